From an optimization exercise on the open Yosys and OpenROAD flow, aimed at small area; shortcuts taken in it are not production practice. RTL that was checked went through simulation tests only; none was proved equivalent to the original. Order is by start time. A run may have started before the one above it ended, and the first run may already hold edits. Some runs may be left out. An edit can pass the tests and still lose a function that they never use. Only the layout flow was run in run 3; the RTL was not checked for function there. The flow treats the clock pin as an ideal source, which a real chip does not have.

==> design.v <==
module ffm_sensor_link (
    input  wire        clk,
    input  wire        rst,
    input  wire        rx_valid,
    input  wire [7:0]  rx_data,
    output reg         adc_req,
    output reg  [1:0]  adc_chan,
    input  wire        adc_valid,
    input  wire [11:0] adc_data,
    output wire        tx_valid,
    output wire [7:0]  tx_data,
    input  wire        tx_ready
);
    localparam [7:0]  QLEN      = 8'h04;
    localparam [3:0]  CMD_PROBE = 4'h8;
    localparam [3:0]  CMD_TYPE  = 4'h9;
    localparam [3:0]  CMD_VALUE = 4'hA;
    localparam [15:0] TYPE0 = 16'h0201;     
    localparam [15:0] TYPE1 = 16'h0403;     
    localparam [1:0]  CHAN0 = 2'd1;
    localparam [1:0]  CHAN1 = 2'd2;
    localparam integer K1   = 3300;
    localparam integer OFF1 = 500;
    localparam integer K2   = 36300;
    localparam [1:0] S_LISTEN = 2'd0;
    localparam [1:0] S_ADC    = 2'd1;
    localparam [1:0] S_TX     = 2'd2;
    reg [1:0]  state;
    reg [1:0]  n;             
    reg [15:0] ck;            
    reg [7:0]  qcmd;          
    reg [7:0]  prev;          
    reg        sens;          
    reg        seeded [0:1];
    reg [18:0] acc    [0:1];
    reg [7:0]  rb [0:7];
    reg [3:0]  rb_len;
    reg [3:0]  rb_pos;
    integer i;
    wire [15:0] trailer = {rx_data, prev};
    wire [3:0]  q_idx   = qcmd[3:0];
    wire [3:0]  q_op    = qcmd[7:4];
    wire [15:0] q_type  = (q_idx == 4'd1) ? TYPE0 : (q_idx == 4'd2) ? TYPE1 : 16'h0000;
    wire        q_wd_ok = (q_type[15:8] == 8'd2) || (q_type[15:8] == 8'd4);
    wire [15:0] type_ck = 16'hFFFF - (16'd6 + qcmd + q_type[7:0] + q_type[15:8]);
    wire [18:0] acc_old  = acc[sens];
    wire [18:0] acc_new  = seeded[sens] ? ({7'd0, adc_data} + acc_old - (acc_old >> 7))
                                        : {adc_data, 7'd0};
    wire [11:0] filt     = acc_new[18:7];
    wire [31:0] prod0    = filt * K1;
    wire [31:0] prod1    = filt * K2;
    wire [31:0] value0   = (prod0 >> 12) - OFF1;
    wire [31:0] value1   = prod1 >> 12;
    wire [7:0]  val_len  = sens ? 8'd8 : 8'd6;
    wire [31:0] value    = sens ? value1 : value0;
    wire [15:0] val_sum  = val_len + qcmd + value[7:0] + value[15:8] +
                           (sens ? (value[23:16] + value[31:24]) : 16'd0);
    wire [15:0] val_ck   = 16'hFFFF - val_sum;
    assign tx_valid = (state == S_TX);
    assign tx_data  = rb[rb_pos[2:0]];
    always @(posedge clk) begin
        if (rst) begin
            state    <= S_LISTEN;
            n        <= 2'd0;
            ck       <= 16'd0;
            qcmd     <= 8'd0;
            prev     <= 8'd0;
            sens     <= 1'b0;
            adc_req  <= 1'b0;
            adc_chan <= 2'd0;
            rb_len   <= 4'd0;
            rb_pos   <= 4'd0;
            for (i = 0; i < 2; i = i + 1) begin
                seeded[i] <= 1'b0;
                acc[i]    <= 19'd0;
            end
            for (i = 0; i < 8; i = i + 1)
                rb[i] <= 8'd0;
        end else begin
            case (state)
                S_LISTEN: begin
                    if (rx_valid) begin
                        case (n)
                            2'd0: begin
                                if (rx_data == QLEN) begin
                                    ck <= 16'hFFFF - QLEN;
                                    n  <= 2'd1;
                                end
                            end
                            2'd1: begin
                                qcmd <= rx_data;
                                ck   <= ck - rx_data;
                                n    <= 2'd2;
                            end
                            2'd2: begin
                                prev <= rx_data;
                                n    <= 2'd3;
                            end
                            default: begin
                                n    <= 2'd0;
                                prev <= 8'd0;
                                if (trailer == ck && q_idx != 4'd0 && q_type != 16'd0) begin
                                    case (q_op)
                                        CMD_PROBE: begin
                                            rb[0]  <= QLEN;
                                            rb[1]  <= qcmd;
                                            rb[2]  <= prev;
                                            rb[3]  <= rx_data;
                                            rb_len <= 4'd4;
                                            rb_pos <= 4'd0;
                                            state  <= S_TX;
                                        end
                                        CMD_TYPE: begin
                                            rb[0]  <= 8'd6;
                                            rb[1]  <= qcmd;
                                            rb[2]  <= q_type[7:0];
                                            rb[3]  <= q_type[15:8];
                                            rb[4]  <= type_ck[7:0];
                                            rb[5]  <= type_ck[15:8];
                                            rb_len <= 4'd6;
                                            rb_pos <= 4'd0;
                                            state  <= S_TX;
                                        end
                                        CMD_VALUE: begin
                                            if (q_wd_ok) begin
                                                sens     <= (q_idx == 4'd2);
                                                adc_chan <= (q_idx == 4'd2) ? CHAN1 : CHAN0;
                                                adc_req  <= 1'b1;
                                                state    <= S_ADC;
                                            end
                                        end
                                        default: ;
                                    endcase
                                end
                            end
                        endcase
                    end
                end
                S_ADC: begin
                    if (adc_valid) begin
                        adc_req      <= 1'b0;
                        acc[sens]    <= acc_new;
                        seeded[sens] <= 1'b1;
                        rb[0] <= val_len;
                        rb[1] <= qcmd;
                        rb[2] <= value[7:0];
                        rb[3] <= value[15:8];
                        if (sens) begin
                            rb[4] <= value[23:16];
                            rb[5] <= value[31:24];
                            rb[6] <= val_ck[7:0];
                            rb[7] <= val_ck[15:8];
                        end else begin
                            rb[4] <= val_ck[7:0];
                            rb[5] <= val_ck[15:8];
                        end
                        rb_len <= val_len[3:0];
                        rb_pos <= 4'd0;
                        state  <= S_TX;
                    end
                end
                S_TX: begin
                    if (tx_ready) begin
                        rb_pos <= rb_pos + 4'd1;
                        if (rb_pos + 4'd1 == rb_len)
                            state <= S_LISTEN;
                    end
                end
                default: state <= S_LISTEN;
            endcase
        end
    end
endmodule
==> run.sh <==
#!/bin/bash
# synth_recipe.tcl (not shown) runs the flow's synth.tcl, then flattens the netlist and writes it again
# the make line also repeats each setting of config.mk as NAME=value (left out here)
make -C /OpenROAD-flow-scripts/flow DESIGN_CONFIG=/design/flow/config.mk WORK_HOME=/design/flow/orfs CLKGATE_MAP_FILE= SYNTH_SCRIPT=/design/flow/synth_recipe.tcl finish
==> config.mk <==
export PLATFORM = sky130hd
export DESIGN_NAME = ffm_sensor_link
export DESIGN_NICKNAME = ffm_sensor_link
export VERILOG_FILES = /design/flow/design.v
export SDC_FILE = /design/flow/constraint.sdc
export NUM_CORES = 4
export LEC_CHECK = 0
export CAP_MARGIN = 20
export CORE_MARGIN = 2
export CORE_UTILIZATION = 40
export SLEW_MARGIN = 20
==> constraint.sdc <==
create_clock -name core_clock -period 20.0 [get_ports {clk}]
set_input_delay 4.0000 -clock core_clock [delete_from_list [all_inputs] [get_ports {clk}]]
set_output_delay 4.0000 -clock core_clock [all_outputs]
set_load 0.01 [all_outputs]
==> run summary, run 1 <==
DP Cell Count=2,100; fillcell total=roughly 3,500; fraction of registers with async set/reset=0%; register area share after synthesis=between 20 and 25%; dpl hpwl=about 31 mm; fraction of layout cells with a size suffix above 1=between 4 and 5%; area growth from synthesis to layout=9.71%; H-tree levels=4; crit path from=adc_data[4]; synth cell count leaders=inv_1 (235), ha_1 (201), nor2_1 (148); Finished Layout Cells=roughly 2,100; Synth Flop Type=dfxtp_1; R2R Path End=rb[5][2]; Clock Sinks=135; crit-path max FO=7; TritonCTS clock tree=built; clock latency on the worst-skew pair=0.43 ns; Die ar.=between 30,000 and 40,000 um2; wire per inst=18.4 um; fin. max-slew vios=0; most frequent cell after synthesis=inv_1; YS warnings=2; status=timing/DRC/antenna clean; NumNets Final=between 1,500 and 2,000; setup bufs post-CTS=0; RSZ-0062 raised after global routing=no; Cells after Synth=~1,700; I/O pin total=37; IO Port Bufs=36; via count=~12,000; Multi-input gate area=approximately 10,000 um2; DR DRC count=0; reg2reg setup slack=approximately 5.8 ns; Die W=about 190 um; row cnt=slightly below 70; DRT iter0 DRCs=698; routability congestion estimate from global placement=approximately 0.90; Crit. End Element=register; final setup violation count=0; Synth top area share=around 17%; slew margin rel.=a little under a third; CTS Root Cell=clkbuf_16; Worst Hold Class=register to register; CP delay by family, top=adder cells; CP max-delay cell=a21oi_1; fin util=approximately 45%; Vert. Die Dim=around 190 um; Worst path max stage delay=0.80 ns; Peak Freq=60.1 MHz; Worst setup SP type=input port; initial antenna violation count=0; Sequential Area=between 3000 and 4000 um2; hold-fix buffers at CTS=0; Hold WS=0.458 ns; Required @ worst endpoint=roughly 20 ns; Mapped Avg Cell Area=between 8 and 9 um2; Syn Std Cell Area=~14,000 um2; syn nets=roughly 2,000; Pre-Repair DR Iteration Count=5; synth top area cells=ha_1 (17%), fa_1 (14%), dfxtp_1 (13%), edfxtp_1 (7.9%), inv_1 (6.1%); CP dominant cell by count=inv_1; post-layout minimum cycle time=between 15 and 20 ns; Post-Route WL=39.1 mm; CP Depth=just over 50; Slew @ Worst Pin=around 1.0 ns; Yosys cell types=just over 80; number of diodes=0; register clock-pin slew on the reported worst setup and hold paths=approximately 0.07 ns; drt via density=between 5 and 6; WP data arrival=roughly 17 ns; # resized after CTS=0; Tcrit/Tclk final=between 80% and 90%; number of synthesized register bits=135; Overflow after GRT=0; Core Footprint=approximately 35,000 um2; Max clock buf depth=2; CP bufs+invs=9; setup_tns=0 ns; max cap viols=0; EDFF count, synth=38; Synth area leader=ha_1; Fin. Hold Viols=0; vias in the first global route=between 10,000 and 15,000; Total Routing Usage GR=about a fifth; Clock Skews=between 0.01 and 0.015 ns; first-pass GRT wire length=between 60 and 70 mm; Crit Path Category=input port to register; worst setup path endpoint=rb[5][2]; Initial Utilization=40.6%; Inserted Clock Buffers=17; largest net degree at the start of global routing=64; post-route ant nets=0; Reg2Reg Depth=52
[cells by family (layout without fill, tap and decap cells)]
logic type,count (synthesis),count (layout),share of synthesized area (%)
AOI/OAI and AO/OA,355,355,16.2
xor gates and xnor gates,101,101,6.14
adders and majority gates,301,301,31.4
buffers and inverters,298,316,7.83
DFF,135,135,21.4
muxes,48,48,3.52
other,2,2,0.0521
and+or+nand+nor,413,413,13.5
[through the flow]
| step | instance area (um2) | setup WS (ns) |
|---|---|---|
| floorplan | 14400 | 4.82 |
| global placement | 15200 | 3.40 |
| detailed placement | 15200 | 3.06 |
| CTS | 15800 | 3.50 |
| global route | 15800 | 2.52 |
| finish | 15800 | 3.37 |
[worst reg2reg max path: cells and delay by family, from the launching register on]
family	cells	cell delay (ns)
AO/OA/AOI/OAI	14	3.24
flip-flops	1	0.78
multiplexers	2	0.76
buffers and inverters	9	1.18
AND/OR/NAND/NOR	12	2.28
XOR/XNOR	1	0.17
adder cells (fa/ha/maj)	14	5.78
[worst min path at each step]
stage	start	slack, ns	endpoint	cells past startpoint
2_1_floorplan	rb[6][0]	0.42	rb[6][0]	2
3_3_place_gp	rb[6][0]	0.44	rb[6][0]	2
3_5_place_dp	rb[6][0]	0.44	rb[6][0]	2
4_1_cts	rb[6][0]	0.46	rb[6][0]	2
5_1_grt	rb[1][5]	0.48	rb[1][5]	2
6_report	rb[1][5]	0.46	rb[1][5]	2
[cells in the final DEF, fill, tap and decap left out, types with 14 or more instances in the layout]
master and count:
clkbuf_16 17, xnor2_1 60, dfxtp_1 97, fa_1 100, o21ai_0 61, inv_1 235, and3_1 14, ha_1 201
clkdlybuf4s50_1 35, xor2_1 41, edfxtp_1 38, a21oi_1 115, nor3_1 30, nand2_1 102, nand2b_1 18, a21o_1 31
mux2i_1 38, nand3_1 29, a31oi_1 14, nor2_1 148
[metal layers]
metal  GRT usage, %  up-vias  wire [um]
li1               -     5665          -
met1           28.6     5672      18200
met2           35.2      236      18100
met3           2.78       64       1350
met4           8.17        0       1450
met5              0        -          0
[state kept, by name (all words and copies together), names as in the netlist, named ones only]
name / cells
rb: 48
acc: 38
ck: 16
prev: 8
qcmd: 8
rb_pos: 4
rb_len: 3
adc_chan: 2
n: 2
seeded: 2
state: 2
adc_req: 1
[cell type report]
type | instances | share of cell area (%)
Tap cell | 461 | 3.65
Inverter | 237 | 5.63
Clock buffer | 19 | 2.80
Multi-Input combinational cell | 1220 | 64.6
Sequential cell | 135 | 19.5
Clock inverter | 13 | 1.05
Timing Repair Buffer | 47 | 2.77
Power of run 1 is not shown: the default activity estimate is doubtful for this run.
==> inputs of run 2 (changes only) <==
==> design.v (replaced) <==
module ffm_sensor_link (
    input  wire        clk,
    input  wire        rst,
    input  wire        rx_valid,
    input  wire [7:0]  rx_data,
    output wire        adc_req,
    output wire [1:0]  adc_chan,
    input  wire        adc_valid,
    input  wire [11:0] adc_data,
    output wire        tx_valid,
    output wire [7:0]  tx_data,
    input  wire        tx_ready
);
    localparam [2:0] IDLE = 3'd0;    
    localparam [2:0] ADC  = 3'd1;    
    localparam [2:0] UW   = 3'd2;    
    localparam [2:0] UR   = 3'd3;    
    localparam [2:0] BW   = 3'd4;    
    localparam [2:0] BR   = 3'd5;    
    localparam [2:0] TX   = 3'd6;    
    localparam [1:0] OP_P = 2'd0, OP_T = 2'd1, OP_V = 2'd2, OP_X = 2'd3;
    reg [2:0]  st;
    reg [4:0]  ph;       
    reg        lap2;     
    reg [1:0]  n;        
    reg [1:0]  op;       
    reg        s;        
    reg [2:0]  bp;       
    reg [18:0] a0, a1;   
    reg        sd0, sd1; 
    reg [11:0] tr;       
    reg [1:0]  cu;       
    reg        bw;       
    reg [1:0]  cc;       
    reg        d1, c1;
    reg        e1, e2, c2;
    reg        f1, f2, c3;
    reg        g1, g2, g3;
    reg [1:0]  c4;
    reg        h1, h2, h3;
    reg [1:0]  c5;
    assign adc_req  = (st == ADC);
    assign adc_chan = {s, ~s};
    assign tx_valid = (st == TX);
    assign tx_data  = tr[11:4];
    wire is_v   = (op == OP_V);
    wire cklo   = is_v & (s ? (bp == 3'd6) : (bp == 3'd4));
    wire vlo    = is_v & (bp == 3'd2);
    wire vhi    = is_v & (bp == 3'd3);
    wire comp   = vlo | vhi | cklo;
    wire last   = (op == OP_P) ? (bp == 3'd3) : (is_v & s) ? (bp == 3'd7) : (bp == 3'd5);
    wire [7:0] cmd_b = {2'b10, op, 2'b00, s, ~s};
    reg  [7:0] cbyte;
    always @(*) begin
        cbyte = 8'h00;
        case (op)
            OP_P: case (bp[1:0])
                2'd0: cbyte = 8'h04;
                2'd1: cbyte = cmd_b;
                2'd2: cbyte = s ? 8'h79 : 8'h7A;
                default: cbyte = 8'hFF;
            endcase
            OP_T: case (bp)
                3'd0: cbyte = 8'h06;
                3'd1: cbyte = cmd_b;
                3'd2: cbyte = s ? 8'h03 : 8'h01;
                3'd3: cbyte = s ? 8'h04 : 8'h02;
                3'd4: cbyte = s ? 8'h60 : 8'h65;
                default: cbyte = 8'hFF;
            endcase
            default: case (bp)
                3'd0: cbyte = s ? 8'h08 : 8'h06;
                3'd1: cbyte = cmd_b;
                3'd4, 3'd5: cbyte = s ? 8'h00 : {6'b111111, ~cc};
                default: cbyte = {6'b111111, ~cc};
            endcase
        endcase
    end
    wire cbit = cbyte[ph[2:0]];
    wire [5:0] tau = lap2 ? ({1'b0, ph} + 6'd12) : ({1'b0, ph} - 6'd7);
    wire w1 = (tau >= 6'd10) && (tau <= 6'd17);
    wire w2 = (tau >= 6'd18) && (tau <= 6'd25);
    wire [4:0] j = tau[4:0] - 5'd10;        
    wire a_h  = s ? a1[0] : a0[0];
    wire a_7  = s ? a1[7] : a0[7];
    wire sd   = s ? sd1 : sd0;
    wire lo12 = (ph < 5'd12);
    wire u_r  = lo12 & tr[0];
    wire u_m  = ~lo12 | ~a_7;
    wire [2:0] u_t = {2'b00, a_h} + {2'b00, u_r} + {2'b00, u_m} + {1'b0, cu};
    wire nb   = sd ? u_t[0] : ((ph >= 5'd7) & tr[0]);
    wire u_sh = sd ? lo12 : (ph >= 5'd7);
    wire x  = (st == BR) & comp & ~lap2 & a_h;
    wire y1 = x ^ d1 ^ c1;
    wire y2 = y1 ^ e2 ^ c2;
    wire y3 = y2 ^ f2 ^ c3;
    wire [2:0] t4 = {2'b00, y3} + {2'b00, g1} + {2'b00, g3} + {1'b0, c4};
    wire y4 = t4[0];
    wire [2:0] t5 = {2'b00, y4} + {2'b00, h1} + {2'b00, h3} + {1'b0, c5};
    wire y5 = t5[0];
    wire p  = s ? y5 : y4;
    wire [8:0] k500 = 9'd500;
    wire kb = ~s & (j < 5'd9) & k500[j[3:0]];
    wire v  = p ^ kb ^ bw;
    wire bw_n = (~p & (kb | bw)) | (kb & bw);
    wire [7:0] kc  = s ? 8'hAA : 8'hA7;
    wire kcb = kc[tau[2:0] - 3'd2];
    wire [2:0] t_ck = {2'b00, tr[4]} + {2'b00, v} + {2'b00, kcb} + {1'b0, cc};
    always @(posedge clk) begin
        ph <= (ph == 5'd18) ? 5'd0 : ph + 5'd1;
        d1 <= x;  c1 <= (x & d1) | (x & c1) | (d1 & c1);
        e1 <= y1; e2 <= e1; c2 <= (y1 & e2) | (y1 & c2) | (e2 & c2);
        f1 <= y2; f2 <= f1; c3 <= (y2 & f2) | (y2 & c3) | (f2 & c3);
        g1 <= y3; g2 <= g1; g3 <= g2; c4 <= t4[2:1];
        h1 <= y4; h2 <= h1; h3 <= h2; c5 <= t5[2:1];
        bw <= ((st == BR) && tau >= 6'd10) ? bw_n : 1'b0;
        a0 <= {((st == UR) && !s) ? nb : a0[0], a0[18:1]};
        a1 <= {((st == UR) &&  s) ? nb : a1[0], a1[18:1]};
        cu <= (st == UR) ? u_t[2:1] : 2'd1;
        if (st == BR && cklo)
            cc <= w2 ? t_ck[2:1] : 2'd0;
        if (st == ADC && adc_valid)
            tr <= adc_data;
        else if (st == UR && u_sh)
            tr <= {1'b0, tr[11:1]};
        else if (st == BR && !comp && !ph[4] && !ph[3])
            tr <= {cbit, tr[11:1]};
        else if (st == BR && comp && (w1 && !vhi || w2 && !vlo))
            tr <= {(cklo && w2) ? ~t_ck[0] : v, tr[11:1]};
        if (rst) begin
            st  <= IDLE;
            ph  <= 5'd0;
            n   <= 2'd0;
            sd0 <= 1'b0;
            sd1 <= 1'b0;
        end else begin
            case (st)
                IDLE: if (rx_valid) begin
                    case (n)
                        2'd0: if (rx_data == 8'h04) n <= 2'd1;
                        2'd1: begin
                            n  <= 2'd2;
                            s  <= rx_data[1];
                            if ((rx_data[3:0] == 4'd1 || rx_data[3:0] == 4'd2) &&
                                (rx_data[7:4] == 4'h8 || rx_data[7:4] == 4'h9 || rx_data[7:4] == 4'hA))
                                op <= rx_data[5:4];
                            else
                                op <= OP_X;
                        end
                        2'd2: begin
                            n <= 2'd3;
                            if (rx_data != {2'b01, ~op, 2'b10, ~s, s})
                                op <= OP_X;
                        end
                        default: begin
                            n <= 2'd0;
                            bp <= 3'd0;
                            if (rx_data == 8'hFF && op != OP_X)
                                st <= (op == OP_V) ? ADC : BW;
                        end
                    endcase
                end
                ADC: if (adc_valid) st <= UW;
                UW: if (ph == 5'd18) st <= UR;
                UR: if (ph == 5'd18) begin
                    st <= BR;
                    if (s) sd1 <= 1'b1; else sd0 <= 1'b1;
                end
                BW: if (comp ? (ph == 5'd6) : (ph == 5'd18)) begin
                    st <= BR;
                    lap2 <= 1'b0;
                end
                BR: begin
                    if (ph == 5'd18) lap2 <= 1'b1;
                    if (comp ? (lap2 && ph == (vlo ? 5'd5 : 5'd13)) : (ph == 5'd7))
                        st <= TX;
                end
                TX: if (tx_ready) begin
                    if (last) st <= IDLE;
                    else begin
                        bp <= bp + 3'd1;
                        st <= BW;
                    end
                end
                default: st <= IDLE;
            endcase
        end
    end
endmodule
==> run summary, run 2 <==
Total Routing Usage GR=roughly 15%; Max clock buf depth=2; Slew @ Worst Pin=~0.74 ns; post-route ant nets=0; synth top area cells=dfxtp_1 (30%), edfxtp_1 (13%), ha_1 (6.9%), fa_1 (5.1%), inv_1 (3.5%); fraction of layout cells with a size suffix above 1=between 9 and 10%; final setup violation count=0; # resized after CTS=0; number of diodes=0; number of synthesized register bits=92; Post-Route WL=9.01 mm; Overflow after GRT=0; routability congestion estimate from global placement=0.855; slew margin rel.=between 40% and 50%; Yosys cell types=slightly below 70; clock latency on the worst-skew pair=roughly 0.34 ns; DRT iter0 DRCs=between 200 and 250; initial antenna violation count=0; commonest non-fill, non-tap cell in the layout=dfxtp_1; GRT met2 Usage=around a quarter; Tcrit/Tclk final=33.5%; wire per inst=between 10 and 15 um; WP data arrival=around 6.9 ns; Die ar.=12,600 um2; met1 Usage GRT=between 20% and 30%; IO Port Bufs=36; Initial Utilization=roughly two fifths; YS warnings=1; first-pass GRT wire length=approximately 15 mm; Worst Hold Class=register to register; setup_tns=0 ns; Pre-Repair DR Iteration Count=5; fillcell total=approximately 1,100; Regs by FF count=a0 (19), a1 (19), tr (12); setup bufs post-CTS=0; Required @ worst endpoint=between 20 and 25 ns; max cap viols=0; NumNets Final=~550; drt via density=approximately 5.2; synth cell count leaders=dfxtp_1 (71), inv_1 (44), nor2_1 (39); Clock Sinks=92; register area share after synthesis=43.7%; Peak Freq=~150 MHz; fraction of registers with async set/reset=0%; GR peak layer=met2; post-layout minimum cycle time=~6.7 ns; row cnt=39; status=timing/DRC/antenna clean; Crit Path Category=register to register; hold-fix buffers at CTS=0; DR DRC count=0; I/O pin total=37; register clock-pin slew on the reported worst setup and hold paths=0.07 ns; area growth from synthesis to layout=14.1%; largest net degree at the start of global routing=26; Worst setup SP type=register; most frequent cell after synthesis=dfxtp_1; fin. max-slew vios=0; Mapped Avg Cell Area=about 10 um2; Inserted Clock Buffers=9; Fin. Hold Viols=0; Synth area leader=dfxtp_1; syn nets=between 500 and 600; Die W=112 um; Cells after Synth=around 460; TritonCTS clock tree=built; H-tree levels=3; Synth Flop Type=dfxtp_1; crit-path max FO=12; Vert. Die Dim=~110 um; EDFF count, synth=21; vias in the first global route=about 3,200; most frequent cells in the layout=dfxtp_1 (71), inv_1 (44), nor2_1 (39); Crit. End Element=register; Core Footprint=between 10,000 and 15,000 um2; Syn Std Cell Area=~4700 um2; via count=3,283; CTS Root Cell=clkbuf_16; Synth top area share=between 30% and 40%; dpl hpwl=about 6.6 mm; Multi-input gate area=2280 um2; met3 Use GR=around 3.3%; Sequential Area=between 2000 and 2500 um2; RSZ-0062 raised after global routing=no; Clock Skews=~0.0079 ns
run 2: cell count changes in the layout (fill, tap and decap cells not counted), moves of 30 or more:
cell     delta
inv_1     -191
ha_1      -175
nor2_1    -109
a21oi_1    -98
fa_1       -88
nand2_1    -72
xnor2_1    -51
o21ai_0    -48
xor2_1     -39
a21o_1     -30
run 2: cells by family (layout without fill, tap and decap cells):
| family | Yosys count | after routing | share of synthesized area (%) |
|---|---|---|---|
| simple gates | 139 | 139 | 15.6 |
| buf+inv | 78 | 101 | 7.80 |
| xor+xnor | 12 | 12 | 2.40 |
| flops | 92 | 92 | 43.7 |
| mux | 24 | 24 | 5.75 |
| compound gates | 81 | 81 | 12.7 |
| fa+ha+maj | 38 | 38 | 12.0 |
run 2: per-layer routing:
metal | vias up | routed length (um) | part of all wire, %
met5 | - | 0 | 0
met2 | 84 | 4120 | 46
li1 | 1633 | - | -
met3 | 12 | 409 | 4.5
met1 | 1554 | 4380 | 49
met4 | 0 | 100 | 1.1
run 2: stage by stage:
stage / setup slack [ns] / instance area (um2) / utilization, % / instances / hold WS (ns)
global route: 12.90 / 5360 / 46.9 / 630 / 0.333
finish: 13.30 / 5360 / 46.9 / 630 / 0.327
global placement: 13.49 / 5060 / 44.3 / 614 / 0.311
floorplan: 13.91 / 4700 / - / 464 / 0.310
CTS: 13.30 / 5360 / 46.9 / 630 / 0.324
detailed placement: 13.32 / 5060 / 44.3 / 614 / 0.313
run 2: worst max-delay path, stage by stage, from the launching register on:
cell      delay [ns]
edfxtp_1        0.50
inv_1           0.16
ha_1            0.38
nor2b_1         0.35
o211ai_4        0.17
nand2_2         0.14
nand4_1         0.15
fa_1            0.51
inv_1           0.05
fa_1            0.46
fa_1            0.51
inv_1           0.05
fa_1            0.47
inv_1           0.04
ha_1            0.31
fa_1            0.45
ha_1            0.28
mux2i_1         0.07
fa_1            0.52
inv_1           0.05
ha_1            0.27
and3_1          0.14
a31o_1          0.20
a221oi_2        0.27
run 2: layout make-up:
| class | instances | share of cell area (%) |
|---|---|---|
| multi-input combinational | 294 | 42.5 |
| sequential | 92 | 38.3 |
| timing repair buffer | 38 | 7.00 |
| clock buffer | 9 | 4.20 |
| tap | 143 | 3.34 |
| inverter | 47 | 3.29 |
| clock inverter | 7 | 1.35 |
run 2: final timing paths:
kind | from | to | slack (ns) | depth (start not counted)
worst max-delay path | bp[1] | tr[11] | 13.30 | 23
worst min-delay path | a0[18] | a0[17] | 0.33 | 0
worst max register to register | bp[1] | tr[11] | 13.30 | 23
worst min register to register | a0[18] | a0[17] | 0.33 | 0
Power of run 2 is not shown: the default activity estimate is doubtful for this run.
==> inputs of run 3 (changes only) <==
--- a/design.v
+++ b/design.v
@@ -29,27 +29,26 @@
     reg [18:0] a0, a1;   
     reg        sd0, sd1; 
     reg [11:0] tr;       
-    reg [1:0]  cu;       
+    reg        ca, cb;   
     reg        bw;       
-    reg [1:0]  cc;       
-    reg        d1, c1;
+    reg        c1;
     reg        e1, e2, c2;
     reg        f1, f2, c3;
-    reg        g1, g2, g3;
-    reg [1:0]  c4;
-    reg        h1, h2, h3;
-    reg [1:0]  c5;
+    reg        g1, g2, g3, da, db;
     assign adc_req  = (st == ADC);
     assign adc_chan = {s, ~s};
     assign tx_valid = (st == TX);
     assign tx_data  = tr[11:4];
-    wire is_v   = (op == OP_V);
-    wire cklo   = is_v & (s ? (bp == 3'd6) : (bp == 3'd4));
-    wire vlo    = is_v & (bp == 3'd2);
-    wire vhi    = is_v & (bp == 3'd3);
-    wire comp   = vlo | vhi | cklo;
-    wire last   = (op == OP_P) ? (bp == 3'd3) : (is_v & s) ? (bp == 3'd7) : (bp == 3'd5);
+    wire in_ur = (st == UR);
+    wire in_br = (st == BR);
+    wire is_v = (op == OP_V);
+    wire cklo = is_v & (s ? (bp == 3'd6) : (bp == 3'd4));
+    wire vlo  = is_v & (bp == 3'd2);
+    wire vhi  = is_v & (bp == 3'd3);
+    wire comp = vlo | vhi | cklo;
+    wire last = (op == OP_P) ? (bp == 3'd3) : (is_v & s) ? (bp == 3'd7) : (bp == 3'd5);
     wire [7:0] cmd_b = {2'b10, op, 2'b00, s, ~s};
+    wire [7:0] ckhi  = {6'b111111, ~(ca & cb), ~(ca ^ cb)};
     reg  [7:0] cbyte;
     always @(*) begin
         cbyte = 8'h00;
@@ -71,62 +70,68 @@
             default: case (bp)
                 3'd0: cbyte = s ? 8'h08 : 8'h06;
                 3'd1: cbyte = cmd_b;
-                3'd4, 3'd5: cbyte = s ? 8'h00 : {6'b111111, ~cc};
-                default: cbyte = {6'b111111, ~cc};
+                3'd4, 3'd5: cbyte = s ? 8'h00 : ckhi;
+                default: cbyte = ckhi;
             endcase
         endcase
     end
     wire cbit = cbyte[ph[2:0]];
-    wire [5:0] tau = lap2 ? ({1'b0, ph} + 6'd12) : ({1'b0, ph} - 6'd7);
-    wire w1 = (tau >= 6'd10) && (tau <= 6'd17);
-    wire w2 = (tau >= 6'd18) && (tau <= 6'd25);
-    wire [4:0] j = tau[4:0] - 5'd10;        
-    wire a_h  = s ? a1[0] : a0[0];
-    wire a_7  = s ? a1[7] : a0[7];
+    wire w1 = lap2 ? (ph <= 5'd5) : (ph >= 5'd17);                
+    wire w2 = lap2 & (ph >= 5'd6) & (ph <= 5'd13);                
+    wire g5 = lap2 ? (ph <= 5'd4) : (ph >= 5'd12);                
+    wire a_h  = s ? a1[0]  : a0[0];
+    wire a_7  = s ? a1[7]  : a0[7];
+    wire a_14 = s ? a1[14] : a0[14];
     wire sd   = s ? sd1 : sd0;
+    wire run  = in_br & comp;
+    wire x0   = run & ~lap2 & a_h;        
+    wire x5   = run & g5 & a_14;          
+    wire z    = x0 ^ x5 ^ c1;
+    wire y    = z ^ e2 ^ c2;
+    wire w    = y ^ f2 ^ c3;
+    wire q1   = w ^ g1 ^ da;
+    wire q    = q1 ^ g3 ^ db;
+    wire p    = s ? q : w;
+    wire kb   = ~s & lap2 & ((ph == 5'd0) | ((ph >= 5'd2) & (ph <= 5'd6)));
+    wire v    = p ^ kb ^ bw;
     wire lo12 = (ph < 5'd12);
-    wire u_r  = lo12 & tr[0];
-    wire u_m  = ~lo12 | ~a_7;
-    wire [2:0] u_t = {2'b00, a_h} + {2'b00, u_r} + {2'b00, u_m} + {1'b0, cu};
-    wire nb   = sd ? u_t[0] : ((ph >= 5'd7) & tr[0]);
-    wire u_sh = sd ? lo12 : (ph >= 5'd7);
-    wire x  = (st == BR) & comp & ~lap2 & a_h;
-    wire y1 = x ^ d1 ^ c1;
-    wire y2 = y1 ^ e2 ^ c2;
-    wire y3 = y2 ^ f2 ^ c3;
-    wire [2:0] t4 = {2'b00, y3} + {2'b00, g1} + {2'b00, g3} + {1'b0, c4};
-    wire y4 = t4[0];
-    wire [2:0] t5 = {2'b00, y4} + {2'b00, h1} + {2'b00, h3} + {1'b0, c5};
-    wire y5 = t5[0];
-    wire p  = s ? y5 : y4;
-    wire [8:0] k500 = 9'd500;
-    wire kb = ~s & (j < 5'd9) & k500[j[3:0]];
-    wire v  = p ^ kb ^ bw;
-    wire bw_n = (~p & (kb | bw)) | (kb & bw);
-    wire [7:0] kc  = s ? 8'hAA : 8'hA7;
-    wire kcb = kc[tau[2:0] - 3'd2];
-    wire [2:0] t_ck = {2'b00, tr[4]} + {2'b00, v} + {2'b00, kcb} + {1'b0, cc};
+    wire kcb  = s ? ((ph == 5'd7) | (ph == 5'd9) | (ph == 5'd11) | (ph == 5'd13))
+                  : ((ph == 5'd6) | (ph == 5'd7) | (ph == 5'd8) | (ph == 5'd11) | (ph == 5'd13));
+    wire sx   = in_ur ? a_h : tr[4];
+    wire sy   = in_ur ? ~(lo12 & a_7) : v;
+    wire sz   = in_ur ? (lo12 & tr[0]) : kcb;
+    wire s1   = sx ^ sy ^ ca;
+    wire so   = s1 ^ sz ^ cb;
+    wire ca_n = (sx & sy) | (sx & ca) | (sy & ca);
+    wire cb_n = (s1 & sz) | (s1 & cb) | (sz & cb);
+    wire ge7  = (ph >= 5'd7);
+    wire nb   = sd ? so : (ge7 & tr[0]);
+    wire u_sh = sd ? lo12 : ge7;
+    wire sh_c = in_br & ~comp & ~ph[4] & ~ph[3];
+    wire sh_v = run & ((w1 & ~vhi) | (w2 & ~vlo));
+    wire sin  = comp ? ((cklo & w2) ? ~so : v) : cbit;
     always @(posedge clk) begin
         ph <= (ph == 5'd18) ? 5'd0 : ph + 5'd1;
-        d1 <= x;  c1 <= (x & d1) | (x & c1) | (d1 & c1);
-        e1 <= y1; e2 <= e1; c2 <= (y1 & e2) | (y1 & c2) | (e2 & c2);
-        f1 <= y2; f2 <= f1; c3 <= (y2 & f2) | (y2 & c3) | (f2 & c3);
-        g1 <= y3; g2 <= g1; g3 <= g2; c4 <= t4[2:1];
-        h1 <= y4; h2 <= h1; h3 <= h2; c5 <= t5[2:1];
-        bw <= ((st == BR) && tau >= 6'd10) ? bw_n : 1'b0;
-        a0 <= {((st == UR) && !s) ? nb : a0[0], a0[18:1]};
-        a1 <= {((st == UR) &&  s) ? nb : a1[0], a1[18:1]};
-        cu <= (st == UR) ? u_t[2:1] : 2'd1;
-        if (st == BR && cklo)
-            cc <= w2 ? t_ck[2:1] : 2'd0;
+        c1 <= (x0 & x5) | (x0 & c1) | (x5 & c1);
+        e1 <= z; e2 <= e1; c2 <= (z & e2) | (z & c2) | (e2 & c2);
+        f1 <= y; f2 <= f1; c3 <= (y & f2) | (y & c3) | (f2 & c3);
+        g1 <= w; g2 <= g1; g3 <= g2;
+        da <= (w & g1) | (w & da) | (g1 & da);
+        db <= (q1 & g3) | (q1 & db) | (g3 & db);
+        bw <= (in_br & (lap2 | (ph >= 5'd17))) ? ((~p & (kb | bw)) | (kb & bw)) : 1'b0;
+        a0 <= {(in_ur & ~s) ? nb : a0[0], a0[18:1]};
+        a1 <= {(in_ur &  s) ? nb : a1[0], a1[18:1]};
+        if (st == UW) begin
+            ca <= 1'b1;
+            cb <= 1'b0;
+        end else if (in_ur || (run && cklo)) begin
+            ca <= (in_ur | w2) & ca_n;
+            cb <= (in_ur | w2) & cb_n;
+        end
         if (st == ADC && adc_valid)
             tr <= adc_data;
-        else if (st == UR && u_sh)
-            tr <= {1'b0, tr[11:1]};
-        else if (st == BR && !comp && !ph[4] && !ph[3])
-            tr <= {cbit, tr[11:1]};
-        else if (st == BR && comp && (w1 && !vhi || w2 && !vlo))
-            tr <= {(cklo && w2) ? ~t_ck[0] : v, tr[11:1]};
+        else if ((in_ur && u_sh) || sh_c || sh_v)
+            tr <= {sin, tr[11:1]};
         if (rst) begin
             st  <= IDLE;
             ph  <= 5'd0;
--- a/config.mk
+++ b/config.mk
@@ -7,5 +7,6 @@
 export LEC_CHECK = 0
 export CAP_MARGIN = 20
 export CORE_MARGIN = 2
-export CORE_UTILIZATION = 40
+export CORE_UTILIZATION = 70
+export CTS_BUF_LIST = sky130_fd_sc_hd__clkbuf_8
 export SLEW_MARGIN = 20
==> run summary, run 3 <==
status=timing/DRC/antenna clean; Initial Utilization=73.1%; via count=3,188; hold-fix buffers at CTS=0; Slew @ Worst Pin=0.867 ns; register clock-pin slew on the reported worst setup and hold paths=approximately 0.090 ns; Crit. End Element=register; largest net degree at the start of global routing=25; Required @ worst endpoint=slightly above 20 ns; Finished Layout Cells=between 400 and 500; max cap viols=0; syn nets=roughly 450; YS warnings=1; CP delay by family, top=adder cells; CP bufs+invs=2; Die ar.=6410 um2; Worst Hold Class=register to register; setup bufs post-CTS=0; Inserted Clock Buffers=9; Hold WS=roughly 0.33 ns; Peak Freq=149 MHz; DRT iter0 DRCs=roughly 430; number of synthesized register bits=84; Total Routing Usage GR=approximately a third; DR DRC count=0; setup_tns=0 ns; Sequential Area=about 1900 um2; Worst setup SP type=register; Synth area leader=dfxtp_1; Synth Flop Type=dfxtp_1; vias in the first global route=3,101; drt via density=around 6.5; DP Cell Count=477; fraction of layout cells with a size suffix above 1=about 11%; I/O pin total=37; row cnt=27; most frequent cell after synthesis=dfxtp_1; Max clock buf depth=2; area growth from synthesis to layout=12.1%; routability congestion estimate from global placement=between 0.9 and 1; initial antenna violation count=0; fin. max-slew vios=0; post-route ant nets=0; TritonCTS clock tree=built; Synth top area share=32.1%; WP data arrival=7.02 ns; Clock Sinks=84; IO Port Bufs=36; register area share after synthesis=between 40% and 50%; fraction of registers with async set/reset=0%; RSZ-0062 raised after global routing=no; synth top area cells=dfxtp_1 (32%), edfxtp_1 (14%), mux2_2 (5.3%), ha_1 (4.9%), fa_1 (4.0%); Worst path max stage delay=roughly 0.60 ns; Post-Route WL=~9.7 mm; Multi-input gate area=slightly below 2000 um2; wire per inst=a little under 20 um; # resized after CTS=0; synth cell count leaders=dfxtp_1 (65), nor2_1 (37), nand2_1 (21); dpl hpwl=between 6 and 7 mm; Regs by FF count=a0 (19), a1 (19), tr (12); post-layout minimum cycle time=between 6 and 7 ns; commonest non-fill, non-tap cell in the layout=dfxtp_1; crit path cell chain=inv_1 -> ha_1 -> o21ai_2 -> nand2_4 -> nand4_1 -> fa_1 -> inv_1 -> fa_1 -> fa_1 -> fa_1 -> fa_1 -> mux2i_1 -> fa_1 -> nand2_1 -> nand2_1 -> fa_1 -> fa_1 -> o21ai_0 -> mux2_2; clock latency on the worst-skew pair=between 0.3 and 0.4 ns; NumNets Final=465; EDFF count, synth=19; Overflow after GRT=0; CTS Root Cell=clkbuf_8; Yosys cell types=64; Mapped Avg Cell Area=10.2 um2; Die W=between 80 and 90 um; crit-path max FO=15; fillcell total=320; Fin. Hold Viols=0; H-tree levels=3; Cells after Synth=slightly below 400; most frequent cells in the layout=dfxtp_1 (65), nor2_1 (37), clkdlybuf4s50_1 (36); Pre-Repair DR Iteration Count=6; Syn Std Cell Area=approximately 4000 um2; CP dominant cell by count=fa_1; Tcrit/Tclk final=around a third; Crit Path Category=register to register; number of diodes=0; CP max-delay cell=edfxtp_1; slew margin rel.=between 40% and 50%; Clock Skews=approximately 0.010 ns; Core Footprint=5540 um2; Vert. Die Dim=about 80 um; final setup violation count=0; first-pass GRT wire length=15.6 mm
run 3: layout make-up:
type | instances | area share, %
clock inverter | 7 | 1.79
sequential | 84 | 41.2
tap | 72 | 1.98
inverter | 21 | 1.74
timing repair buffer | 37 | 8.10
clock buffer | 9 | 2.73
multi-input combinational | 263 | 42.4
run 3: metal layers:
layer | track usage, % | share of wire, %
met1 | 41.6 | 39
met2 | 53.9 | 48
met3 | 7.01 | 8.4
met4 | 13.6 | 4.2
met5 | 0 | 0
run 3: stage by stage:
stage	setup WS [ns]	util, %	instance area, um2
final	13.28	81.9	4540
after global routing	12.99	81.9	4540
after floorplan	13.91	-	4050
after global placement	13.63	78.2	4330
after detailed placement	13.47	78.2	4330
after CTS	13.36	81.9	4540
run 3: worst paths after layout:
| check | startpoint | end | slack, ns | cells past startpoint |
|---|---|---|---|---|
| worst min-delay path | a0[9] | a0[8] | 0.33 | 0 |
| worst max-delay path | bp[2] | a1[18] | 13.28 | 19 |
| worst max register to register | bp[2] | a1[18] | 13.28 | 19 |
| worst min register to register | a0[9] | a0[8] | 0.33 | 0 |
run 3: cells by family after synthesis:
logic type / share of synthesized area, %
xor+xnor: 1.30
compound gates: 14.2
flops: 46.2
buf+inv: 6.18
simple gates: 16.2
fa+ha+maj: 8.90
mux: 7.02
Power of run 3 is not shown: the default activity estimate is doubtful for this run.
==> inputs of run 4 (changes only) <==
--- a/design.v
+++ b/design.v
@@ -38,7 +38,7 @@
     assign adc_req  = (st == ADC);
     assign adc_chan = {s, ~s};
     assign tx_valid = (st == TX);
-    assign tx_data  = tr[11:4];
+    assign tx_data  = comp ? tr[11:4] : cbyte;
     wire in_ur = (st == UR);
     wire in_br = (st == BR);
     wire is_v = (op == OP_V);
@@ -75,7 +75,6 @@
             endcase
         endcase
     end
-    wire cbit = cbyte[ph[2:0]];
     wire w1 = lap2 ? (ph <= 5'd5) : (ph >= 5'd17);                
     wire w2 = lap2 & (ph >= 5'd6) & (ph <= 5'd13);                
     wire g5 = lap2 ? (ph <= 5'd4) : (ph >= 5'd12);                
@@ -107,9 +106,8 @@
     wire ge7  = (ph >= 5'd7);
     wire nb   = sd ? so : (ge7 & tr[0]);
     wire u_sh = sd ? lo12 : ge7;
-    wire sh_c = in_br & ~comp & ~ph[4] & ~ph[3];
     wire sh_v = run & ((w1 & ~vhi) | (w2 & ~vlo));
-    wire sin  = comp ? ((cklo & w2) ? ~so : v) : cbit;
+    wire sin  = (cklo & w2) ? ~so : v;
     always @(posedge clk) begin
         ph <= (ph == 5'd18) ? 5'd0 : ph + 5'd1;
         c1 <= (x0 & x5) | (x0 & c1) | (x5 & c1);
@@ -130,7 +128,7 @@
         end
         if (st == ADC && adc_valid)
             tr <= adc_data;
-        else if ((in_ur && u_sh) || sh_c || sh_v)
+        else if ((in_ur && u_sh) || sh_v)
             tr <= {sin, tr[11:1]};
         if (rst) begin
             st  <= IDLE;
@@ -161,23 +159,24 @@
                             n <= 2'd0;
                             bp <= 3'd0;
                             if (rx_data == 8'hFF && op != OP_X)
-                                st <= (op == OP_V) ? ADC : BW;
+                                st <= (op == OP_V) ? ADC : TX;
                         end
                     endcase
                 end
                 ADC: if (adc_valid) st <= UW;
                 UW: if (ph == 5'd18) st <= UR;
                 UR: if (ph == 5'd18) begin
-                    st <= BR;
+                    st <= TX;
                     if (s) sd1 <= 1'b1; else sd0 <= 1'b1;
                 end
-                BW: if (comp ? (ph == 5'd6) : (ph == 5'd18)) begin
+                BW: if (!comp) st <= TX;
+                else if (ph == 5'd6) begin
                     st <= BR;
                     lap2 <= 1'b0;
                 end
                 BR: begin
                     if (ph == 5'd18) lap2 <= 1'b1;
-                    if (comp ? (lap2 && ph == (vlo ? 5'd5 : 5'd13)) : (ph == 5'd7))
+                    if (lap2 && ph == (vlo ? 5'd5 : 5'd13))
                         st <= TX;
                 end
                 TX: if (tx_ready) begin
==> flow/run.sh (new file) <==
#!/bin/bash
# Own flow: the standard layout (standard.sh), with two changes:
#  - synthesis maps the logic with an area-oriented ABC script and without
#    ORFS's adder extraction (registers are mapped exactly as in the standard
#    synthesis; only the combinational mapping differs);
#  - port buffers are sky130_fd_sc_hd__buf_1 instead of the default pick.
# make's full output goes to flow_make.log here; ORFS's per-step logs stay
# under orfs/logs/.
set -euo pipefail
W=$(pwd)
export FLOW_WORK="$W"
export AREA_ABC_SCRIPT="$W/flow/area.abc"
bash standard.sh \
  SYNTH_SCRIPT="$W/flow/synth.tcl" \
  ADDER_MAP_FILE= \
  "BUFFER_PORTS_ARGS=-buffer_cell sky130_fd_sc_hd__buf_1" \
  finish > "$W/flow_make.log" 2>&1
==> flow/area.abc (new file) <==
strash
&get -n
&fraig -x
&put
scorr
dc2
strash
&get -n
&dch -f
&nf -R 1000 -p -a
&put
strash
dc2
&get -n
&dch -f
&nf -R 1000 -p -a
&put
==> flow/synth.tcl (new file) <==
# The standard synthesis (synth_recipe.tcl in the work folder), with an
# area-oriented ABC script in place of ORFS's.
proc abc {args} {
  set i [lsearch $args -script]
  if {$i >= 0} { lset args [expr {$i + 1}] $::env(AREA_ABC_SCRIPT) }
  yosys abc {*}$args
}
source $::env(FLOW_WORK)/synth_recipe.tcl
==> standard.sh (new file) <==
#!/bin/bash
# synth_recipe.tcl (not shown) runs the flow's synth.tcl, then flattens the netlist and writes it again
# the make line also repeats each setting of config.mk as NAME=value (left out here)
make -C /OpenROAD-flow-scripts/flow DESIGN_CONFIG=/design/flow/config.mk WORK_HOME=/design/flow/orfs CLKGATE_MAP_FILE= SYNTH_SCRIPT=/design/flow/synth_recipe.tcl "${@:-finish}"
removed: run.sh
==> run summary, run 4 <==
Multi-input gate area=about 1600 um2; Crit. End Element=output port; DR DRC count=0; post-route ant nets=0; clock latency on the worst-skew pair=about 0.36 ns; Tcrit/Tclk final=34.8%; routability congestion estimate from global placement=0.947; Crit Path Category=register to output port; YS warnings=1; Total Routing Usage GR=30.4%; IO Port Bufs=36; Yosys cell types=slightly below 50; Overflow after GRT=0; via count=2,943; met3 WL=611 um; synth top area cells=dfxtp_1 (37%), edfxtp_1 (16%), nor2_1 (5.4%), mux2_1 (4.5%), xnor2_1 (3.5%); setup_tns=0 ns; Pre-Repair DR Iteration Count=4; slew margin rel.=around a fifth; Die ar.=5590 um2; most frequent cell after synthesis=dfxtp_1; crit-path max FO=23; Synth area leader=dfxtp_1; setup bufs post-CTS=0; M1 wire length=between 3 and 4 mm; WP data arrival=between 2 and 3 ns; routed wl met2=approximately 3.8 mm; final setup violation count=0; Max clock buf depth=2; CTS Root Cell=clkbuf_8; status=timing/DRC/antenna clean; synth cell count leaders=dfxtp_1 (65), nor2_1 (50), nand2_1 (29); syn nets=381; Synth Flop Type=dfxtp_1; TritonCTS clock tree=built; largest net degree at the start of global routing=24; Initial Utilization=between 70% and 80%; Mapped Avg Cell Area=9.85 um2; Worst Hold Class=register to register; Inserted Clock Buffers=9; Vert. Die Dim=~75 um; Sequential Area=roughly 1900 um2; Peak Freq=144 MHz; drt via density=6.21; fillcell total=about 310; EDFF count, synth=19; fraction of registers with async set/reset=0%; Worst setup SP type=register; register area share after synthesis=53.4%; Synth top area share=37.1%; hold-fix buffers at CTS=0; post-layout minimum cycle time=6.97 ns; fin. max-slew vios=0; Die W=74.8 um; wire per inst=about 17 um; Fin. Hold Viols=0; vias in the first global route=approximately 2,700; Regs by FF count=a0 (19), a1 (19), tr (12); first-pass GRT wire length=~12 mm; number of synthesized register bits=84; Cells after Synth=between 300 and 400; RSZ-0062 raised after global routing=no; Core Footprint=4790 um2; DRT iter0 DRCs=217; most frequent cells in the layout=dfxtp_1 (65), nor2_1 (50), buf_1 (36); Clock Sinks=84; commonest non-fill, non-tap cell in the layout=dfxtp_1; Required @ worst endpoint=between 15 and 20 ns; H-tree levels=3; I/O pin total=37; Slew @ Worst Pin=roughly 1.2 ns; register clock-pin slew on the reported worst setup and hold paths=~0.09 ns; NumNets Final=427; Syn Std Cell Area=around 3500 um2; fraction of layout cells with a size suffix above 1=around 4.2%; area growth from synthesis to layout=12.1%; top layer in use=met4; Post-Route WL=between 8 and 9 mm; max cap viols=0; number of diodes=0; dpl hpwl=5.62 mm; # resized after CTS=0; Clock Skews=around 0.0097 ns; row cnt=25; initial antenna violation count=0
==> run 4: cell count changes in the layout (fill, tap and decap cells not counted), moves of 13 or more <==
| cell | change |
|---|---|
| buf_1 | +36 |
| clkdlybuf4s50_1 | -36 |
| ha_1 | -16 |
| inv_1 | -20 |
| mux2_1 | +14 |
| mux2_2 | -19 |
| nor2_1 | +13 |
==> run 4: path summary, 6_finish.rpt <==
check / to / slack, ns / startpoint / cells past startpoint
min reg2reg: a0[15] / 0.33 / a0[16] / 0
max reg2reg: a0[18] / 13.28 / s / 25
min: a0[15] / 0.33 / a0[16] / 0
max: tx_data[0] / 13.03 / s / 7
==> run 4: critical path, cell delays in order, from the launching register on <==
cell and delay [ns]:
edfxtp_1 0.91, xnor2_1 0.14, nand4_1 0.21, and2_0 0.49
o21ai_0 0.18, a2111oi_0 0.40, a21oi_1 0.12, buf_1 0.14
==> run 4: kinds of logic after synthesis <==
group / share of synthesized area, %
AND/OR/NAND/NOR: 19.9
AO/OA/AOI/OAI: 14.1
flip-flops: 53.4
multiplexers: 5.07
buffers and inverters: 1.39
XOR/XNOR: 4.74
adder cells (fa/ha/maj): 1.43
==> run 4: cell type report <==
cell class	instances	share of cell area, %
timing repair buffer	37	3.63
inverter	9	0.859
sequential	84	47.6
clock inverter	6	1.94
tap	67	2.13
multi-input combinational	261	40.3
clock buffer	10	3.50
==> run 4: routing by layer <==
metal,vias up,track usage (%)
met2,164,49.7
met5,-,0
met1,1359,38.1
met4,0,12.5
met3,24,8.97
li1,1396,-
==> run 4: through the flow <==
stage / hold WS (ns) / std cells / worst slack [ns] / cell area, um2 / utilization, %
floorplan: 0.310 / 356 / 14.00 / 3510 / -
global placement: 0.310 / 457 / 13.65 / 3710 / 77.5
detailed placement: 0.312 / 457 / 13.47 / 3710 / 77.5
CTS: 0.329 / 473 / 13.10 / 3930 / 82.0
global route: 0.336 / 474 / 12.82 / 3930 / 82.2
finish: 0.326 / 474 / 13.03 / 3930 / 82.2
Power of run 4 is not shown: the default activity estimate is doubtful for this run.
==> inputs of run 5 (changes only) <==
==> design.v (replaced) <==
module ffm_sensor_link (
    input  wire        clk,
    input  wire        rst,
    input  wire        rx_valid,
    input  wire [7:0]  rx_data,
    output wire        adc_req,
    output wire [1:0]  adc_chan,
    input  wire        adc_valid,
    input  wire [11:0] adc_data,
    output wire        tx_valid,
    output wire [7:0]  tx_data,
    input  wire        tx_ready
);
    localparam [2:0] IDLE = 3'd0;    
    localparam [2:0] ADC  = 3'd1;    
    localparam [2:0] UW   = 3'd2;    
    localparam [2:0] UR   = 3'd3;    
    localparam [2:0] BW   = 3'd4;    
    localparam [2:0] BR   = 3'd5;    
    localparam [2:0] TX   = 3'd6;    
    localparam [1:0] OP_P = 2'd0, OP_T = 2'd1, OP_V = 2'd2, OP_X = 2'd3;
    reg [2:0]  st;
    reg [4:0]  ph;       
    reg        lap2;     
    reg [1:0]  op;       
    reg        s;        
    reg [2:0]  bp;       
    reg [18:0] a0, a1;   
    reg        sd0, sd1; 
    reg [11:0] tr;       
    reg        ca, cb;   
    reg        bw;       
    reg        c1;
    reg        e1, e2, c2;
    reg        f1, f2, c3;
    reg        g1, g2, g3, da, db;
    wire in_ur = (st == UR);
    wire in_br = (st == BR);
    wire is_v = (op == OP_V);
    wire vlo  = (bp == 3'd2);
    wire vhi  = (bp == 3'd3);
    wire cklo = (bp == 3'd6);
    wire comp = is_v & (vlo | vhi | cklo);
    wire last = (op == OP_P) ? (bp == 3'd3) : is_v ? (bp == 3'd7) : (bp == 3'd5);
    wire [7:0] ckhi  = {6'b111111, ~(ca & cb), ~(ca ^ cb)};
    reg  [7:0] cbyte;
    always @(*) begin
        case (bp)
            3'd0: cbyte = (op == OP_P) ? 8'h04 : (is_v & s) ? 8'h08 : 8'h06;
            3'd1: cbyte = {2'b10, op, 2'b00, s, ~s};
            3'd2: cbyte = (op == OP_P) ? {6'b011110, ~s, s} : {6'b000000, s, 1'b1};
            3'd3: cbyte = (op == OP_P) ? ckhi : {5'b00000, s, ~s, 1'b0};
            3'd4: cbyte = is_v ? 8'h00 : {5'b01100, ~s, 1'b0, ~s};
            3'd5: cbyte = is_v ? 8'h00 : ckhi;
            default: cbyte = ckhi;
        endcase
    end
    assign adc_req  = (st == ADC);
    assign adc_chan = {s, ~s};
    assign tx_valid = (st == TX);
    assign tx_data  = comp ? tr[11:4] : cbyte;
    wire lo12 = (ph < 5'd12);
    wire g0   = ~lap2 & lo12;                                     
    wire g5   = ~lap2 & (ph >= 5'd5) & (ph <= 5'd16);             
    wire w1   = ~lap2 & (ph >= 5'd10) & (ph <= 5'd17);            
    wire w2   = lap2 ? (ph <= 5'd6) : (ph == 5'd18);              
    wire a_0 = s ? a1[0] : a0[0];
    wire a_2 = s ? a1[2] : a0[2];
    wire a_7 = s ? a1[7] : a0[7];
    wire sd  = s ? sd1 : sd0;
    wire run = in_br & comp;
    wire x0  = run & g0 & a_7;           
    wire x5  = run & g5 & a_2;           
    wire z   = x0 ^ x5 ^ c1;
    wire y   = z ^ e2 ^ c2;
    wire w   = y ^ f2 ^ c3;
    wire q1  = w ^ g1 ^ da;
    wire q   = q1 ^ g3 ^ db;
    wire p   = s ? q : w;
    wire kb  = ~s & ~lap2 & ((ph == 5'd12) | (ph >= 5'd14));
    wire v   = p ^ kb ^ bw;
    wire kcb = s ? (lap2 & ~ph[0])
                 : (~lap2 | (~ph[2] & ~ph[1]) | (ph[2] & ~ph[0]));
    wire ge7  = (ph >= 5'd7);
    wire u_sh = sd ? lo12 : ge7;
    wire sx   = in_ur ? (sd & a_0) : tr[4];
    wire sy   = in_ur ? ~(sd & lo12 & a_7) : v;
    wire sz   = in_ur ? (u_sh & tr[0]) : kcb;
    wire s1   = sx ^ sy ^ ca;
    wire so   = s1 ^ sz ^ cb;
    wire ca_n = (sx & sy) | (sx & ca) | (sy & ca);
    wire cb_n = (s1 & sz) | (s1 & cb) | (sz & cb);
    wire sh_v = run & ((w1 & ~vhi) | (w2 & ~vlo));
    wire sin  = (cklo & w2) ? ~so : v;
    always @(posedge clk) begin
        ph <= (ph == 5'd18) ? 5'd0 : ph + 5'd1;
        c1 <= (x0 & x5) | (x0 & c1) | (x5 & c1);
        e1 <= z; e2 <= e1; c2 <= (z & e2) | (z & c2) | (e2 & c2);
        f1 <= y; f2 <= f1; c3 <= (y & f2) | (y & c3) | (f2 & c3);
        g1 <= w; g2 <= g1; g3 <= g2;
        da <= (w & g1) | (w & da) | (g1 & da);
        db <= (q1 & g3) | (q1 & db) | (g3 & db);
        bw <= (in_br & (lap2 | (ph >= 5'd10))) ? ((~p & (kb | bw)) | (kb & bw)) : 1'b0;
        a0 <= {(in_ur & ~s) ? so : a0[0], a0[18:1]};
        a1 <= {(in_ur &  s) ? so : a1[0], a1[18:1]};
        if (st == IDLE) begin
            ca <= 1'b0;
            cb <= 1'b0;
        end else if (st == UW) begin
            ca <= 1'b1;
            cb <= 1'b0;
        end else if (in_ur || (run && cklo)) begin
            ca <= (in_ur | w2) & ca_n;
            cb <= (in_ur | w2) & cb_n;
        end
        if (st == ADC && adc_valid)
            tr <= adc_data;
        else if ((in_ur && u_sh) || sh_v)
            tr <= {sin, tr[11:1]};
        if (rst) begin
            st  <= IDLE;
            ph  <= 5'd0;
            bp  <= 3'd0;
            sd0 <= 1'b0;
            sd1 <= 1'b0;
        end else begin
            case (st)
                IDLE: if (rx_valid) begin
                    case (bp[1:0])
                        2'd0: if (rx_data == 8'h04) bp <= 3'd1;
                        2'd1: begin
                            bp <= 3'd2;
                            s  <= rx_data[1];
                            if ((rx_data[3:0] == 4'd1 || rx_data[3:0] == 4'd2) &&
                                (rx_data[7:4] == 4'h8 || rx_data[7:4] == 4'h9 || rx_data[7:4] == 4'hA))
                                op <= rx_data[5:4];
                            else
                                op <= OP_X;
                        end
                        2'd2: begin
                            bp <= 3'd3;
                            if (rx_data != {2'b01, ~op, 2'b10, ~s, s})
                                op <= OP_X;
                        end
                        default: begin
                            bp <= 3'd0;
                            if (rx_data == 8'hFF && op != OP_X)
                                st <= (op == OP_V) ? ADC : TX;
                        end
                    endcase
                end
                ADC: if (adc_valid) st <= UW;
                UW: if (ph == 5'd18) st <= UR;
                UR: if (ph == 5'd18) begin
                    st <= TX;
                    if (s) sd1 <= 1'b1; else sd0 <= 1'b1;
                end
                BW: if (!comp) st <= TX;
                else if (ph == 5'd18) begin
                    st <= BR;
                    lap2 <= 1'b0;
                end
                BR: begin
                    if (ph == 5'd18) lap2 <= 1'b1;
                    if (vlo ? (!lap2 && ph == 5'd17) : (lap2 && ph == 5'd6))
                        st <= TX;
                end
                TX: if (tx_ready) begin
                    if (last) begin
                        st <= IDLE;
                        bp <= 3'd0;
                    end else begin
                        bp <= {bp[2:1], bp[0]} + 3'd1 | {1'b0, is_v & ~s & vhi, 1'b0};
                        st <= BW;
                    end
                end
                default: st <= IDLE;
            endcase
        end
    end
endmodule
==> flow/run.sh (replaced) <==
#!/bin/bash
# Own flow: the standard layout (standard.sh), with these changes:
#  - synthesis maps the logic with an area-oriented ABC script (flow/area.abc)
#    and without ORFS's adder extraction; registers are mapped exactly as in
#    the standard synthesis, only the combinational mapping differs;
#  - port buffers are sky130_fd_sc_hd__buf_1 instead of the default pick;
#  - any clock tree settings given below.
# make's full output goes to flow_make.log in the work folder; ORFS's
# per-step logs stay under orfs/logs/.
set -euo pipefail
W=$(pwd)
export FLOW_WORK="$W"
export AREA_ABC_SCRIPT="$W/flow/area.abc"
bash standard.sh \
  SYNTH_SCRIPT="$W/flow/synth.tcl" \
  ADDER_MAP_FILE= \
  "BUFFER_PORTS_ARGS=-buffer_cell sky130_fd_sc_hd__buf_1" \
  finish > "$W/flow_make.log" 2>&1
==> flow/area.abc (replaced) <==
strash
&get -n
&fraig -x
&put
scorr
dc2
strash
&get -n
&deepsyn -T 30
&put
strash
&get -n
&dch -f
&nf -R 1000 -p -a
&put
strash
dch -f
amap
==> run summary, run 5 <==
status=timing/DRC/antenna clean; syn nets=slightly below 400; setup_tns=0 ns; clock latency on the worst-skew pair=roughly 0.36 ns; Post-Route WL=8.67 mm; DR DRC count=0; via count=slightly above 3,000; number of diodes=0; Synth area leader=dfxtp_1; Tcrit/Tclk final=33.4%; Clock Skews=about 0.0091 ns; post-route ant nets=0; Fin. Hold Viols=0; fillcell total=236; Cells after Synth=367; Core Footprint=about 4400 um2; Regs by FF count=a0 (19), a1 (19), tr (12); most frequent cell after synthesis=nor2_1; reg2reg setup slack=14.35 ns; register clock-pin slew on the reported worst setup and hold paths=around 0.09 ns; setup slack after layout=13.33 ns; YS warnings=1; synth cell count leaders=nor2_1 (72), dfxtp_1 (66), clkinv_1 (45); dpl hpwl=between 5 and 6 mm; most frequent cells in the layout=nor2_1 (72), dfxtp_1 (66), clkinv_1 (45); post-place setup slack=13.87 ns; H-tree levels=3; setup bufs post-CTS=0; RSZ-0062 raised after global routing=no; Die ar.=5170 um2; # resized after CTS=0; NumNets Final=440; Inserted Clock Buffers=9; WP data arrival=2.67 ns; R2R Path End=tr[11]; fraction of registers with async set/reset=0%; routability congestion estimate from global placement=~0.94; Yosys cell types=33; Syn Std Cell Area=3230 um2; WHS Path Cells=0; final setup violation count=0; Crit Path Category=register to output port; largest net degree at the start of global routing=19; DRT iter0 DRCs=480; TritonCTS clock tree=built; wire per inst=about 18 um; fraction of layout cells with a size suffix above 1=~4.3%; drt via density=~6.5; CTS Root Cell=clkbuf_8; IO Port Bufs=36; row cnt=24; Synth top area share=about two fifths; Mapped Avg Cell Area=approximately 9 um2; Pre-Repair DR Iteration Count=6; EDFF count, synth=16; Reg2Reg Depth=26; post-layout minimum cycle time=roughly 6.7 ns; fin area=about 3700 um2; Worst setup SP type=register; Clock Sinks=82; Total Routing Usage GR=between 30% and 40%; hold-fix buffers at CTS=0; initial antenna violation count=0; Synth Flop Type=dfxtp_1; Overflow after GRT=0; Die W=71.9 um; Hold Path Sink=a0[2]; Worst Hold Class=register to register; commonest non-fill, non-tap cell in the layout=nor2_1; Max clock buf depth=2; number of synthesized register bits=82; register area share after synthesis=55.8%; Peak Freq=about 150 MHz; max cap viols=0; area growth from synthesis to layout=13.7%; FF-to-FF Start=bp[1]; Crit. End Element=output port; first-pass GRT wire length=between 10 and 15 mm; vias in the first global route=roughly 3,000; synth top area cells=dfxtp_1 (41%), edfxtp_1 (15%), nor2_1 (8.4%), clkinv_1 (5.2%), a21oi_1 (4.2%); Vert. Die Dim=between 70 and 80 um; hold path start=a0[3]; Required @ worst endpoint=~16 ns; fin. max-slew vios=0; Slew @ Worst Pin=between 0.7 and 0.8 ns; Initial Utilization=73.2%; crit-path max FO=15; slew margin rel.=approximately 49%; I/O pin total=37; instance area at placement=3440 um2
## run 5: logic make-up (layout without fill, tap and decap cells)
kind of cell           count (synthesis)  in the layout  synth area share [%]
buffers and inverters                 46             99                  5.46
AO/OA/AOI/OAI                        103            103                  20.4
flip-flops                            82             82                  55.8
AND/OR/NAND/NOR                      136            136                  18.4
## run 5: worst max path at each step
stage                          start         end  slack, ns  depth (start not counted)
after floorplan                bp[0]  tx_data[0]      14.14                          5
after global placement    rx_data[1]       st[1]      13.96                          9
after detailed placement  rx_data[1]       st[1]      13.87                          9
after CTS                          s  tx_data[0]      13.52                          7
after global routing               s  tx_data[0]      13.35                          7
final                              s  tx_data[0]      13.33                          7
## run 5: layout make-up
| class | count | area (um2) | area share (%) |
|---|---|---|---|
| inverter | 45 | 169 | 4.60 |
| clock inverter | 6 | 96.3 | 2.62 |
| sequential | 82 | 1800 | 49.1 |
| multi-input combinational | 239 | 1250 | 34.1 |
| timing repair buffer | 38 | 150 | 4.09 |
| clock buffer | 10 | 138 | 3.75 |
| tap | 52 | 65.1 | 1.77 |
## run 5: critical path: stages (launching register included)
cell and delay, ns:
edfxtp_1 0.64, clkinv_1 0.55, nand2_1 0.32, nor2_1 0.09, nor4_1 0.25, a2111oi_0 0.14, a21oi_1 0.15, buf_1 0.17
## run 5: per-stage QoR
step	hold slack, ns	std cells	util, %
detailed placement	0.314	456	77.9
finish	0.330	472	83.2
floorplan	0.310	367	-
global placement	0.310	456	77.9
global route	0.339	472	83.2
CTS	0.332	472	83.2
## run 5: per-layer routing
layer	vias up	track usage [%]	part of all wire [%]
li1	1409	-	-
met3	55	9.31	10
met5	-	0	0
met4	0	22.2	4.3
met2	242	57.9	48
met1	1378	42.7	38
Power of run 5 is not shown: the default activity estimate is doubtful for this run.
==> inputs of run 6 (changes only) <==
--- a/flow/run.sh
+++ b/flow/run.sh
@@ -15,4 +15,6 @@
   SYNTH_SCRIPT="$W/flow/synth.tcl" \
   ADDER_MAP_FILE= \
   "BUFFER_PORTS_ARGS=-buffer_cell sky130_fd_sc_hd__buf_1" \
+  CTS_ARGS=-sink_clustering_enable\ -repair_clock_nets\ -buf_list\ sky130_fd_sc_hd__clkbuf_4\ -dont_use_dummy_load \
+  "POST_CTS_TCL=$W/flow/post_cts.tcl" \
   finish > "$W/flow_make.log" 2>&1
==> flow/post_cts.tcl (new file) <==
# After clock tree synthesis: a clkbuf_4 that drives 12 or more clock pins
# is swapped for a clkbuf_8 so the flip-flop clock-pin slew stays low, then
# the placement is legalized again.
set block [ord::get_db_block]
set changed 0
foreach inst [$block getInsts] {
  if {[[$inst getMaster] getName] ne "sky130_fd_sc_hd__clkbuf_4"} { continue }
  set out [$inst findITerm X]
  set net [$out getNet]
  if {$net eq "NULL"} { continue }
  set fo [expr {[llength [$net getITerms]] - 1}]
  if {$fo >= 12} {
    replace_cell [$inst getName] sky130_fd_sc_hd__clkbuf_8
    incr changed
  }
}
puts "post_cts: upsized $changed clock buffers"
if {$changed} {
  detailed_placement
  check_placement -verbose
}
--- a/config.mk
+++ b/config.mk
@@ -8,5 +8,4 @@
 export CAP_MARGIN = 20
 export CORE_MARGIN = 2
 export CORE_UTILIZATION = 70
-export CTS_BUF_LIST = sky130_fd_sc_hd__clkbuf_8
 export SLEW_MARGIN = 20
==> run summary, run 6 <==
Required @ worst endpoint=16.00 ns; max cap viols=0; Synth top area share=between 40 and 50%; Tcrit/Tclk final=between 30% and 40%; status=timing/DRC/antenna clean; number of synthesized register bits=between 80 and 90; Post-Route WL=8.26 mm; Vert. Die Dim=approximately 72 um; vias in the first global route=roughly 2,800; DR DRC count=0; YS warnings=1; Die W=between 70 and 80 um; Initial Utilization=between 70% and 80%; fraction of layout cells with a size suffix above 1=about 2.7%; Core Footprint=about 4400 um2; dpl hpwl=between 5 and 6 mm; Die ar.=roughly 5200 um2; NumNets Final=440; crit path cell chain=clkinv_1 -> nand2_1 -> nor2_1 -> nor4_1 -> a2111oi_0 -> a21oi_1 -> buf_1; via count=a little over 3,000; Mapped Avg Cell Area=just under 9 um2; post-route ant nets=0; WP data arrival=between 2 and 3 ns; CP max-delay cell=edfxtp_1; number of diodes=0; drt via density=~6.5; most frequent cells in the layout=nor2_1 (72), dfxtp_1 (66), clkinv_1 (45); Synth area leader=dfxtp_1; DRT iter0 DRCs=approximately 460; Pre-Repair DR Iteration Count=6; Worst path max stage delay=between 0.6 and 0.7 ns; EDFF count, synth=16; RSZ-0062 raised after global routing=no; Peak Freq=between 100 and 150 MHz; register clock-pin slew on the reported worst setup and hold paths=roughly 0.1 ns; synth top area cells=dfxtp_1 (41%), edfxtp_1 (15%), nor2_1 (8.4%), clkinv_1 (5.2%), a21oi_1 (4.2%); fin. max-slew vios=0; fraction of registers with async set/reset=0%; post-layout minimum cycle time=6.83 ns; Clock Skews=between 0.03 and 0.04 ns; fillcell total=~270; Worst setup SP type=register; CP delay by family, top=simple AND/OR/NAND/NOR gates; routability congestion estimate from global placement=approximately 0.94; Crit Path Category=register to output port; I/O pin total=37; Fin. Hold Viols=0; TritonCTS clock tree=built; initial antenna violation count=0; slew margin rel.=roughly 48%; synth cell count leaders=nor2_1 (72), dfxtp_1 (66), clkinv_1 (45); reg2reg setup slack=about 14 ns; setup_tns=0 ns; Slew @ Worst Pin=around 0.76 ns; Worst Hold Class=register to register; area growth from synthesis to layout=8.91%; Regs by FF count=a0 (19), a1 (19), tr (12); Overflow after GRT=0; crit-path max FO=15; setup slack after layout=approximately 13 ns; clock latency on the worst-skew pair=0.42 ns; Clock Sinks=between 80 and 90; Cells after Synth=roughly 370; row cnt=24; register area share after synthesis=about 56%; commonest non-fill, non-tap cell in the layout=nor2_1; Total Routing Usage GR=between 30% and 40%; wire per inst=17.8 um; most frequent cell after synthesis=nor2_1; post-place setup slack=about 14 ns; Yosys cell types=33; first-pass GRT wire length=13.2 mm; syn nets=approximately 390; IO Port Bufs=36; Crit. End Element=output port; Synth Flop Type=dfxtp_1; final setup violation count=0; Syn Std Cell Area=about 3200 um2; largest net degree at the start of global routing=19; CP bufs+invs=2
## run 6: changes by cell type in the layout (fill, tap and decap cells not counted), sizes merged
cell / before / now
inv: 2 / 0
bufinv: 2 / 0
clkbuf: 10 / 9
clkinvlp: 1 / 0
clkinv: 46 / 45
## run 6: final cells by class
type                       instances  area (um2)  share of cell area (%)
timing repair buffer              38         150                    4.27
tap                               52        65.1                    1.85
clock buffer                       9        80.1                    2.28
inverter                          45         169                    4.80
sequential                        82        1800                    51.2
multi-input combinational        239        1250                    35.6
## run 6: cells by family (layout without fill, tap and decap cells)
family | after synthesis | count (layout) | share of synthesized area [%]
flip-flops | 82 | 82 | 55.8
buffers and inverters | 46 | 92 | 5.46
AND/OR/NAND/NOR | 136 | 136 | 18.4
AO/OA/AOI/OAI | 103 | 103 | 20.4
## run 6: path summary, 6_finish.rpt
kind	start	endpoint	cells after the start
max	s	tx_data[0]	7
min	a0[9]	a0[8]	0
max reg2reg	bp[1]	tr[11]	26
min reg2reg	a0[9]	a0[8]	0
## run 6: per-layer routing
metal | vias to the layer above | share of wire [%] | global-route usage (%)
met5 | - | 0 | 0
met4 | 0 | 4.3 | 14.9
met3 | 53 | 10 | 7.92
met2 | 235 | 47 | 55.3
met1 | 1350 | 39 | 42.7
li1 | 1397 | - | -
## run 6: worst register-to-register path, stage by stage, from the launching register on
cell	delay, ns
dfxtp_1	0.48
clkinv_1	0.25
nor2_1	0.35
o21ai_0	0.13
buf_4	0.19
nor2_1	0.19
clkinv_1	0.17
nor4_1	0.38
nor2_1	0.07
a21oi_1	0.31
nor2_1	0.09
a21oi_1	0.26
o21ai_0	0.15
o21ai_0	0.36
nor2_1	0.09
a21oi_1	0.21
nor2_1	0.07
a21oi_1	0.20
and2_0	0.20
nor2_1	0.09
o22ai_1	0.28
nor2_1	0.10
a21oi_1	0.26
nor2_1	0.08
a21oi_1	0.36
o221ai_1	0.19
o21ai_0	0.14
## run 6: per-stage QoR
step	std cells	hold WS, ns	instance area [um2]	util [%]
after floorplan	367	0.310	3230	-
after global placement	456	0.310	3440	77.9
after detailed placement	456	0.314	3440	77.9
after global routing	465	0.315	3520	79.7
final	465	0.326	3520	79.7
Power of run 6 is not shown: the default activity estimate is doubtful for this run.
==> inputs of run 7 (changes only) <==
--- a/flow/run.sh
+++ b/flow/run.sh
@@ -15,6 +15,5 @@
   SYNTH_SCRIPT="$W/flow/synth.tcl" \
   ADDER_MAP_FILE= \
   "BUFFER_PORTS_ARGS=-buffer_cell sky130_fd_sc_hd__buf_1" \
-  CTS_ARGS=-sink_clustering_enable\ -repair_clock_nets\ -buf_list\ sky130_fd_sc_hd__clkbuf_4\ -dont_use_dummy_load \
-  "POST_CTS_TCL=$W/flow/post_cts.tcl" \
+  CTS_ARGS=-sink_clustering_enable\ -repair_clock_nets\ -buf_list\ sky130_fd_sc_hd__clkbuf_8\ -dont_use_dummy_load \
   finish > "$W/flow_make.log" 2>&1
removed: flow/post_cts.tcl
==> run summary, run 7 <==
status=timing/DRC/antenna clean; setup bufs post-CTS=0; Crit. End Element=output port; row cnt=24; CP max-delay cell=edfxtp_1; slew margin rel.=46.1%; Vert. Die Dim=around 70 um; Mapped Avg Cell Area=8.80 um2; drt via density=~6.4; Yosys cell types=33; WP data arrival=between 2 and 3 ns; Reg2Reg Depth=26; most frequent cell after synthesis=nor2_1; number of diodes=0; Clock Skews=0.0199 ns; Tcrit/Tclk final=between 30% and 40%; clock latency on the worst-skew pair=between 0.3 and 0.4 ns; I/O pin total=37; IO Port Bufs=36; via count=just under 3,000; largest net degree at the start of global routing=19; syn nets=392; Multi-input gate area=1250 um2; register area share after synthesis=between 50% and 60%; R2R Path End=tr[11]; Worst setup SP type=register; fin. max-slew vios=0; Synth top area share=about 41%; DR DRC count=0; WHS Path Cells=0; Synth Flop Type=dfxtp_1; # resized after CTS=0; Pre-Repair DR Iteration Count=6; crit-path max FO=15; NumNets Final=440; vias in the first global route=approximately 2,700; RSZ-0062 raised after global routing=no; fillcell total=roughly 260; final setup violation count=0; initial antenna violation count=0; routability congestion estimate from global placement=approximately 0.94; max cap viols=0; crit path from=s; fraction of layout cells with a size suffix above 1=approximately 2.7%; Cells after Synth=367; Synth area leader=dfxtp_1; FF-to-FF Start=bp[1]; dpl hpwl=about 5.9 mm; CTS Root Cell=clkbuf_8; Inserted Clock Buffers=9; crit path cell chain=clkinv_1 -> nand2_1 -> nor2_1 -> nor4_1 -> a2111oi_0 -> a21oi_1 -> buf_1; Die W=~72 um; Clock Sinks=between 80 and 90; commonest non-fill, non-tap cell in the layout=nor2_1; Core Footprint=4410 um2; most frequent cells in the layout=nor2_1 (72), dfxtp_1 (66), clkinv_1 (45); register clock-pin slew on the reported worst setup and hold paths=0.08 ns; Peak Freq=about 150 MHz; TritonCTS clock tree=built; H-tree levels=3; EDFF count, synth=16; Worst Hold Class=register to register; synth cell count leaders=nor2_1 (72), dfxtp_1 (66), clkinv_1 (45); Post-Route WL=between 8 and 9 mm; Crit Path Category=register to output port; Syn Std Cell Area=between 3000 and 4000 um2; Worst path max stage delay=0.63 ns; setup_tns=0 ns; post-layout minimum cycle time=roughly 6.5 ns; YS warnings=1; reg2reg setup slack=roughly 14 ns; Required @ worst endpoint=16.00 ns; number of synthesized register bits=slightly above 80; DRT iter0 DRCs=between 400 and 500; post-route ant nets=0; Die ar.=5170 um2; worst setup path endpoint=tx_data[0]; synth top area cells=dfxtp_1 (41%), edfxtp_1 (15%), nor2_1 (8.4%), clkinv_1 (5.2%), a21oi_1 (4.2%); Overflow after GRT=0; area growth from synthesis to layout=10.3%; DP Cell Count=456; first-pass GRT wire length=12.9 mm; Sequential Area=~1800 um2; Initial Utilization=between 70% and 80%; hold-fix buffers at CTS=0; Slew @ Worst Pin=between 0.7 and 0.8 ns; Finished Layout Cells=465; Regs by FF count=a0 (19), a1 (19), tr (12); Total Routing Usage GR=about 33%; fraction of registers with async set/reset=0%; wire per inst=17.2 um; Max clock buf depth=2; Fin. Hold Viols=0
==> run 7: cell counts after synthesis <==
No cell type changed its count.
==> run 7: how the worst min path moves through the flow <==
stage / slack [ns] / startpoint / endpoint
2_1_floorplan: 0.31 / a0[1] / a0[0]
3_3_place_gp: 0.31 / a0[1] / a0[0]
3_5_place_dp: 0.31 / a1[6] / a1[5]
4_1_cts: 0.31 / a0[3] / a0[2]
5_1_grt: 0.32 / a1[12] / a1[11]
6_report: 0.31 / a0[3] / a0[2]
==> run 7: through the flow <==
stage | setup WS (ns) | cell area [um2] | hold slack, ns | utilization, %
2_1_floorplan | 14.14 | 3230 | 0.310 | -
3_3_place_gp | 13.96 | 3440 | 0.310 | 77.9
3_5_place_dp | 13.87 | 3440 | 0.314 | 77.9
4_1_cts | 13.57 | 3560 | 0.312 | 80.7
5_1_grt | 13.39 | 3560 | 0.317 | 80.7
6_report | 13.46 | 3560 | 0.310 | 80.7
==> run 7: final cells by class <==
class,count,area share [%]
Tap cell,52,1.83
Inverter,45,4.74
Clock buffer,9,3.48
Sequential cell,82,50.6
Timing Repair Buffer,38,4.21
Multi-Input combinational cell,239,35.2
==> run 7: kinds of logic after synthesis <==
group                  Yosys count  synth area share [%]
DFF                             82                  55.8
buffers and inverters           46                  5.46
AOI/OAI and AO/OA              103                  20.4
and+or+nand+nor                136                  18.4
==> run 7: routing by layer <==
layer / part of all wire, % / up-vias / global-route usage [%]
li1: - / 1402 / -
met1: 39 / 1317 / 42.2
met2: 48 / 231 / 54.2
met3: 10 / 30 / 7.36
met4: 2.6 / 0 / 15.5
met5: 0 / - / 0
==> run 7: worst max-delay path: cells and delay by family, from the launching register on <==
| family | cells | cell delay, ns |
|---|---|---|
| buf+inv | 2 | 0.70 |
| flops | 1 | 0.63 |
| simple gates | 3 | 0.62 |
| compound gates | 2 | 0.25 |
Power of run 7 is not shown: the default activity estimate is doubtful for this run.
==> inputs of run 8 (changes only) <==
==> flow/run.sh (replaced) <==
#!/bin/bash
# Own flow: the standard layout (standard.sh), with these changes:
#  - synthesis (flow/synth.tcl) is the standard synthesis except for the
#    ABC mapping step, which tries the area-oriented scripts flow/*.abc and
#    keeps the smallest result, and ORFS's adder extraction is off; the
#    registers are mapped exactly as in the standard synthesis;
#  - port buffers are sky130_fd_sc_hd__buf_1 instead of the default pick;
#  - the clock tree is built from sky130_fd_sc_hd__clkbuf_4 without dummy
#    loads; flow/post_cts.tcl then swaps any clkbuf_4 that drives 12 or more
#    clock pins for a clkbuf_8 (clock-pin slew).
# make's full output goes to flow_make.log in the work folder; ORFS's
# per-step logs stay under orfs/logs/.
set -euo pipefail
W=$(pwd)
export FLOW_WORK="$W"
bash standard.sh \
  SYNTH_SCRIPT="$W/flow/synth.tcl" \
  ADDER_MAP_FILE= \
  "BUFFER_PORTS_ARGS=-buffer_cell sky130_fd_sc_hd__buf_1" \
  "CTS_ARGS=-sink_clustering_enable -repair_clock_nets -buf_list sky130_fd_sc_hd__clkbuf_4 -dont_use_dummy_load" \
  "POST_CTS_TCL=$W/flow/post_cts.tcl" \
  finish > "$W/flow_make.log" 2>&1
==> flow/amap.abc (new file) <==
strash
&get -n
&fraig -x
&put
scorr
dc2
strash
dch -f
amap
==> flow/deep.abc (new file) <==
strash
&get -n
&fraig -x
&put
scorr
dc2
strash
&get -n
&deepsyn -T 30
&put
strash
&get -n
&dch -f
&nf -R 1000 -p -a
&put
strash
dch -f
amap
==> flow/deepnf.abc (new file) <==
strash
&get -n
&fraig -x
&put
scorr
dc2
strash
&get -n
&deepsyn -T 20
&put
strash
&get -n
&dch -f
&nf -R 1000 -p -a
&put
==> flow/nf.abc (new file) <==
strash
&get -n
&fraig -x
&put
scorr
dc2
strash
&get -n
&dch -f
&nf -R 1000 -p -a
&put
strash
dc2
&get -n
&dch -f
&nf -R 1000 -p -a
&put
==> flow/post_cts.tcl (new file) <==
# After clock tree synthesis: a clkbuf_4 that drives 12 or more clock pins
# is swapped for a clkbuf_8 so the flip-flop clock-pin slew stays low, then
# the placement is legalized again.
set block [ord::get_db_block]
set changed 0
foreach inst [$block getInsts] {
  if {[[$inst getMaster] getName] ne "sky130_fd_sc_hd__clkbuf_4"} { continue }
  set out [$inst findITerm X]
  set net [$out getNet]
  if {$net eq "NULL"} { continue }
  set fo [expr {[llength [$net getITerms]] - 1}]
  if {$fo >= 12} {
    replace_cell [$inst getName] sky130_fd_sc_hd__clkbuf_8
    incr changed
  }
}
puts "post_cts: upsized $changed clock buffers"
if {$changed} {
  detailed_placement
  check_placement -verbose
}
==> flow/synth.tcl (replaced) <==
# The standard synthesis (synth_recipe.tcl in the work folder); only its
# ABC mapping step differs: the logic is mapped with each of a few
# area-oriented ABC scripts (flow/*.abc) and the smallest result is kept.
# Registers are mapped before this step, exactly as in the standard
# synthesis.
proc abc {args} {
  set i [lsearch $args -script]
  if {$i < 0} { yosys abc {*}$args; return }
  design -save pre_abc
  set best ""
  set best_area 0
  foreach script [lsort [glob $::env(FLOW_WORK)/flow/*.abc]] {
    design -load pre_abc
    lset args [expr {$i + 1}] $script
    if {[catch {yosys abc {*}$args} err]} {
      puts "abc with [file tail $script] failed: $err"
      continue
    }
    set out [tee -q -s result.string stat {*}$::lib_args]
    if {![regexp {Chip area for module[^:]*:\s*([0-9.]+)} $out -> area]} { continue }
    puts "abc with [file tail $script]: area $area"
    if {$best eq "" || $area < $best_area} {
      set best $script
      set best_area $area
      design -save best_abc
    }
  }
  if {$best eq ""} { error "no ABC script succeeded" }
  puts "abc: keeping [file tail $best] (area $best_area)"
  design -load best_abc
}
source $::env(FLOW_WORK)/synth_recipe.tcl
removed: flow/area.abc
==> run summary, run 8 <==
slew margin rel.=~48%; register area share after synthesis=between 50 and 60%; dpl hpwl=between 5 and 6 mm; WP data arrival=2.83 ns; Peak Freq=about 150 MHz; status=timing/DRC/antenna clean; EDFF count, synth=16; Worst setup SP type=register; commonest non-fill, non-tap cell in the layout=nor2_1; YS warnings=1; DRT iter0 DRCs=approximately 460; register clock-pin slew on the reported worst setup and hold paths=~0.1 ns; row cnt=24; Syn Std Cell Area=about 3200 um2; crit-path max FO=15; Required @ worst endpoint=roughly 16 ns; clock latency on the worst-skew pair=approximately 0.42 ns; Initial Utilization=approximately 73%; IO Port Bufs=36; final setup violation count=0; drt via density=roughly 6.5; RSZ-0062 raised after global routing=no; fraction of registers with async set/reset=0%; Tcrit/Tclk final=34.2%; Cells after Synth=roughly 370; Crit Path Category=register to output port; initial antenna violation count=0; Mapped Avg Cell Area=8.80 um2; Clock Skews=roughly 0.034 ns; Synth area leader=dfxtp_1; TritonCTS clock tree=built; first-pass GRT wire length=13.2 mm; Die W=71.9 um; Fin. Hold Viols=0; setup_tns=0 ns; area growth from synthesis to layout=8.91%; Core Footprint=4410 um2; DP Cell Count=456; post-route ant nets=0; Pre-Repair DR Iteration Count=6; Worst Hold Class=register to register; via count=3,035; Regs by FF count=a0 (19), a1 (19), tr (12); Synth Flop Type=dfxtp_1; Post-Route WL=roughly 8.3 mm; largest net degree at the start of global routing=19; fillcell total=between 200 and 300; Crit. End Element=output port; Overflow after GRT=0; Total Routing Usage GR=33.7%; max cap viols=0; most frequent cell after synthesis=nor2_1; wire per inst=approximately 18 um; DR DRC count=0; Yosys cell types=33; routability congestion estimate from global placement=about 0.94; most frequent cells in the layout=nor2_1 (72), dfxtp_1 (66), clkinv_1 (45); I/O pin total=37; fin. max-slew vios=0; Slew @ Worst Pin=~0.76 ns; NumNets Final=between 400 and 500; Synth top area share=between 40 and 50%; Vert. Die Dim=approximately 70 um; Hold WS=roughly 0.33 ns; Die ar.=about 5200 um2; fraction of layout cells with a size suffix above 1=around 2.7%; synth top area cells=dfxtp_1 (41%), edfxtp_1 (15%), nor2_1 (8.4%), clkinv_1 (5.2%), a21oi_1 (4.2%); vias in the first global route=~2,800; synth cell count leaders=nor2_1 (72), dfxtp_1 (66), clkinv_1 (45); syn nets=between 300 and 400; Clock Sinks=82; number of synthesized register bits=between 80 and 90; post-layout minimum cycle time=slightly below 7 ns; Finished Layout Cells=465; number of diodes=0
-- run 8: cell counts after synthesis --
No cell type changed its count.
-- run 8: cell families (layout without fill, tap and decap cells) --
family                 count (synthesis)  after routing  share of synthesized area (%)
AO/OA/AOI/OAI                        103            103                           20.4
buffers and inverters                 46             92                           5.46
flip-flops                            82             82                           55.8
AND/OR/NAND/NOR                      136            136                           18.4
-- run 8: final cells by class --
type	instances	area [um2]	area share, %
flip-flops and latches	82	1800	51.2
clock buffers	9	80.1	2.28
inverters	45	169	4.80
repair buffers	38	150	4.27
multi-input cells	239	1250	35.6
well taps	52	65.1	1.85
-- run 8: worst paths after layout --
path,startpoint,end,slack [ns],cells past startpoint
setup / recovery,s,tx_data[0],13.17,7
hold / removal,a0[9],a0[8],0.33,0
hold reg to reg,a0[9],a0[8],0.33,0
setup reg to reg,bp[1],tr[11],14.20,26
-- run 8: per-layer routing --
metal	global-route usage, %	share of wire, %	vias to the layer above
li1	-	-	1397
met1	42.7	39	1350
met2	55.3	47	235
met4	14.9	4.3	0
met3	7.92	10	53
met5	0	0	-
-- run 8: worst max-delay path, stage by stage, from the launching register on --
cell and delay (ns):
edfxtp_1 0.64, clkinv_1 0.55, nand2_1 0.31, nor2_1 0.08, nor4_1 0.35, a2111oi_0 0.17
a21oi_1 0.15, buf_1 0.17
-- run 8: through the flow --
step	setup slack [ns]	utilization, %	cell area [um2]
global route	13.10	79.7	3520
detailed placement	13.87	77.9	3440
global placement	13.96	77.9	3440
finish	13.17	79.7	3520
floorplan	14.14	-	3230
Power of run 8 is not shown: the default activity estimate is doubtful for this run.
==> inputs of run 9 (changes only) <==
--- a/config.mk
+++ b/config.mk
@@ -5,7 +5,7 @@
 export SDC_FILE = /design/flow/constraint.sdc
 export NUM_CORES = 4
 export LEC_CHECK = 0
-export CAP_MARGIN = 20
+export CAP_MARGIN = 0
 export CORE_MARGIN = 2
 export CORE_UTILIZATION = 70
-export SLEW_MARGIN = 20
+export SLEW_MARGIN = 0
==> run summary, run 9 <==
status=timing/DRC/antenna clean; Die ar.=5170 um2; DR DRC count=0; setup_tns=0 ns; Mapped Avg Cell Area=8.80 um2; largest net degree at the start of global routing=19; WHS Path Cells=0; slew margin rel.=approximately half; Syn Std Cell Area=roughly 3200 um2; Post-Route WL=8.26 mm; first-pass GRT wire length=13.2 mm; wire per inst=roughly 18 um; number of diodes=0; fraction of layout cells with a size suffix above 1=about 2.7%; EDFF count, synth=16; hold path start=a0[9]; IO Port Bufs=36; Synth top area share=around 41%; Worst Hold Class=register to register; TritonCTS clock tree=built; Clock Skews=roughly 0.034 ns; final setup violation count=0; I/O pin total=37; post-layout minimum cycle time=slightly below 7 ns; Cells after Synth=367; Hold WS=about 0.33 ns; top layer in use=met4; fraction of registers with async set/reset=0%; post-route ant nets=0; Synth Flop Type=dfxtp_1; FF-to-FF Start=bp[1]; Fin. Hold Viols=0; synth top area cells=dfxtp_1 (41%), edfxtp_1 (15%), nor2_1 (8.4%), clkinv_1 (5.2%), a21oi_1 (4.2%); crit-path max FO=15; Peak Freq=around 150 MHz; post-place setup slack=approximately 14 ns; dpl hpwl=about 6 mm; synth cell count leaders=nor2_1 (72), dfxtp_1 (66), clkinv_1 (45); instance area at placement=about 3400 um2; setup slack after layout=roughly 13 ns; DRT iter0 DRCs=roughly 460; max cap viols=0; Total Routing Usage GR=about a third; RSZ-0062 raised after global routing=no; drt via density=6.53; Reg2Reg Depth=26; Overflow after GRT=0; YS warnings=1; register clock-pin slew on the reported worst setup and hold paths=0.10 ns; Clock Sinks=~80; Required @ worst endpoint=about 16 ns; Core Footprint=approximately 4400 um2; routed wl met2=about 3.9 mm; Hold Path Sink=a0[8]; Yosys cell types=33; met3 WL=848 um; number of synthesized register bits=82; Pre-Repair DR Iteration Count=6; row cnt=24; WP data arrival=2.83 ns; Crit Path Category=register to output port; Regs by FF count=a0 (19), a1 (19), tr (12); via count=between 3,000 and 4,000; area growth from synthesis to layout=8.91%; commonest non-fill, non-tap cell in the layout=nor2_1; fin area=approximately 3500 um2; M1 wire length=3.20 mm; vias in the first global route=approximately 2,800; Die W=71.9 um; fin. max-slew vios=0; register area share after synthesis=between 50 and 60%; R2R Path End=tr[11]; clock latency on the worst-skew pair=between 0.4 and 0.5 ns; routability congestion estimate from global placement=0.937; most frequent cell after synthesis=nor2_1; Slew @ Worst Pin=~0.76 ns; Initial Utilization=between 70% and 80%; syn nets=392; Crit. End Element=output port; initial antenna violation count=0; most frequent cells in the layout=nor2_1 (72), dfxtp_1 (66), clkinv_1 (45); Tcrit/Tclk final=approximately a third; reg2reg setup slack=14.20 ns; Vert. Die Dim=just over 70 um; NumNets Final=440; Worst setup SP type=register; Synth area leader=dfxtp_1
-- run 9: kinds of logic after synthesis --
| kind of cell | after synthesis | share of synthesized area (%) |
|---|---|---|
| compound gates | 103 | 20.4 |
| simple gates | 136 | 18.4 |
| flops | 82 | 55.8 |
| buf+inv | 46 | 5.46 |
-- run 9: layout make-up --
class / count / area (um2)
repair buffers: 38 / 150
fillers: 269 / 896
multi-input cells: 239 / 1250
clock buffers: 9 / 80.1
well taps: 52 / 65.1
inverters: 45 / 169
flip-flops and latches: 82 / 1800
-- run 9: worst max-delay path by stage --
stage	startpoint	slack (ns)	endpoint
floorplan	bp[0]	14.14	tx_data[0]
global placement	rx_data[1]	13.96	st[1]
detailed placement	rx_data[1]	13.87	st[1]
global route	s	13.10	tx_data[0]
finish	s	13.17	tx_data[0]
-- run 9: metrics by stage --
stage / cells / util (%)
finish: 465 / 79.7
global route: 465 / 79.7
detailed placement: 456 / 77.9
global placement: 456 / 77.9
floorplan: 367 / -
-- run 9: worst max-delay path, cell delays in order (launching register included) --
cell and delay (ns):
edfxtp_1 0.64, clkinv_1 0.55, nand2_1 0.31, nor2_1 0.08, nor4_1 0.35, a2111oi_0 0.17, a21oi_1 0.15, buf_1 0.17
-- run 9: per-layer routing --
layer / vias up / GRT usage, %
met3: 53 / 7.92
met1: 1350 / 42.7
met5: - / 0
met4: 0 / 14.9
li1: 1397 / -
met2: 235 / 55.3
Power of run 9 is not shown: the default activity estimate is doubtful for this run.
==> inputs of run 10 (changes only) <==
--- a/config.mk
+++ b/config.mk
@@ -5,7 +5,8 @@
 export SDC_FILE = /design/flow/constraint.sdc
 export NUM_CORES = 4
 export LEC_CHECK = 0
-export CAP_MARGIN = 0
+export CAP_MARGIN = 20
 export CORE_MARGIN = 2
 export CORE_UTILIZATION = 70
-export SLEW_MARGIN = 0
+export GPL_TIMING_DRIVEN = 0
+export SLEW_MARGIN = 20
==> run summary, run 10 <==
Mapped Avg Cell Area=about 8.8 um2; Synth Flop Type=dfxtp_1; number of synthesized register bits=82; Peak Freq=~140 MHz; status=timing/DRC/antenna clean; DP Cell Count=456; mux share of post-synthesis cell area=0%; DR DRC count=0; most frequent cells in the layout=nor2_1 (72), dfxtp_1 (66), clkinv_1 (45); Tcrit/Tclk final=35.0%; Hold WS=around 0.32 ns; RSZ-0062 raised after global routing=no; Reg2Reg Depth=25; CP bufs+invs=2; fillcell total=slightly below 300; met3 WL=between 600 and 700 um; DRT iter0 DRCs=approximately 240; M1 wire length=~3.2 mm; adder-cell share of the synthesized area=0%; largest net degree at the start of global routing=19; main combinational cell family by area after synthesis=compound AO/OA/AOI/OAI gates; TritonCTS clock tree=built; Regs by FF count=a0 (19), a1 (19), tr (12); Initial Utilization=between 70 and 80%; top layer in use=met4; Slew @ Worst Pin=roughly 1.0 ns; vias in the first global route=between 2,000 and 3,000; EDFF count, synth=16; initial antenna violation count=0; Clock Sinks=between 80 and 90; Worst path max stage delay=0.85 ns; commonest non-fill, non-tap cell in the layout=nor2_1; reg2reg setup slack=~14 ns; Die W=about 70 um; post-synthesis xor/xnor area fraction=0%; crit-path max FO=10; post-layout minimum cycle time=approximately 7.0 ns; synth cell count leaders=nor2_1 (72), dfxtp_1 (66), clkinv_1 (45); simple-gate area share of the yosys netlist=a little under a fifth; synth top area cells=dfxtp_1 (41%), edfxtp_1 (15%), nor2_1 (8.4%), clkinv_1 (5.2%), a21oi_1 (4.2%); Core Footprint=~4400 um2; Post-Route WL=roughly 8 mm; compound-gate portion of the synthesized area=about 20%; YS warnings=1; routed wl met2=approximately 3.9 mm; row cnt=24; slew margin rel.=approximately 30%; Worst Hold Class=register to register; syn nets=between 300 and 400; R2R Path End=tr[11]; clock latency on the worst-skew pair=0.42 ns; Finished Layout Cells=465; routability congestion estimate from global placement=between 0.9 and 1; dpl hpwl=6.06 mm; Total Routing Usage GR=approximately a third; CP Depth=6; register clock-pin slew on the reported worst setup and hold paths=around 0.10 ns; final setup violation count=0; NumNets Final=440; CP delay by family, top=compound AO/OA/AOI/OAI gates; WP data arrival=approximately 3.0 ns; Worst setup SP type=register; via count=around 3,000; Pre-Repair DR Iteration Count=5; post-route ant nets=0; fraction of registers with async set/reset=0%; FF-to-FF Start=bp[1]; max cap viols=0; CP max-delay cell=o21ai_0; Yosys cell types=33; Syn Std Cell Area=~3200 um2; area growth from synthesis to layout=8.91%; Crit Path Category=register to output port; IO Port Bufs=36; Clock Skews=roughly 0.025 ns; crit path from=bp[0]; number of diodes=0; Fin. Hold Viols=0; Overflow after GRT=0; most frequent cell after synthesis=nor2_1; Cells after Synth=367; Synth top area share=approximately two fifths; fin. max-slew vios=0; Required @ worst endpoint=16.00 ns; fraction of layout cells with a size suffix above 1=2.66%; Die ar.=~5200 um2; worst setup path endpoint=tx_data[0]; register area share after synthesis=a little under three fifths; I/O pin total=37; crit path cell chain=nor2_1 -> o21ai_0 -> clkinv_1 -> a2111oi_0 -> a21oi_1 -> buf_1; drt via density=between 6 and 7; setup_tns=0 ns; Vert. Die Dim=71.9 um; Crit. End Element=output port; Synth area leader=dfxtp_1; wire per inst=between 15 and 20 um; first-pass GRT wire length=about 13 mm
## run 10: cell counts after synthesis
Identical to the previous run, type by type.
## run 10: worst min path at each step
stage / start / to / slack [ns] / cells past startpoint
after detailed placement: a1[16] / a1[15] / 0.31 / 0
after global placement: a0[4] / a0[3] / 0.31 / 0
after floorplan: a0[1] / a0[0] / 0.31 / 0
after global routing: a0[11] / a0[10] / 0.33 / 0
final: a0[11] / a0[10] / 0.32 / 0
## run 10: logic make-up (layout without fill, tap and decap cells)
group                  count (synthesis)  in the layout
AOI/OAI and AO/OA                    103            103
buffers and inverters                 46             92
DFF                                   82             82
and+or+nand+nor                      136            136
## run 10: cell type report
cell class | count | area (um2) | share of cell area, %
Buffer | 1 | 7.51 | 0.213
Timing Repair Buffer | 37 | 143 | 4.05
Sequential cell | 82 | 1800 | 51.2
Inverter | 45 | 169 | 4.80
Clock buffer | 9 | 80.1 | 2.28
Tap cell | 52 | 65.1 | 1.85
Multi-Input combinational cell | 239 | 1250 | 35.6
## run 10: through the flow
stage,setup slack [ns],instance area (um2),utilization [%]
detailed placement,13.46,3440,77.9
global route,12.78,3520,79.7
global placement,13.55,3430,77.7
floorplan,14.14,3230,-
finish,13.00,3520,79.7
## run 10: routing by layer
layer	vias up	GRT usage [%]
met4	0	18.4
met3	37	8.61
met2	181	53.8
li1	1405	-
met5	-	0
met1	1365	39.0
Power of run 10 is not shown: the default activity estimate is doubtful for this run.
==> inputs of run 11 (changes only) <==
==> flow/deep_s1.abc (new file) <==
strash
&get -n
&fraig -x
&put
scorr
dc2
strash
&get -n
&deepsyn -T 30 -S 1
&put
strash
&get -n
&dch -f
&nf -R 1000 -p -a
&put
strash
dch -f
amap
==> flow/deep_s2.abc (new file) <==
strash
&get -n
&fraig -x
&put
scorr
dc2
strash
&get -n
&deepsyn -T 30 -S 2
&put
strash
&get -n
&dch -f
&nf -R 1000 -p -a
&put
strash
dch -f
amap
--- a/config.mk
+++ b/config.mk
@@ -8,5 +8,4 @@
 export CAP_MARGIN = 20
 export CORE_MARGIN = 2
 export CORE_UTILIZATION = 70
-export GPL_TIMING_DRIVEN = 0
 export SLEW_MARGIN = 20
==> run summary, run 11 <==
IO Port Bufs=36; Clock Sinks=slightly above 80; I/O pin total=37; Synth top area share=around two fifths; via count=3,035; Reg2Reg Depth=26; Die ar.=~5200 um2; Vert. Die Dim=~72 um; most frequent cells in the layout=nor2_1 (72), dfxtp_1 (66), clkinv_1 (45); number of diodes=0; wire per inst=roughly 18 um; synth cell count leaders=nor2_1 (72), dfxtp_1 (66), clkinv_1 (45); Clock Skews=~0.034 ns; most frequent cell after synthesis=nor2_1; Initial Utilization=between 70% and 80%; FF-to-FF Start=bp[1]; post-route ant nets=0; setup_tns=0 ns; fraction of layout cells with a size suffix above 1=approximately 2.7%; initial antenna violation count=0; fillcell total=approximately 270; Synth Flop Type=dfxtp_1; Worst path max stage delay=around 0.64 ns; Core Footprint=4410 um2; TritonCTS clock tree=built; synth top area cells=dfxtp_1 (41%), edfxtp_1 (15%), nor2_1 (8.4%), clkinv_1 (5.2%), a21oi_1 (4.2%); routability congestion estimate from global placement=0.937; commonest non-fill, non-tap cell in the layout=nor2_1; Peak Freq=around 150 MHz; Crit. End Element=output port; fin. max-slew vios=0; status=timing/DRC/antenna clean; number of synthesized register bits=82; dpl hpwl=about 5.9 mm; WP data arrival=2.83 ns; DR DRC count=0; register clock-pin slew on the reported worst setup and hold paths=~0.10 ns; first-pass GRT wire length=~13 mm; DRT iter0 DRCs=roughly 460; CP max-delay cell=edfxtp_1; WHS Path Cells=0; drt via density=between 6 and 7; row cnt=24; Slew @ Worst Pin=around 0.76 ns; Tcrit/Tclk final=~34%; Total Routing Usage GR=between 30% and 40%; clock latency on the worst-skew pair=approximately 0.42 ns; NumNets Final=440; max cap viols=0; Overflow after GRT=0; final setup violation count=0; Worst Hold Class=register to register; Regs by FF count=a0 (19), a1 (19), tr (12); Post-Route WL=between 8 and 9 mm; largest net degree at the start of global routing=19; EDFF count, synth=16; worst setup path endpoint=tx_data[0]; syn nets=around 400; YS warnings=1; RSZ-0062 raised after global routing=no; Synth area leader=dfxtp_1; Yosys cell types=33; Syn Std Cell Area=3230 um2; Mapped Avg Cell Area=roughly 8.8 um2; R2R Path End=tr[11]; fraction of registers with async set/reset=0%; Die W=between 70 and 80 um; crit path cell chain=clkinv_1 -> nand2_1 -> nor2_1 -> nor4_1 -> a2111oi_0 -> a21oi_1 -> buf_1; Crit Path Category=register to output port; slew margin rel.=between 40% and 50%; crit path from=s; register area share after synthesis=about 56%; Cells after Synth=367; Pre-Repair DR Iteration Count=6; Fin. Hold Viols=0; post-layout minimum cycle time=roughly 6.8 ns; crit-path max FO=15; reg2reg setup slack=between 10 and 15 ns; Worst setup SP type=register; area growth from synthesis to layout=8.91%; vias in the first global route=about 2,800; Required @ worst endpoint=roughly 16 ns
run 11: cell counts after synthesis:
No cell type changed its count.
run 11: area by class of cell:
type                       instances  area, um2  share of cell area, %
timing repair buffer              38        150                   4.27
sequential                        82       1800                   51.2
inverter                          45        169                   4.80
tap                               52       65.1                   1.85
clock buffer                       9       80.1                   2.28
multi-input combinational        239       1250                   35.6
run 11: worst min path at each step:
stage | start | end
6_report | a0[9] | a0[8]
5_1_grt | a1[4] | a1[3]
3_5_place_dp | a1[6] | a1[5]
3_3_place_gp | a0[1] | a0[0]
2_1_floorplan | a0[1] | a0[0]
run 11: kinds of logic (layout without fill, tap and decap cells):
kind of cell | after synthesis | in the layout | synth area share, %
and+or+nand+nor | 136 | 136 | 18.4
AOI/OAI and AO/OA | 103 | 103 | 20.4
buffers and inverters | 46 | 92 | 5.46
DFF | 82 | 82 | 55.8
run 11: per-stage QoR:
step	cells	hold WS, ns	worst slack [ns]	area [um2]	utilization [%]
finish	465	0.326	13.17	3520	79.7
floorplan	367	0.310	14.14	3230	-
global route	465	0.315	13.10	3520	79.7
detailed placement	456	0.314	13.87	3440	77.9
global placement	456	0.310	13.96	3440	77.9
run 11: routing by layer:
layer | share of wire, % | wire (um) | track usage, %
met1 | 39 | 3200 | 42.7
met3 | 10 | 848 | 7.92
met4 | 4.3 | 358 | 14.9
met2 | 47 | 3850 | 55.3
met5 | 0 | 0 | 0
run 11: critical path: cells and delay by family, from the launching register on:
| family | cells | cell delay (ns) |
|---|---|---|
| and+or+nand+nor | 3 | 0.74 |
| buffers and inverters | 2 | 0.72 |
| DFF | 1 | 0.64 |
| AOI/OAI and AO/OA | 2 | 0.32 |
Power of run 11 is not shown: the default activity estimate is doubtful for this run.
==> inputs of run 12 (changes only) <==
--- a/design.v
+++ b/design.v
@@ -29,7 +29,6 @@
     reg        sd0, sd1; 
     reg [11:0] tr;       
     reg        ca, cb;   
-    reg        bw;       
     reg        c1;
     reg        e1, e2, c2;
     reg        f1, f2, c3;
@@ -74,11 +73,11 @@
     wire z   = x0 ^ x5 ^ c1;
     wire y   = z ^ e2 ^ c2;
     wire w   = y ^ f2 ^ c3;
-    wire q1  = w ^ g1 ^ da;
-    wire q   = q1 ^ g3 ^ db;
-    wire p   = s ? q : w;
-    wire kb  = ~s & ~lap2 & ((ph == 5'd12) | (ph >= 5'd14));
-    wire v   = p ^ kb ^ bw;
+    wire k5  = lap2 | (ph == 5'd12) | (ph == 5'd13);
+    wire q2  = s ? g1 : k5;
+    wire q8  = s & g3;
+    wire q1  = w ^ q2 ^ da;
+    wire v   = q1 ^ q8 ^ db;
     wire kcb = s ? (lap2 & ~ph[0])
                  : (~lap2 | (~ph[2] & ~ph[1]) | (ph[2] & ~ph[0]));
     wire ge7  = (ph >= 5'd7);
@@ -90,7 +89,7 @@
     wire so   = s1 ^ sz ^ cb;
     wire ca_n = (sx & sy) | (sx & ca) | (sy & ca);
     wire cb_n = (s1 & sz) | (s1 & cb) | (sz & cb);
-    wire sh_v = run & ((w1 & ~vhi) | (w2 & ~vlo));
+    wire sh_v = run & (w1 | w2);
     wire sin  = (cklo & w2) ? ~so : v;
     always @(posedge clk) begin
         ph <= (ph == 5'd18) ? 5'd0 : ph + 5'd1;
@@ -98,9 +97,9 @@
         e1 <= z; e2 <= e1; c2 <= (z & e2) | (z & c2) | (e2 & c2);
         f1 <= y; f2 <= f1; c3 <= (y & f2) | (y & c3) | (f2 & c3);
         g1 <= w; g2 <= g1; g3 <= g2;
-        da <= (w & g1) | (w & da) | (g1 & da);
-        db <= (q1 & g3) | (q1 & db) | (g3 & db);
-        bw <= (in_br & (lap2 | (ph >= 5'd10))) ? ((~p & (kb | bw)) | (kb & bw)) : 1'b0;
+        da <= (w & q2) | (w & da) | (q2 & da);
+        db <= (q1 & q8) | (q1 & db) | (q8 & db);
+        lap2 <= in_br & (lap2 | (ph == 5'd18));
         a0 <= {(in_ur & ~s) ? so : a0[0], a0[18:1]};
         a1 <= {(in_ur &  s) ? so : a1[0], a1[18:1]};
         if (st == IDLE) begin
@@ -156,15 +155,9 @@
                     if (s) sd1 <= 1'b1; else sd0 <= 1'b1;
                 end
                 BW: if (!comp) st <= TX;
-                else if (ph == 5'd18) begin
-                    st <= BR;
-                    lap2 <= 1'b0;
-                end
-                BR: begin
-                    if (ph == 5'd18) lap2 <= 1'b1;
-                    if (vlo ? (!lap2 && ph == 5'd17) : (lap2 && ph == 5'd6))
-                        st <= TX;
-                end
+                else if (ph == 5'd18) st <= BR;
+                BR: if (vlo ? (!lap2 && ph == 5'd17) : (lap2 && ph == 5'd6))
+                    st <= TX;
                 TX: if (tx_ready) begin
                     if (last) begin
                         st <= IDLE;
==> run summary, run 12 <==
Synth Flop Type=dfxtp_1; area growth from synthesis to layout=8.95%; Worst Hold Class=register to register; Mapped Avg Cell Area=8.95 um2; register clock-pin slew on the reported worst setup and hold paths=about 0.10 ns; Crit Path Category=register to output port; most frequent cell after synthesis=nor2_1; Pre-Repair DR Iteration Count=5; fraction of registers with async set/reset=0%; setup_tns=0 ns; Initial Utilization=between 70% and 80%; Regs by FF count=a0 (19), a1 (19), tr (12); IO Port Bufs=36; Cells after Synth=350; Slew @ Worst Pin=around 0.70 ns; CP bufs+invs=2; CP max-delay cell=edfxtp_1; syn nets=~380; Fin. Hold Viols=0; wire per inst=between 15 and 20 um; Crit. End Element=output port; DRT iter0 DRCs=around 280; Vert. Die Dim=a little over 70 um; Clock Skews=0.0256 ns; Synth area leader=dfxtp_1; dpl hpwl=a little over 5 mm; Synth top area share=a little over two fifths; Yosys cell types=38; fillcell total=around 310; commonest non-fill, non-tap cell in the layout=nor2_1; routability congestion estimate from global placement=between 0.9 and 1; CP delay by family, top=simple AND/OR/NAND/NOR gates; Die ar.=5020 um2; Peak Freq=~140 MHz; register area share after synthesis=about 57%; drt via density=6.29; Post-Route WL=a little under 7 mm; number of diodes=0; initial antenna violation count=0; largest net degree at the start of global routing=20; I/O pin total=37; Worst path max stage delay=~0.46 ns; crit-path max FO=8; TritonCTS clock tree=built; WP data arrival=2.90 ns; post-route ant nets=0; Required @ worst endpoint=16.00 ns; NumNets Final=roughly 420; Syn Std Cell Area=~3100 um2; synth cell count leaders=nor2_1 (73), dfxtp_1 (66), clkinv_1 (38); via count=2,811; RSZ-0062 raised after global routing=no; Core Footprint=around 4300 um2; synth top area cells=dfxtp_1 (42%), edfxtp_1 (14%), nor2_1 (8.7%), clkinv_1 (4.6%), o21ai_0 (4.0%); clock latency on the worst-skew pair=roughly 0.41 ns; most frequent cells in the layout=nor2_1 (73), dfxtp_1 (66), clkinv_1 (38); Overflow after GRT=0; vias in the first global route=2,538; slew margin rel.=52.9%; Tcrit/Tclk final=between 30% and 40%; fraction of layout cells with a size suffix above 1=around 2.5%; DR DRC count=0; max cap viols=0; Total Routing Usage GR=29.2%; YS warnings=1; final setup violation count=0; EDFF count, synth=15; crit path cell chain=clkinv_1 -> nand2_1 -> nor2_1 -> nor3_1 -> or2_0 -> nor2_1 -> nor3_1 -> a221o_1 -> o21ai_0 -> buf_1; status=timing/DRC/antenna clean; fin. max-slew vios=0; number of synthesized register bits=81; row cnt=24; first-pass GRT wire length=approximately 11 mm; Worst setup SP type=register; Clock Sinks=81; Die W=70.9 um; post-layout minimum cycle time=~7 ns
run 12: worst paths after layout:
kind | slack (ns) | endpoint | depth (start not counted) | from
setup / recovery | 13.10 | tx_data[1] | 10 | op[0]
hold / removal | 0.31 | a0[5] | 0 | a0[6]
setup reg to reg | 14.99 | tr[11] | 20 | op[0]
hold reg to reg | 0.31 | a0[5] | 0 | a0[6]
run 12: metal layers:
metal  up-vias  GRT usage (%)  share of wire (%)
met5         -              0                  0
met4         0           15.5                3.1
met3        23           6.84                8.3
met2       172           44.7                 45
met1      1269           38.7                 43
li1       1347              -                  -
run 12: through the flow:
| stage | hold WS, ns | instances | cell area (um2) | utilization, % | setup slack, ns |
|---|---|---|---|---|---|
| detailed placement | 0.312 | 438 | 3330 | 77.1 | 13.70 |
| floorplan | 0.310 | 350 | 3130 | - | 14.02 |
| finish | 0.314 | 447 | 3410 | 78.9 | 13.10 |
| global route | 0.312 | 447 | 3410 | 78.9 | 12.84 |
| global placement | 0.310 | 438 | 3330 | 77.1 | 13.77 |
run 12: final cells by class:
class	instances	area [um2]	area share, %
Tap cell	52	65.1	1.91
Multi-Input combinational cell	230	1210	35.5
Timing Repair Buffer	37	143	4.18
Inverter	38	143	4.18
Sequential cell	81	1770	51.9
Clock buffer	9	80.1	2.35
run 12: cell families after synthesis:
group / count (synthesis) / synth area share [%]
DFF: 81 / 56.6
buffers and inverters: 39 / 4.79
and+or+nand+nor: 135 / 18.8
AOI/OAI and AO/OA: 95 / 19.8
Power of run 12 is not shown: the default activity estimate is doubtful for this run.
==> inputs of run 13 (changes only) <==
--- a/design.v
+++ b/design.v
@@ -35,20 +35,21 @@
     reg        g1, g2, g3, da, db;
     wire in_ur = (st == UR);
     wire in_br = (st == BR);
-    wire is_v = (op == OP_V);
+    wire is_v = op[1];
+    wire is_p = ~op[1] & ~op[0];
     wire vlo  = (bp == 3'd2);
     wire vhi  = (bp == 3'd3);
     wire cklo = (bp == 3'd6);
     wire comp = is_v & (vlo | vhi | cklo);
-    wire last = (op == OP_P) ? (bp == 3'd3) : is_v ? (bp == 3'd7) : (bp == 3'd5);
+    wire last = is_p ? (bp == 3'd3) : is_v ? (bp == 3'd7) : (bp == 3'd5);
     wire [7:0] ckhi  = {6'b111111, ~(ca & cb), ~(ca ^ cb)};
     reg  [7:0] cbyte;
     always @(*) begin
         case (bp)
-            3'd0: cbyte = (op == OP_P) ? 8'h04 : (is_v & s) ? 8'h08 : 8'h06;
+            3'd0: cbyte = is_p ? 8'h04 : (is_v & s) ? 8'h08 : 8'h06;
             3'd1: cbyte = {2'b10, op, 2'b00, s, ~s};
-            3'd2: cbyte = (op == OP_P) ? {6'b011110, ~s, s} : {6'b000000, s, 1'b1};
-            3'd3: cbyte = (op == OP_P) ? ckhi : {5'b00000, s, ~s, 1'b0};
+            3'd2: cbyte = is_p ? {6'b011110, ~s, s} : {6'b000000, s, 1'b1};
+            3'd3: cbyte = is_p ? ckhi : {5'b00000, s, ~s, 1'b0};
             3'd4: cbyte = is_v ? 8'h00 : {5'b01100, ~s, 1'b0, ~s};
             3'd5: cbyte = is_v ? 8'h00 : ckhi;
             default: cbyte = ckhi;
==> run summary, run 13 <==
status=timing/DRC/antenna clean; Initial Utilization=between 70% and 80%; clock latency on the worst-skew pair=0.42 ns; Peak Freq=between 100 and 150 MHz; NumNets Final=417; post-layout minimum cycle time=between 6 and 7 ns; Die W=70.7 um; fin. max-slew vios=0; post-place setup slack=roughly 14 ns; Pre-Repair DR Iteration Count=5; Clock Sinks=81; largest net degree at the start of global routing=19; Total Routing Usage GR=a little under a third; Clock Skews=0.0257 ns; RSZ-0062 raised after global routing=no; YS warnings=1; Synth top area share=42.4%; Regs by FF count=a0 (19), a1 (19), tr (12); Hold Path Sink=a1[2]; Cells after Synth=~350; synth cell count leaders=dfxtp_1 (66), nor2_1 (56), clkinv_1 (41); Post-Route WL=around 7.3 mm; final setup violation count=0; hold path start=a1[3]; commonest non-fill, non-tap cell in the layout=dfxtp_1; Yosys cell types=37; vias in the first global route=~2,500; Synth area leader=dfxtp_1; crit-path max FO=8; Worst setup SP type=register; first-pass GRT wire length=roughly 12 mm; number of synthesized register bits=between 80 and 90; synth top area cells=dfxtp_1 (42%), edfxtp_1 (14%), nor2_1 (6.7%), clkinv_1 (4.9%), a21oi_1 (4.2%); Crit Path Category=register to output port; FF-to-FF Start=op[1]; WP data arrival=2.68 ns; Die ar.=~5000 um2; R2R Path End=tr[11]; Mapped Avg Cell Area=~9.0 um2; Reg2Reg Depth=25; syn nets=370; DR DRC count=0; setup slack after layout=between 10 and 15 ns; area growth from synthesis to layout=9.00%; routability congestion estimate from global placement=around 0.94; register area share after synthesis=between 50% and 60%; Core Footprint=4320 um2; fraction of registers with async set/reset=0%; register clock-pin slew on the reported worst setup and hold paths=roughly 0.10 ns; post-route ant nets=0; Required @ worst endpoint=between 15 and 20 ns; WHS Path Cells=0; Vert. Die Dim=70.7 um; setup_tns=0 ns; via count=between 2,000 and 3,000; Worst Hold Class=register to register; TritonCTS clock tree=built; I/O pin total=37; row cnt=24; Crit. End Element=output port; wire per inst=between 15 and 20 um; Fin. Hold Viols=0; most frequent cell after synthesis=dfxtp_1; initial antenna violation count=0; reg2reg setup slack=approximately 14 ns; Tcrit/Tclk final=33.4%; dpl hpwl=approximately 5.5 mm; Synth Flop Type=dfxtp_1; Slew @ Worst Pin=just over 0.6 ns; Syn Std Cell Area=about 3100 um2; Overflow after GRT=0; fraction of layout cells with a size suffix above 1=2.56%; slew margin rel.=~59%; number of diodes=0; IO Port Bufs=36; most frequent cells in the layout=dfxtp_1 (66), nor2_1 (56), clkinv_1 (41); drt via density=approximately 6.4; max cap viols=0; DRT iter0 DRCs=around 310; fillcell total=315; EDFF count, synth=15
==> run 13: kinds of logic after synthesis <==
family	share of synthesized area (%)
AND/OR/NAND/NOR	17.8
AO/OA/AOI/OAI	20.1
flip-flops	56.9
buffers and inverters	5.18
==> run 13: worst max-delay path: stages (launching register included) <==
cell,delay (ns)
dfxtp_1,0.42
clkinv_1,0.23
nor2_1,0.29
clkinv_1,0.14
nor2_1,0.18
a211oi_1,0.11
nor2_1,0.19
o21ai_0,0.19
a21oi_1,0.19
a211oi_1,0.06
o31ai_1,0.09
buf_1,0.18
==> run 13: final cells by class <==
class | count | area [um2] | area share (%)
Clock buffer | 9 | 80.1 | 2.36
Inverter | 41 | 154 | 4.53
Multi-Input combinational cell | 222 | 1180 | 34.8
Sequential cell | 81 | 1770 | 52.2
Tap cell | 52 | 65.1 | 1.92
Timing Repair Buffer | 37 | 143 | 4.20
==> run 13: layer usage <==
layer | share of wire (%) | vias up | GRT usage (%) | routed length (um)
li1 | - | 1314 | - | -
met1 | 41 | 1309 | 38.8 | 2980
met2 | 47 | 184 | 47.4 | 3450
met3 | 9.3 | 27 | 7.26 | 678
met4 | 2.6 | 0 | 15.1 | 187
met5 | 0 | - | 0 | 0
==> run 13: worst max-delay path by stage <==
| stage | start | endpoint | slack [ns] | depth (start not counted) |
|---|---|---|---|---|
| floorplan | bp[1] | tx_data[0] | 14.29 | 8 |
| global placement | bp[1] | tx_data[1] | 13.94 | 11 |
| detailed placement | bp[1] | tx_data[1] | 13.84 | 11 |
| global route | bp[0] | tx_data[1] | 13.05 | 11 |
| finish | bp[1] | tx_data[1] | 13.32 | 11 |
==> run 13: per-stage QoR <==
stage	utilization [%]	instances	hold slack (ns)	cell area [um2]
detailed placement	76.6	433	0.313	3310
floorplan	-	345	0.310	3110
finish	78.5	442	0.307	3390
global placement	76.6	433	0.310	3310
global route	78.5	442	0.305	3390
Power of run 13 is not shown: the default activity estimate is doubtful for this run.
==> inputs of run 14 (changes only) <==
--- a/design.v
+++ b/design.v
@@ -90,7 +90,7 @@
     wire so   = s1 ^ sz ^ cb;
     wire ca_n = (sx & sy) | (sx & ca) | (sy & ca);
     wire cb_n = (s1 & sz) | (s1 & cb) | (sz & cb);
-    wire sh_v = run & (w1 | w2);
+    wire sh_v = run;
     wire sin  = (cklo & w2) ? ~so : v;
     always @(posedge clk) begin
         ph <= (ph == 5'd18) ? 5'd0 : ph + 5'd1;
==> run summary, run 14 <==
Crit. End Element=output port; setup_tns=0 ns; syn nets=around 370; CP max-delay cell=edfxtp_1; area growth from synthesis to layout=8.82%; TritonCTS clock tree=built; Multi-input gate area=around 1200 um2; status=timing/DRC/antenna clean; Finished Layout Cells=about 440; I/O pin total=37; most frequent cells in the layout=dfxtp_1 (66), nor2_1 (65), clkinv_1 (38); IO Port Bufs=36; Reg2Reg Depth=24; initial antenna violation count=0; Syn Std Cell Area=3090 um2; Hold Path Sink=g3; Tcrit/Tclk final=33.2%; fin util=between 70% and 80%; row cnt=24; fin. max-slew vios=0; via count=approximately 2,700; DRT iter0 DRCs=274; Synth top area share=between 40% and 50%; register clock-pin slew on the reported worst setup and hold paths=about 0.11 ns; Synth Flop Type=dfxtp_1; FF-to-FF Start=op[1]; Worst Hold Class=register to register; Regs by FF count=a0 (19), a1 (19), tr (12); Initial Utilization=between 70% and 80%; WHS Path Cells=0; dpl hpwl=5.42 mm; RSZ-0062 raised after global routing=no; commonest non-fill, non-tap cell in the layout=dfxtp_1; Die ar.=around 5000 um2; R2R Path End=tr[11]; Slew @ Worst Pin=around 0.64 ns; Post-Route WL=7.24 mm; Mapped Avg Cell Area=slightly above 9 um2; reg2reg setup slack=~14 ns; final setup violation count=0; slew margin rel.=between 50% and 60%; number of diodes=0; Required @ worst endpoint=16.00 ns; routability congestion estimate from global placement=approximately 1.0; Crit Path Category=register to output port; Overflow after GRT=0; wire per inst=16.6 um; Clock Skews=approximately 0.031 ns; YS warnings=1; clock latency on the worst-skew pair=about 0.42 ns; EDFF count, synth=15; Die W=70.5 um; DR DRC count=0; CP delay by family, top=compound AO/OA/AOI/OAI gates; Yosys cell types=37; Vert. Die Dim=around 70 um; crit path cell chain=clkinv_1 -> nand2_1 -> nor2_1 -> a21oi_1 -> clkinv_1 -> o32ai_1 -> a31o_1 -> a21oi_1 -> o21ai_0 -> buf_1; Synth area leader=dfxtp_1; Hold WS=between 0.3 and 0.4 ns; number of synthesized register bits=81; CP bufs+invs=3; post-layout minimum cycle time=approximately 6.6 ns; Core Footprint=between 4000 and 5000 um2; register area share after synthesis=57.3%; synth cell count leaders=dfxtp_1 (66), nor2_1 (65), clkinv_1 (38); max cap viols=0; Clock Sinks=81; Fin. Hold Viols=0; synth top area cells=dfxtp_1 (43%), edfxtp_1 (15%), nor2_1 (7.9%), clkinv_1 (4.6%), a21oi_1 (3.9%); fraction of layout cells with a size suffix above 1=under 10%; Pre-Repair DR Iteration Count=5; drt via density=between 6 and 7; fraction of registers with async set/reset=0%; Worst path max stage delay=0.49 ns; Worst setup SP type=register; DP Cell Count=around 430; crit-path max FO=8; Sequential Area=1770 um2; first-pass GRT wire length=roughly 12 mm; Cells after Synth=340; hold path start=g2; Peak Freq=between 150 and 200 MHz; most frequent cell after synthesis=dfxtp_1; NumNets Final=~410; fillcell total=approximately 310; post-route ant nets=0; largest net degree at the start of global routing=21; Total Routing Usage GR=between 30% and 40%; WP data arrival=roughly 2.7 ns; vias in the first global route=2,527
[run 14: cell count changes in the layout (fill, tap and decap cells not counted), sizes merged, moves of 3 or more]
| cell | delta |
|---|---|
| o221ai | +3 |
| o21a | +4 |
| o21ai | -4 |
| nor3 | -9 |
| or3 | -4 |
| clkinv | -3 |
| nor2 | +9 |
[run 14: cell families (layout without fill, tap and decap cells)]
family | Yosys count | in the layout | synth area share [%]
AOI/OAI and AO/OA | 97 | 97 | 20.8
buffers and inverters | 39 | 83 | 4.86
DFF | 81 | 81 | 57.3
and+or+nand+nor | 123 | 123 | 17.0
[run 14: area by class of cell]
| cell class | count | share of cell area, % |
|---|---|---|
| sequential | 81 | 52.7 |
| clock buffer | 9 | 2.38 |
| tap | 52 | 1.93 |
| multi-input combinational | 220 | 34.8 |
| inverter | 38 | 4.24 |
| timing repair buffer | 36 | 4.02 |
[run 14: per-layer routing]
metal  vias to the layer above  part of all wire [%]  track usage (%)
met3                        26                   8.0             9.09
li1                       1309                     -                -
met4                         0                   2.3             12.0
met2                       135                    48             49.5
met5                         -                     0                0
met1                      1216                    42             40.7
[run 14: how the worst max path moves through the flow]
stage | startpoint | end | slack (ns) | depth (start not counted)
after global routing | op[1] | tx_data[1] | 13.18 | 10
final | op[1] | tx_data[1] | 13.35 | 10
after global placement | s | tx_data[2] | 13.99 | 6
after detailed placement | op[1] | tx_data[1] | 13.86 | 10
after floorplan | s | tx_data[2] | 14.18 | 5
[run 14: per-stage QoR]
step / area [um2] / setup WS, ns
after floorplan: 3090 / 14.18
after global placement: 3280 / 13.99
after detailed placement: 3280 / 13.86
after global routing: 3360 / 13.18
final: 3360 / 13.35
Power of run 14 is not shown: the default activity estimate is doubtful for this run.
==> inputs of run 15 (changes only) <==
--- a/design.v
+++ b/design.v
@@ -58,7 +58,7 @@
     assign adc_req  = (st == ADC);
     assign adc_chan = {s, ~s};
     assign tx_valid = (st == TX);
-    assign tx_data  = comp ? tr[11:4] : cbyte;
+    assign tx_data  = tr[11:4];
     wire lo12 = (ph < 5'd12);
     wire g0   = ~lap2 & lo12;                                     
     wire g5   = ~lap2 & (ph >= 5'd5) & (ph <= 5'd16);             
@@ -90,8 +90,9 @@
     wire so   = s1 ^ sz ^ cb;
     wire ca_n = (sx & sy) | (sx & ca) | (sy & ca);
     wire cb_n = (s1 & sz) | (s1 & cb) | (sz & cb);
-    wire sh_v = run;
-    wire sin  = (cklo & w2) ? ~so : v;
+    wire sh_v = in_br;
+    wire cbit = cbyte[ph[2:0] + 3'd6];   
+    wire sin  = ~comp ? cbit : (cklo & w2) ? ~so : v;
     always @(posedge clk) begin
         ph <= (ph == 5'd18) ? 5'd0 : ph + 5'd1;
         c1 <= (x0 & x5) | (x0 & c1) | (x5 & c1);
@@ -145,19 +146,18 @@
                         default: begin
                             bp <= 3'd0;
                             if (rx_data == 8'hFF && op != OP_X)
-                                st <= (op == OP_V) ? ADC : TX;
+                                st <= (op == OP_V) ? ADC : BW;
                         end
                     endcase
                 end
                 ADC: if (adc_valid) st <= UW;
                 UW: if (ph == 5'd18) st <= UR;
                 UR: if (ph == 5'd18) begin
-                    st <= TX;
+                    st <= BR;
                     if (s) sd1 <= 1'b1; else sd0 <= 1'b1;
                 end
-                BW: if (!comp) st <= TX;
-                else if (ph == 5'd18) st <= BR;
-                BR: if (vlo ? (!lap2 && ph == 5'd17) : (lap2 && ph == 5'd6))
+                BW: if (ph == 5'd18) st <= BR;
+                BR: if ((vlo | ~comp) ? (!lap2 && ph == 5'd17) : (lap2 && ph == 5'd6))
                     st <= TX;
                 TX: if (tx_ready) begin
                     if (last) begin
==> run summary, run 15 <==
DRT iter0 DRCs=between 300 and 400; I/O pin total=37; Synth Flop Type=dfxtp_1; Die ar.=around 5000 um2; crit-path max FO=18; Required @ worst endpoint=between 15 and 20 ns; Yosys cell types=38; RSZ-0062 raised after global routing=no; number of synthesized register bits=roughly 80; Initial Utilization=roughly 73%; Mapped Avg Cell Area=9.26 um2; Synth area leader=dfxtp_1; post-layout minimum cycle time=around 6 ns; fin. max-slew vios=0; Crit. End Element=output port; fillcell total=about 320; status=timing/DRC/antenna clean; routability congestion estimate from global placement=0.936; synth top area cells=dfxtp_1 (42%), edfxtp_1 (14%), nor2_1 (6.7%), clkinv_1 (4.9%), o22a_1 (3.6%); drt via density=6.24; Total Routing Usage GR=between 20% and 30%; Clock Sinks=81; Worst setup SP type=register; Post-Route WL=7.04 mm; WP data arrival=just under 2 ns; fraction of layout cells with a size suffix above 1=2.40%; syn nets=between 300 and 400; Overflow after GRT=0; Fin. Hold Viols=0; Vert. Die Dim=around 71 um; setup_tns=0 ns; row cnt=24; vias in the first global route=2,440; Die W=around 70 um; area growth from synthesis to layout=6.78%; DR DRC count=0; number of diodes=0; Cells after Synth=about 340; Synth top area share=42.1%; Slew @ Worst Pin=around 0.66 ns; most frequent cells in the layout=dfxtp_1 (66), nor2_1 (56), clkinv_1 (41); Tcrit/Tclk final=30.0%; first-pass GRT wire length=roughly 11 mm; YS warnings=1; register clock-pin slew on the reported worst setup and hold paths=roughly 0.10 ns; largest net degree at the start of global routing=19; Syn Std Cell Area=3140 um2; max cap viols=0; Regs by FF count=a0 (19), a1 (19), tr (12); register area share after synthesis=between 50% and 60%; Worst Hold Class=register to register; Peak Freq=approximately 170 MHz; dpl hpwl=roughly 5.2 mm; most frequent cell after synthesis=dfxtp_1; IO Port Bufs=36; commonest non-fill, non-tap cell in the layout=dfxtp_1; TritonCTS clock tree=built; wire per inst=between 15 and 20 um; Crit Path Category=register to output port; EDFF count, synth=15; clock latency on the worst-skew pair=between 0.4 and 0.5 ns; post-route ant nets=0; Clock Skews=~0.032 ns; initial antenna violation count=0; fraction of registers with async set/reset=0%; synth cell count leaders=dfxtp_1 (66), nor2_1 (56), clkinv_1 (41); slew margin rel.=about 56%; NumNets Final=about 400; Pre-Repair DR Iteration Count=8; via count=about 2,700; Core Footprint=between 4000 and 5000 um2; final setup violation count=0
[run 15: path summary, 6_finish.rpt]
check | from | cells after the start | to | slack, ns
max | s | 2 | adc_chan[0] | 14.01
min | a0[10] | 0 | a0[9] | 0.31
max reg2reg | s | 22 | tr[11] | 14.51
min reg2reg | a0[10] | 0 | a0[9] | 0.31
[run 15: kinds of logic (layout without fill, tap and decap cells)]
kind of cell / after synthesis / in the layout / share of synthesized area (%)
buffers and inverters: 50 / 86 / 7.06
and+or+nand+nor: 112 / 112 / 15.1
AOI/OAI and AO/OA: 96 / 96 / 21.4
DFF: 81 / 81 / 56.5
[run 15: metrics by stage]
step           hold slack, ns  area (um2)  cells  setup slack [ns]  utilization [%]
2_1_floorplan           0.310        3140    339             14.88                -
3_3_place_gp            0.310        3270    418             14.55             75.6
3_5_place_dp            0.312        3270    418             14.48             75.6
5_1_grt                 0.318        3350    427             13.88             77.5
6_report                0.310        3350    427             14.01             77.5
[run 15: final cells by class]
class | count | area, um2 | area share, %
sequential | 81 | 1770 | 52.9
multi-input combinational | 208 | 1140 | 34.2
inverter | 41 | 154 | 4.59
timing repair buffer | 36 | 135 | 4.03
clock buffer | 9 | 80.1 | 2.39
tap | 52 | 65.1 | 1.94
[run 15: critical path: stages (launching register included)]
cell	delay, ns
edfxtp_1	0.78
clkinv_1	0.55
buf_1	0.25
[run 15: metal layers]
| metal | track usage [%] | routed length, um | vias up |
|---|---|---|---|
| met5 | 0 | 0 | - |
| met4 | 12.2 | 194 | 0 |
| met3 | 8.83 | 562 | 24 |
| met2 | 48.0 | 3370 | 136 |
| met1 | 37.9 | 2910 | 1228 |
| li1 | - | - | 1278 |
Power of run 15 is not shown: the default activity estimate is doubtful for this run.

## separate check: timing with driven ports
The results above use ideal ports. As a check the final layouts listed here were re-extracted and re-timed, cells and wires unchanged.
Step 1 (the two cells are an assumption about what drives the block):
set clk [get_ports {clk}]
set_driving_cell -lib_cell sky130_fd_sc_hd__clkbuf_16 $clk
set_driving_cell -lib_cell sky130_fd_sc_hd__buf_2 [delete_from_list [all_inputs] $clk]
Step 2 also shifts input and output timing later by t, the mid clock arrival at the registers, as if the neighbouring blocks saw the same clock.
a / b / c = ideal ports / drivers / drivers and shift; a / b = the first two.
| run | t (ns) | setup slack, ns | latest minus earliest clock arrival (ns) | slew at the worst register clock pin (ns) | worst slew at a driven data input, ns |
|---|---|---|---|---|---|
| run 1 | 0.474 | 3.368 / 3.393 / 2.919 | 0.017 / 0.016 | 0.07 / 0.07 | 0.04 |
| run 2 | 0.368 | 13.296 / 13.296 / 13.296 | 0.008 / 0.008 | 0.07 / 0.07 | 0.04 |
| run 3 | 0.384 | 13.279 / 13.279 / 13.279 | 0.010 / 0.010 | 0.09 / 0.09 | 0.05 |
| run 4 | 0.388 | 13.035 / 13.007 / 13.278 | 0.010 / 0.010 | 0.09 / 0.09 | 0.04 |
| run 5 | 0.384 | 13.327 / 13.299 / 13.683 | 0.010 / 0.009 | 0.09 / 0.09 | 0.04 |
| run 6 | 0.433 | 13.170 / 13.142 / 13.575 | 0.034 / 0.034 | 0.11 / 0.11 | 0.03 |
| run 7 | 0.372 | 13.458 / 13.428 / 13.800 | 0.020 / 0.020 | 0.08 / 0.08 | 0.03 |
| run 8 | 0.433 | 13.170 / 13.142 / 13.575 | 0.034 / 0.034 | 0.11 / 0.11 | 0.03 |
| run 9 | 0.433 | 13.170 / 13.142 / 13.575 | 0.034 / 0.034 | 0.11 / 0.11 | 0.03 |
| run 10 | 0.432 | 12.996 / 12.969 / 13.401 | 0.025 / 0.026 | 0.10 / 0.10 | 0.03 |
| run 11 | 0.433 | 13.170 / 13.142 / 13.575 | 0.034 / 0.034 | 0.11 / 0.11 | 0.03 |
| run 12 | 0.423 | 13.099 / 13.074 / 13.497 | 0.026 / 0.026 | 0.10 / 0.10 | 0.04 |
| run 13 | 0.428 | 13.320 / 13.295 / 13.724 | 0.025 / 0.025 | 0.10 / 0.10 | 0.04 |
| run 14 | 0.434 | 13.354 / 13.329 / 13.763 | 0.032 / 0.031 | 0.11 / 0.11 | 0.03 |
| run 15 | 0.430 | 14.006 / 13.981 / 14.411 | 0.032 / 0.033 | 0.10 / 0.10 | 0.04 |
After both steps every run listed still meets setup and hold. For run 1, which loses most, drivers alone change the setup slack by +0.025 ns; drivers and shift together by -0.449 ns.
